This is an optimization exercise on Yosys and OpenROAD, whose aim is small area, not a production implementation. The RTL was checked by simulation tests, not by an equivalence proof against the original design. Runs are listed by start time; runs that overlapped did not see each other's results, and the first one shown may already differ from the original design. Some runs may be left out. An edit can pass the tests and still lose a function that they never use. The clock input has no modelled driver; a real chip could not lean on it and would need a root buffer or a full tree. Power figures rest on the tool's default switching activity, not on a simulated workload.

==> flow/config.mk <==
export PLATFORM = sky130hd
export DESIGN_NAME = wm_cycle_timer
export DESIGN_NICKNAME = wm_cycle_timer
export VERILOG_FILES = /design/flow/design.v
export SDC_FILE = /design/flow/constraint.sdc
export NUM_CORES = 4
export LEC_CHECK = 0
export CAP_MARGIN = 20
export CORE_MARGIN = 2
export CORE_UTILIZATION = 40
export SLEW_MARGIN = 20
==> flow/constraint.sdc <==
create_clock -name core_clock -period 10.0 [get_ports {clk}]
set_input_delay 2.0000 -clock core_clock [delete_from_list [all_inputs] [get_ports {clk}]]
set_output_delay 2.0000 -clock core_clock [all_outputs]
set_load 0.01 [all_outputs]
==> flow/design.v <==
module wm_classify (
    input  wire [7:0] in_bus,
    output wire [1:0] level,      
    output wire       sel_ext,    
    output wire       valid,      
    output wire       extended    
);
    assign level    = in_bus[1:0];
    assign sel_ext  = in_bus[2];
    assign valid    = (in_bus[1:0] != 2'b11);
    assign extended = valid & sel_ext;
endmodule
module wm_pattern (
    input  wire [1:0] phase,      
    input  wire [7:0] e,
    output reg  [3:0] led
);
    localparam PH_WASH  = 2'd0;
    localparam PH_RINSE = 2'd1;
    localparam PH_SPIN  = 2'd2;
    wire [3:0] step = e[4:1];     
    wire [1:0] pos  = e[2:1];     
    reg [3:0] wash_led;
    reg [3:0] rinse_led;
    reg [3:0] spin_led;
    always @* begin
        if (step < 4'd8)
            wash_led = 4'b0001 << pos;
        else
            wash_led = 4'b1111;
        if (step < 4'd8)
            rinse_led = 4'b0001 << (2'd3 - pos);
        else if (step < 4'd12)
            rinse_led = 4'b1111;
        else
            rinse_led = 4'b0000;
        if (step < 4'd4)
            spin_led = 4'b0001 << pos;
        else if (step < 4'd8)
            spin_led = 4'b0001 << (2'd3 - pos);
        else if (e[0] == 1'b0)
            spin_led = 4'b1111;
        else
            spin_led = 4'b0000;
        case (phase)
            PH_WASH:  led = wash_led;
            PH_RINSE: led = rinse_led;
            default:  led = spin_led;
        endcase
    end
endmodule
module wm_display (
    input  wire [1:0] level,
    input  wire       sel_ext,
    input  wire       digit,
    input  wire       finished,
    output reg  [7:0] disp_byte
);
    localparam [6:0] GLYPH_0    = 7'h3F;   
    localparam [6:0] GLYPH_1    = 7'h06;   
    localparam [6:0] GLYPH_2    = 7'h5B;   
    localparam [6:0] GLYPH_3    = 7'h79;   
    localparam [6:0] GLYPH_4    = 7'h54;   
    localparam [6:0] DONE_GLYPH = 7'h7F;   
    reg [2:0] idx;
    reg [6:0] glyph;
    always @* begin
        if (digit == 1'b0)
            idx = {1'b0, level};
        else if (sel_ext)
            idx = 3'd3;
        else
            idx = 3'd4;
        case (idx)
            3'd0:    glyph = GLYPH_0;
            3'd1:    glyph = GLYPH_1;
            3'd2:    glyph = GLYPH_2;
            3'd3:    glyph = GLYPH_3;
            default: glyph = GLYPH_4;
        endcase
        if (finished)
            disp_byte = {digit, DONE_GLYPH};
        else
            disp_byte = {digit, glyph};
    end
endmodule
module wm_cycle_timer (
    input  wire       clk,
    input  wire       rst,          
    input  wire [7:0] in_bus,       
    input  wire       ev_start,     
    input  wire       ev_reset,     
    input  wire       ev_tick,      
    input  wire       ev_refresh,   
    output reg  [3:0] led,          
    output reg  [7:0] duty,         
    output reg  [7:0] disp          
);
    localparam [7:0] DUTY_WASH  = 8'd230;
    localparam [7:0] DUTY_RINSE = 8'd128;
    localparam [7:0] DUTY_SPIN  = 8'd26;
    localparam [7:0] DUTY_OFF   = 8'd255;
    localparam [7:0] T_WASH_END      = 8'd32;
    localparam [7:0] T_RINSE_END_EXT = 8'd96;
    localparam [7:0] T_SPIN_END_EXT  = 8'd128;
    localparam [7:0] T_RINSE_END_NRM = 8'd64;
    localparam [7:0] T_SPIN_END_NRM  = 8'd96;
    localparam PH_WASH  = 2'd0;
    localparam PH_RINSE = 2'd1;
    localparam PH_SPIN  = 2'd2;
    localparam FG_WAIT  = 1'b0;
    localparam FG_WRITE = 1'b1;
    reg [7:0] elapsed;
    reg       finished;
    reg       tick_en;
    reg       tick_pend;
    reg       start_pend;
    reg       reset_pend;
    reg       refresh_flag;
    reg       digit;
    reg       fg_phase;
    reg [7:0] fg_latch;
    wire [1:0] level;
    wire       sel_ext;
    wire       mode_valid;
    wire       mode_ext;
    wm_classify u_classify (
        .in_bus   (in_bus),
        .level    (level),
        .sel_ext  (sel_ext),
        .valid    (mode_valid),
        .extended (mode_ext)
    );
    wire [7:0] e_next = elapsed + 8'd1;
    wire [7:0] rinse_end = mode_ext ? T_RINSE_END_EXT : T_RINSE_END_NRM;
    wire [7:0] spin_end  = mode_ext ? T_SPIN_END_EXT  : T_SPIN_END_NRM;
    reg [1:0] tick_phase;
    reg       tick_complete;
    reg [7:0] tick_duty;
    always @* begin
        tick_complete = 1'b0;
        if (e_next < T_WASH_END) begin
            tick_phase = PH_WASH;
            tick_duty  = DUTY_WASH;
        end else if (e_next < rinse_end) begin
            tick_phase = PH_RINSE;
            tick_duty  = DUTY_RINSE;
        end else if (e_next < spin_end) begin
            tick_phase = PH_SPIN;
            tick_duty  = DUTY_SPIN;
        end else begin
            tick_phase    = PH_SPIN;
            tick_duty     = DUTY_OFF;
            tick_complete = 1'b1;
        end
    end
    wire [3:0] tick_led;
    wm_pattern u_pattern (
        .phase (tick_phase),
        .e     (e_next),
        .led   (tick_led)
    );
    wire [7:0] disp_byte;
    wm_display u_display (
        .level     (level),
        .sel_ext   (sel_ext),
        .digit     (digit),
        .finished  (finished),
        .disp_byte (disp_byte)
    );
    wire start_en = ~tick_en;
    reg [7:0] elapsed_h;
    reg       finished_h;
    reg       tick_en_h;
    reg       tick_pend_h;
    reg       start_pend_h;
    reg       reset_pend_h;
    reg [3:0] led_h;
    reg [7:0] duty_h;
    always @* begin
        elapsed_h    = elapsed;
        finished_h   = finished;
        tick_en_h    = tick_en;
        tick_pend_h  = tick_pend;
        start_pend_h = start_pend;
        reset_pend_h = reset_pend;
        led_h        = led;
        duty_h       = duty;
        if (reset_pend) begin
            reset_pend_h = 1'b0;
            elapsed_h    = 8'd0;
            tick_en_h    = 1'b0;
            tick_pend_h  = 1'b0;
            duty_h       = DUTY_OFF;
            led_h        = 4'b0000;
            start_pend_h = 1'b0;
        end else if (start_en && start_pend) begin
            start_pend_h = 1'b0;
            if (mode_valid) begin
                finished_h = 1'b0;
                elapsed_h  = 8'd0;
                tick_en_h  = 1'b1;
                duty_h     = DUTY_WASH;
                led_h      = 4'b0001;
            end
        end else if (tick_en && tick_pend) begin
            tick_pend_h = 1'b0;
            if (mode_valid) begin
                if (tick_complete) begin
                    elapsed_h    = 8'd0;
                    tick_en_h    = 1'b0;
                    duty_h       = DUTY_OFF;
                    led_h        = 4'b0000;
                    start_pend_h = 1'b0;
                    finished_h   = 1'b1;
                end else begin
                    elapsed_h = e_next;
                    duty_h    = tick_duty;
                    led_h     = tick_led;
                end
            end
        end
    end
    always @(posedge clk) begin
        if (!rst && fg_phase == FG_WAIT && refresh_flag)
            fg_latch <= disp_byte;
    end
    always @(posedge clk) begin
        if (rst) begin
            elapsed      <= 8'd0;
            finished     <= 1'b0;
            tick_en      <= 1'b0;
            tick_pend    <= 1'b0;
            start_pend   <= 1'b0;
            reset_pend   <= 1'b0;
            refresh_flag <= 1'b0;
            digit        <= 1'b0;
            fg_phase     <= FG_WAIT;
            led          <= 4'b0000;
            duty         <= DUTY_OFF;
            disp         <= 8'd0;
        end else begin
            if (fg_phase == FG_WAIT) begin
                if (refresh_flag)
                    fg_phase <= FG_WRITE;
            end else begin
                disp     <= fg_latch;
                digit    <= ~digit;
                fg_phase <= FG_WAIT;
            end
            if (ev_refresh)
                refresh_flag <= 1'b1;
            else if (fg_phase == FG_WAIT && refresh_flag)
                refresh_flag <= 1'b0;
            elapsed    <= elapsed_h;
            finished   <= finished_h;
            tick_en    <= tick_en_h;
            led        <= led_h;
            duty       <= duty_h;
            tick_pend  <= tick_pend_h  | (ev_tick & tick_en_h);
            start_pend <= start_pend_h | ev_start;
            reset_pend <= reset_pend_h | ev_reset;
        end
    end
endmodule
==> flow/run.sh <==
#!/bin/bash
# synth_recipe.tcl (not shown) runs the flow's synth.tcl, then flattens the netlist and writes it again
# the make line also repeats each setting of config.mk as NAME=value (left out here)
make -C /OpenROAD-flow-scripts/flow DESIGN_CONFIG=/design/flow/config.mk WORK_HOME=/design/flow/orfs CLKGATE_MAP_FILE= SYNTH_SCRIPT=/design/flow/synth_recipe.tcl finish
==> notes.md, run 1 <==
Clock Path Buffers: 2
Cell variety after synth: 60
Wirelength per Cell: 15.8 µm
I/O pin total: 34
Final core occ: 47.2%
Post-synthesis sequential area ratio: 34.6%
Routed WL: 6080 µm
Syn Nets: 319
Worst Tran Pin Value: 0.998 ns
Main flop type after synthesis: dfxtp_1
Nature of the critical path endpoint: flip-flop
Place WS: 5.24 ns
Residual DRC count: 0
Final Instance Area: 2800 µm²
Crit-path cells: clkdlybuf4s50_1 -> nand2_1 -> nand2_1 -> inv_1 -> ha_1 -> o221a_2 -> nor3_1 -> a221o_1 -> nand3_1 -> a22oi_1
Post-Syn Instances: 303
CTS clk-pin slew, worst paths: 0.07 ns
Area after DPL: 2680 µm²
Headroom to the max-slew limit: 33.5%
Worst skew pair latency: 0.29 ns
Initial antenna violation count: 0
Fin. Hold Viols: 0
Die area: 6790 µm²
Max-cap violations: 0
Asr flop ratio synth: 0%
Pleak: 0.940 nW
Crit path DAT: 4.75 ns
Via count: 2296
Hold Crit Class: reg2reg
RePlAce Congestion: 0.874
CTS tree: done
Worst path most repeated cell: nand2_1
Yosys warns: 3
Die Height: 82.4 µm
Crit path largest cell delay: 0.60 ns
Hpwl dp: 4170 µm
Nets: 324
Antenna viol nets, final: 0
Fmax: 220 MHz
Total grt overflow: 0
Post-CTS setup buffers: 0
Largest net degree at the start of global routing: 35
Max-slew violation count: 0
Mapped Avg Cell Area: 8.12 µm²
CP Class: in2reg
RSZ-0062 raised after global routing: no
CP max FO: 10
Tmin final: 4.54 ns
Area grow syn2layout: 13.7%
Most frequent cells in the layout: 32 x dfxtp_1, 28 x clkdlybuf4s50_1, 27 x nand2_1
CP top delay family: compound AO/OA/AOI/OAI gates
Layout cell share with drive strength beyond 1: 7.77%
First-pass GRT wire length: 9720 µm
Antenna diodes: 0
Setup_tns: 0 ns
Startpoint types: input port
Number of flops mapped to enable cells by yosys: 7
R2r startpoint: elapsed[0]$_SDFFE_PP0P_
Most common cell after layout, fill and taps aside: dfxtp_1
Initial Util: 41.5%
Hold Path Origin: duty[0]$_SDFFE_PP1P_
Via/cell ratio: 5.98
PostCTS Resize Cnt: 0
Core region area: 5920 µm²
H-tree levels: 2
Number of global-route vias before repair: 1967
Status: no timing/DRC/antenna violations
Setup violators final: 0
Peak supply drop: 0.0653 mV
Die X: 82.4 µm
Pre-antenna DRT Iters: 5
Post-route clock period utilization: 45.4%
# port buffers: 28
Mapped Area: 2460 µm²
Pwr per Cell Area: 117 nW/µm²
CP startpoint: in_bus[1]
Clock sinks: 39
Root Driver: clkbuf_8
Total GRT Usage: 18.4%
Crit path buf inv count: 2
Critical Path RT: 10.21 ns
Max Clock Skew: 0.0116 ns
Row cnt: 28
Crit-path slowest cell: clkdlybuf4s50_1
DRT iter0 DRCs: 121
Seq cells post-synth: 39
PnR worst setup slack: 5.46 ns
CTS hold repair buffers: 0
TritonCTS Buffers: 5
metrics by stage:
step | total power [W] | hold WS [ns] | instances
final | 0.000326 | 0.480 | 384
after global routing | 0.000341 | 0.511 | 384
after CTS | 0.000331 | 0.484 | 384
after detailed placement | 0.000196 | 0.463 | 376
after global placement | 0.000196 | 0.453 | 376
after floorplan | 0.000185 | 0.406 | 303
worst reg2reg max path, delay by kind of cell, from the launching register on:
family	cells	cell delay (ns)
adders and majority gates	2	1.24
DFF	1	0.64
AOI/OAI and AO/OA	4	1.18
and+or+nand+nor	4	1.04
synth_stat cells (all sizes together), types with 2 or more instances:
master | number | area, µm²
a211oi | 2 | 15.0
a21boi | 6 | 48.8
a21oi | 21 | 105
a221o | 2 | 20.0
a221oi | 2 | 17.5
a22oi | 4 | 30.0
a2bb2oi | 4 | 35.0
a31oi | 9 | 56.3
a32oi | 2 | 17.5
and2 | 3 | 18.8
and3 | 2 | 12.5
buf | 15 | 101
clkbuf | 16 | 60.1
dfxtp | 32 | 641
edfxtp | 7 | 210
ha | 2 | 25.0
inv | 6 | 22.5
mux2i | 11 | 110
nand2 | 27 | 101
nand2b | 3 | 18.8
nand3 | 11 | 60.1
nand4 | 5 | 37.5
nor2 | 24 | 90.1
nor2b | 8 | 50.1
nor3 | 10 | 60.1
nor3b | 3 | 22.5
o211ai | 8 | 60.1
o21a | 3 | 22.5
o21ai | 15 | 75.1
o22ai | 8 | 50.1
o311ai | 2 | 17.5
o31a | 3 | 26.3
o31ai | 2 | 20.0
o32ai | 3 | 26.3
or2 | 5 | 31.3
xnor2 | 3 | 26.3
sequential cells by signal (all words and copies together), names as in the netlist, 4 cells and up:
name and flops:
duty 5, disp 7, led 4, elapsed 8, fg_latch 7
cells by family after synthesis:
family | Yosys count | synth area share [%]
AOI/OAI and AO/OA | 103 | 28.7
xor gates and xnor gates | 4 | 1.42
muxes | 11 | 4.48
DFF | 39 | 34.6
buffers and inverters | 37 | 7.48
adders and majority gates | 2 | 1.02
and+or+nand+nor | 107 | 22.3
routing by layer:
metal / track usage, % / up-vias / wire, µm
met5: 0 / - / 0
met4: 5.00 / 0 / 31
met3: 2.72 / 4 / 344
met2: 29.4 / 70 / 2800
met1: 25.9 / 1088 / 2910
li1: - / 1134 / -
cell type report:
cell class,instances,area [µm²]
Timing Repair Buffer,29,288
Tap cell,75,93.8
Multi-Input combinational cell,227,1430
Clock buffer,5,68.8
Clock inverter,3,43.8
Inverter,6,22.5
Fill cell,585,3120
Sequential cell,39,851
power by group:
part / switching, W / total [W] / internal (W) / leakage [nW]
clock network: 0.0000592 / 0.000134 / 0.0000743 / 0.0581
logic: 0.0000131 / 0.0000250 / 0.0000119 / 0.558
registers: 0.00000346 / 0.000168 / 0.000164 / 0.324
total: 0.0000758 / 0.000326 / 0.000251 / 0.940
path summary, 6_finish.rpt:
check | slack [ns] | end | cells after the start
worst min register to register | 0.48 | duty[0]$_SDFFE_PP1P_ | 1
worst max-delay path | 5.46 | led[3]$_SDFFE_PP0P_ | 10
worst max register to register | 5.80 | led[3]$_SDFFE_PP0P_ | 10
worst min-delay path | 0.48 | duty[0]$_SDFFE_PP1P_ | 1
==> run 2, diff against run 1 <==
==> flow/design.v (replaced) <==
module wm_classify (
    input  wire [7:0] in_bus,
    output wire       valid,
    output wire       ext
);
    assign valid = ~(in_bus[1] & in_bus[0]);
    assign ext   = in_bus[2];
endmodule
module wm_pattern (
    input  wire       active,   
    input  wire       x,        
    input  wire [6:0] e,        
    output reg  [3:0] led,
    output reg  [7:0] duty
);
    wire wash  = active & ~e[6] & ~e[5];
    wire rinse = active & ((~e[6] & e[5]) | (e[6] & ~e[5] & x));
    wire spin  = active & ~wash & ~rinse;
    wire [1:0] pos = e[2:1];
    wire [3:0] fwd = 4'b0001 << pos;
    wire [3:0] rev = 4'b1000 >> pos;
    always @* begin
        if (wash)
            led = e[4] ? 4'b1111 : fwd;
        else if (rinse)
            led = ~e[4] ? rev : (e[3] ? 4'b0000 : 4'b1111);
        else if (spin)
            led = ~e[4] ? (e[3] ? rev : fwd) : {4{~e[0]}};
        else
            led = 4'b0000;
        duty = {~spin, ~rinse & ~spin, ~rinse & ~spin, ~wash & ~rinse,
                ~wash & ~rinse, ~rinse & ~spin, ~rinse, ~active};
    end
endmodule
module wm_display (
    input  wire [2:0] code,
    output reg  [6:0] seg
);
    always @* begin
        case (code)
            3'd0:    seg = 7'h00;   
            3'd1:    seg = 7'h3F;   
            3'd2:    seg = 7'h06;   
            3'd3:    seg = 7'h5B;   
            3'd4:    seg = 7'h79;   
            3'd5:    seg = 7'h54;   
            3'd6:    seg = 7'h7F;   
            default: seg = 7'bxxxxxxx;
        endcase
    end
endmodule
module wm_cycle_timer (
    input  wire       clk,
    input  wire       rst,
    input  wire [7:0] in_bus,
    input  wire       ev_start,
    input  wire       ev_reset,
    input  wire       ev_tick,
    input  wire       ev_refresh,
    output wire [3:0] led,
    output wire [7:0] duty,
    output wire [7:0] disp
);
    localparam [2:0] G_BLANK = 3'd0, G_0 = 3'd1, G_1 = 3'd2, G_2 = 3'd3,
                     G_E = 3'd4, G_N = 3'd5, G_DONE = 3'd6;
    wire valid, ext;
    wm_classify u_classify (.in_bus(in_bus), .valid(valid), .ext(ext));
    reg [6:0] e;           
    reg       tick_en;     
    reg       x;           
    reg       finished;
    reg       pend;        
    reg       reset_pend;
    reg       refresh_flag;
    reg [2:0] fg_latch;    
    reg [2:0] disp_code;
    reg       digit;
    wire h_start = ~reset_pend & ~tick_en & pend & valid;
    wire h_tick  = ~reset_pend &  tick_en & pend & valid;
    wire last    = ext ? (e == 7'd127) : (e >= 7'd95);
    wire done    = h_tick & last;
    wire tick_en_n = ~reset_pend & (h_start | (tick_en & ~done));
    always @(posedge clk) begin
        if (rst | reset_pend | done)
            e <= 7'd0;
        else if (h_tick)
            e <= e + 7'd1;
    end
    always @(posedge clk) begin
        if (h_tick)
            x <= ext;
        reset_pend <= ev_reset;
    end
    always @(posedge clk) begin
        if (rst) begin
            tick_en  <= 1'b0;
            finished <= 1'b0;
            pend     <= 1'b0;
        end else begin
            tick_en  <= tick_en_n;
            if (done)
                finished <= 1'b1;
            else if (h_start)
                finished <= 1'b0;
            pend <= tick_en_n ? ev_tick : ev_start;
        end
    end
    wire fg_write = (fg_latch != G_BLANK);
    reg  [2:0] sample;
    always @* begin
        if (finished)
            sample = G_DONE;
        else if (digit)
            sample = ext ? G_E : G_N;
        else case (in_bus[1:0])
            2'd0: sample = G_0;
            2'd1: sample = G_1;
            2'd2: sample = G_2;
            default: sample = G_E;
        endcase
    end
    always @(posedge clk) begin
        if (rst) begin
            refresh_flag <= 1'b0;
            fg_latch     <= G_BLANK;
            disp_code    <= G_BLANK;
            digit        <= 1'b0;
        end else begin
            refresh_flag <= ev_refresh | (refresh_flag & fg_write);
            fg_latch     <= (refresh_flag & ~fg_write) ? sample : G_BLANK;
            if (fg_write) begin
                disp_code <= fg_latch;
                digit     <= ~digit;
            end
        end
    end
    wire [6:0] seg;
    wm_display u_display (.code(disp_code), .seg(seg));
    assign disp = {~digit & (disp_code != G_BLANK), seg};
    wm_pattern u_pattern (.active(tick_en), .x(x), .e(e), .led(led), .duty(duty));
endmodule
==> run 2 against run 1 <==
Total power down 46%. Clock-buffer cell count fell by 2. Critical path type is now reg2out. Combinational power is essentially flat. Cell count down 41%. Largest cell class unchanged. Critical path depth is 5 lower. Highest routed layer unchanged. Worst setup slack better by 0.16 ns. Clock skew decreased by 0.011 ns.
==> notes.md, run 2 <==
Fin. Hold Viols: 0
Via/cell ratio: 5.26
Total grt overflow: 0
Die X: 60.7 µm
Worst Tran Pin Value: 0.616 ns
Seq pwr share: 48.4%
PnR worst setup slack: 5.62 ns
PostCTS Resize Cnt: 0
Largest area contributor in the netlist: dfxtp_1
Crit-path slowest cell: o41ai_1
Internal power: 0.000137 W
RSZ-0062 raised after global routing: no
Crit path DAT: 2.38 ns
Mapped Area: 1280 µm²
Setup violators final: 0
Root Driver: clkbuf_4
Worst skew pair latency: 0.30 ns
Layout cell share with drive strength beyond 1: 7.73%
Mapped Avg Cell Area: 8.03 µm²
Critical path depth: 5
Worst hold slack: 0.505 ns
Crit path buf inv count: 1
Peak supply drop: 0.0966 mV
Number of global-route vias before repair: 1017
Clock Path Buffers: 2
Asr flop ratio synth: 0%
Most frequent cells in the layout: 28 x clkdlybuf4s50_1, 23 x nor2_1, 19 x dfxtp_1
Top post-synthesis cells by area: dfxtp_1 30%, nor2_1 6.7%, ha_1 5.8%
Most common cell after layout, fill and taps aside: clkdlybuf4s50_1
Post-Syn Instances: 160
Antenna diodes: 0
Logic pwr share: 14.2%
Row cnt: 20
Synth top area share: 29.6%
CTS hold repair buffers: 0
Clock sinks: 20
Largest regs: e: 7 flops, disp_code: 3 flops, fg_latch: 3 flops
Largest net degree at the start of global routing: 16
Wirelength per Cell: 12.3 µm
Fmax: 228 MHz
Clock share of power: 37.3%
Biggest register: e
Max FFs per register: 7
Post-route clock period utilization: 43.8%
Die area: 3680 µm²
Max-cap violations: 0
I/O pin total: 34
CTS tree: done
Hold Crit Class: reg2reg
R2R cell count: 5
Crit path largest cell delay: 0.55 ns
Fillers: 306
Critical Path RT: 8.00 ns
Main combinational cell family by area after synthesis: simple AND/OR/NAND/NOR gates
Initial antenna violation count: 0
CTS clk-pin slew, worst paths: 0.11 ns
Number of flops mapped to enable cells by yosys: 1
Pleak: 0.591 nW
Via count: 1183
Hpwl dp: 2100 µm
Hold Crit Depth: 1
Headroom to the max-slew limit: 58.4%
Core region area: 3050 µm²
Startpoint types: flip-flop
Area grow syn2layout: 24.6%
R2R Setup Slk: 8.21 ns
DRT iter0 DRCs: 72
Final Instance Area: 1600 µm²
Max Clock Skew: 0.000585 ns
Status: no timing/DRC/antenna violations
Syn Nets: 180
Tmin final: 4.38 ns
Xor-xnor portion of the synthesized cell area: 4.77%
Antenna viol nets, final: 0
CP max FO: 13
Crit-path cells: and2_0 -> o41ai_1 -> nand3_1 -> nand3_1 -> clkdlybuf4s50_1
Yosys warns: 3
Total GRT Usage: 16.7%
Initial Util: 42.1%
# port buffers: 28
Place WS: 6.00 ns
TritonCTS Buffers: 3
Max-slew violation count: 0
Area fraction in and, or, nand and nor cells after synthesis: 28.1%
Post-CTS setup buffers: 0
CP Class: reg2out
Routed WL: 2760 µm
Seq cells post-synth: 20
Area after DPL: 1550 µm²
CP top delay family: simple AND/OR/NAND/NOR gates
Pre-antenna DRT Iters: 4
Nature of the critical path endpoint: primary output
Main flop type after synthesis: dfxtp_1
Post-synthesis compound-gate area fraction: 19.2%
Post-synthesis sequential area ratio: 31.9%
Nets: 202
Mux contribution to synthesized area: 0.779%
Setup_tns: 0 ns
H-tree levels: 1
Cell variety after synth: 45
Pwr per Cell Area: 110 nW/µm²
Die Height: 60.7 µm
Synth top cells by count: 23 x nor2_1, 19 x dfxtp_1, 11 x inv_1
Final core occ: 52.5%
First-pass GRT wire length: 4670 µm
Sw power: 0.0000386 W
RePlAce Congestion: 0.781
Residual DRC count: 0
Worst path most repeated cell: nand3_1
Switching share of total power: 22.0%
Most common cell in the netlist: nor2_1
Adder-Cell Fraction of Synth Area: 5.84%
[run 2: changes by cell type after synthesis, sizes merged, moves of 7 or more]
cell | before | now
mux2i | 11 | 1
clkbuf | 16 | 4
o21ai | 15 | 7
o22ai | 8 | 0
a21oi | 21 | 10
a31oi | 9 | 1
dfxtp | 32 | 19
buf | 15 | 8
nand3 | 11 | 4
nand2 | 27 | 4
o211ai | 8 | 0
[run 2: worst reg2reg max path, cell delays in order, from the launching register on]
cell,delay [ns]
dfxtp_1,0.50
ha_1,0.31
nand4_1,0.14
a211oi_2,0.38
a311o_4,0.31
nor2_1,0.06
[run 2: path summary, 6_finish.rpt]
check,start,endpoint
worst max-delay path,e[4]$_SDFFE_PP0P_,led[2]
worst max register to register,e[1]$_SDFFE_PP0P_,e[1]$_SDFFE_PP0P_
worst min register to register,finished$_SDFFE_PP0P_,fg_latch[0]$_SDFF_PP0_
worst min-delay path,finished$_SDFFE_PP0P_,fg_latch[0]$_SDFF_PP0_
[run 2: area by class of cell]
class                      count  area (µm²)  share of cell area [%]
inverter                      11        41.3                    2.58
multi-input combinational    117         754                    47.1
clock inverter                 1        30.0                    1.87
clock buffer                   3        22.5                    1.41
timing repair buffer          29         288                    18.0
sequential                    20         410                    25.6
tap                           44        55.1                    3.44
[run 2: power groups by stage]
stage	sequential (W)	combinational (W)	clock, W
floorplan	0.0000861	0.0000143	0
global placement	0.0000869	0.0000246	0
detailed placement	0.0000870	0.0000252	0
CTS	0.0000852	0.0000253	0.0000679
global route	0.0000858	0.0000278	0.0000712
finish	0.0000852	0.0000250	0.0000656
[run 2: per-layer routing]
layer | track usage (%) | routed length, µm | up-vias
li1 | - | - | 610
met1 | 24.1 | 1340 | 540
met2 | 25.3 | 1270 | 31
met3 | 2.13 | 125 | 2
met4 | 6.52 | 25 | 0
met5 | 0 | 0 | -
[run 2: cells by family (layout without fill, tap and decap cells)]
group	Yosys count	count (layout)
and+or+nand+nor	68	68
AOI/OAI and AO/OA	35	35
buffers and inverters	23	44
DFF	20	20
xor gates and xnor gates	7	7
adders and majority gates	6	6
muxes	1	1
[run 2: through the flow]
stage | std cells | total power (W)
finish | 225 | 0.000176
global route | 225 | 0.000185
CTS | 225 | 0.000178
detailed placement | 221 | 0.000112
global placement | 221 | 0.000111
floorplan | 160 | 0.000100
==> run 3, diff against run 2 <==
==> flow/flow/run.sh (new file) <==
#!/bin/bash
# Standard ORFS layout with smaller port buffers and a lean clock tree.
set -euo pipefail
bash standard.sh \
  "BUFFER_PORTS_ARGS=-buffer_cell sky130_fd_sc_hd__buf_1" \
  "CTS_ARGS=-sink_clustering_enable -repair_clock_nets -dont_use_dummy_load -sink_clustering_size 30 -sink_clustering_max_diameter 200 -buf_list sky130_fd_sc_hd__clkbuf_4 -root_buf sky130_fd_sc_hd__clkbuf_4" \
  finish > orfs_flow.log 2>&1
==> flow/standard.sh (new file) <==
#!/bin/bash
# synth_recipe.tcl (not shown) runs the flow's synth.tcl, then flattens the netlist and writes it again
# the make line also repeats each setting of config.mk as NAME=value (left out here)
make -C /OpenROAD-flow-scripts/flow DESIGN_CONFIG=/design/flow/config.mk WORK_HOME=/design/flow/orfs CLKGATE_MAP_FILE= SYNTH_SCRIPT=/design/flow/synth_recipe.tcl "${@:-finish}"
--- a/flow/config.mk
+++ b/flow/config.mk
@@ -7,2 +7,3 @@
 export LEC_CHECK = 0
+export ABC_AREA = 1
 export CAP_MARGIN = 20
removed: flow/run.sh
==> run 3 against run 2 <==
Sequential power shrank 0.6%. Design area shrank 15%. Synthesized cell count grew 7.5%. Via count shrank 4.1%. Flip-flop and latch count is the same. Cell count grew 2.2%. Worst hold slack lost 0.040 ns. Core utilization shrank 7.0 points. Global-route usage shrank 2.4 points. Die area shrank 2.7%. Clock skew grew 0.025 ns. Critical path depth grew 1.
==> notes.md, run 3 <==
Headroom to the max-slew limit: 79.1%
Startpoint types: flip-flop
Max-cap violations: 0
CP startpoint: disp_code[1]$_SDFFE_PP0P_
RSZ-0062 raised after global routing: no
Initial Util: 41.5%
Critical path depth: 6
RePlAce Congestion: 0.838
First-pass GRT wire length: 4020 µm
Max FFs per register: 7
Worst skew pair latency: 0.30 ns
Number of global-route vias before repair: 969
Pleak: 0.540 nW
Multi-input gate area: 683 µm²
Syn Nets: 192
Hold Crit Class: reg2reg
Worst r2r dst: pend$_SDFF_PP0_
Yosys warns: 3
Synth top area share: 30.5%
R2R cell count: 12
Main flop type after synthesis: dfxtp_1
Mapped Area: 1250 µm²
Die X: 59.8 µm
Antenna diodes: 0
Pwr per Cell Area: 102 nW/µm²
Crit path buf inv count: 2
Pre-antenna DRT Iters: 4
Status: no timing/DRC/antenna violations
Crit-path cells: inv_1 -> ha_1 -> o21ai_0 -> a21boi_0 -> o21ai_0 -> buf_1
Via/cell ratio: 4.93
Fmax: 263 MHz
Tmin final: 3.81 ns
Fillers: 324
Nature of the critical path endpoint: primary output
Via count: 1134
Place WS: 6.50 ns
Worst path most repeated cell: o21ai_0
Hpwl dp: 1940 µm
Largest area contributor in the netlist: dfxtp_1
CTS tree: done
CP top delay family: compound AO/OA/AOI/OAI gates
Max Clock Skew: 0.0261 ns
PostCTS Resize Cnt: 0
Post-Syn Instances: 172
Total grt overflow: 0
Setup violators final: 0
Core region area: 3000 µm²
Row cnt: 20
Nets: 219
CTS clk-pin slew, worst paths: 0.12 ns
Initial antenna violation count: 0
Total GRT Usage: 14.3%
Final Instance Area: 1360 µm²
Seq cells post-synth: 20
Post-route clock period utilization: 38.1%
Routed WL: 2300 µm
Max-slew violation count: 0
Wirelength per Cell: 10.0 µm
Top post-synthesis cells by area: dfxtp_1 30%, nand2_1 8.4%, nor2_1 7.2%
Final Power: 0.000139 W
Worst Tran Pin Value: 0.309 ns
Largest regs: e: 7 flops, disp_code: 3 flops, fg_latch: 3 flops
Number of flops mapped to enable cells by yosys: 1
H-tree levels: 1
Most common cell in the netlist: nand2_1
Setup_tns: 0 ns
Critical Path RT: 8.00 ns
Biggest register: e
Mapped Avg Cell Area: 7.25 µm²
CP Class: reg2out
Root Driver: clkbuf_4
R2R Setup Slk: 8.49 ns
I/O pin total: 34
DRT iter0 DRCs: 50
Synth top cells by count: 28 x nand2_1, 24 x nor2_1, 22 x inv_1
Crit path DAT: 1.81 ns
Area grow syn2layout: 9.33%
Layout cell share with drive strength beyond 1: 11.2%
Cell variety after synth: 32
R2r startpoint: e[1]$_SDFFE_PP0P_
Clock Path Buffers: 2
Crit path largest cell delay: 0.43 ns
Post-CTS setup buffers: 0
Die area: 3580 µm²
PnR worst setup slack: 6.19 ns
CTS hold repair buffers: 0
Post-synthesis sequential area ratio: 32.9%
Crit-path slowest cell: dfxtp_1
Crit path to: disp[0]
Largest net degree at the start of global routing: 13
TritonCTS Buffers: 3
Clock sinks: 20
CP max FO: 5
Residual DRC count: 0
Peak supply drop: 0.0588 mV
# port buffers: 28
Register area: 410 µm²
Area after DPL: 1340 µm²
Die Height: 59.8 µm
Antenna viol nets, final: 0
Most frequent cells in the layout: 28 x nand2_1, 28 x buf_1, 24 x nor2_1
Fin. Hold Viols: 0
Asr flop ratio synth: 0%
run 3: cell type report:
cell class | count | share of cell area [%]
multi-input combinational | 119 | 50.1
sequential | 20 | 30.1
timing repair buffer | 28 | 7.71
inverter | 27 | 7.43
tap | 33 | 3.03
clock buffer | 3 | 1.65
run 3: cells by family after synthesis:
group	synth area share (%)
simple gates	30.3
compound gates	16.4
buf+inv	12.3
flops	32.9
fa+ha+maj	6.02
xor+xnor	2.11
run 3: worst min-delay path by stage:
stage	cells after the start	slack, ns	start	end
2_1_floorplan	2	0.43	fg_latch[1]$_SDFF_PP0_	disp_code[1]$_SDFFE_PP0P_
3_3_place_gp	2	0.45	fg_latch[1]$_SDFF_PP0_	disp_code[1]$_SDFFE_PP0P_
3_5_place_dp	2	0.45	fg_latch[1]$_SDFF_PP0_	disp_code[1]$_SDFFE_PP0P_
4_1_cts	2	0.47	fg_latch[1]$_SDFF_PP0_	disp_code[1]$_SDFFE_PP0P_
5_1_grt	2	0.50	fg_latch[1]$_SDFF_PP0_	disp_code[1]$_SDFFE_PP0P_
6_report	2	0.47	fg_latch[1]$_SDFF_PP0_	disp_code[1]$_SDFFE_PP0P_
run 3: worst min-delay path, delay by kind of cell, from the launching register on:
family,cells,cell delay (ns)
flip-flops,1,0.32
buffers and inverters,1,0.06
AO/OA/AOI/OAI,1,0.06
run 3: layer usage:
layer  wire (µm)  part of all wire (%)  global-route usage, %  up-vias
li1            -                     -                      -      603
met1        1160                    50                   20.0      503
met2        1020                    44                   22.0       24
met3          89                   3.9                   2.16        4
met4          34                   1.5                   5.71        0
met5           0                     0                      0        -
run 3: power breakdown:
part | internal (W) | leakage [nW] | total (W) | switching, W
clock | 0.0000140 | 0.0138 | 0.0000358 | 0.0000218
sequential | 0.0000825 | 0.164 | 0.0000847 | 0.00000217
combinational | 0.00000676 | 0.362 | 0.0000189 | 0.0000122
total | 0.000103 | 0.540 | 0.000139 | 0.0000361
run 3: through the flow:
stage | util, % | hold slack [ns] | cells
2_1_floorplan | - | 0.430 | 172
3_3_place_gp | 44.7 | 0.450 | 227
3_5_place_dp | 44.7 | 0.450 | 227
4_1_cts | 45.4 | 0.467 | 230
5_1_grt | 45.4 | 0.499 | 230
6_report | 45.4 | 0.465 | 230
==> run 4, diff against run 3 <==
==> flow/flow/run.sh (replaced) <==
#!/bin/bash
# Layout flow: the standard synthesis, its gates re-mapped for area (flops
# untouched), then the standard ORFS layout with single-strength port
# buffers and a clock tree without dummy loads.
set -euo pipefail
RES=orfs/results/${FLOW_PLATFORM}/wm_cycle_timer/base
STD_VARS=(
  "BUFFER_PORTS_ARGS=-buffer_cell sky130_fd_sc_hd__buf_1"
  "CTS_ARGS=-sink_clustering_enable -repair_clock_nets -dont_use_dummy_load -sink_clustering_size 30 -sink_clustering_max_diameter 200 -buf_list sky130_fd_sc_hd__clkbuf_4 -root_buf sky130_fd_sc_hd__clkbuf_4"
)
bash standard.sh "${STD_VARS[@]}" synth > synth.log 2>&1
cp $RES/1_2_yosys.v std_1_2_yosys.v
mkdir -p remap
(cd remap && bash ../flow/remap.sh ../std_1_2_yosys.v ../remapped.v "$FLOW_TOP") > remap.log 2>&1
cp remapped.v $RES/1_2_yosys.v
rm -f $RES/1_synth.odb
bash standard.sh "${STD_VARS[@]}" finish > layout.log 2>&1
==> flow/flow/abc/a1.abc (new file) <==
strash
 dc2
 dch -f
 map -a
 topo
==> flow/flow/abc/a2.abc (new file) <==
strash
 dc2
 balance
 rewrite
 refactor
 balance
 rewrite
 rewrite -z
 balance
 refactor -z
 rewrite -z
 balance
 dch -f
 map -a
 strash
 dch -f
 map -a
 topo
==> flow/flow/abc/a3.abc (new file) <==
strash
 ifraig
 dc2
 dch -f
 map -a
 amap
 topo
==> flow/flow/abc/a4.abc (new file) <==
strash
 dch -f
 amap
 topo
==> flow/flow/abc/a5.abc (new file) <==
strash
 &get -n
 &fraig -x
 &put
 scorr
 dc2
 dretime
 strash
 &get -n
 &dch -f
 &nf -R 1000
 &put
 topo
==> flow/flow/remap.sh (new file) <==
#!/bin/bash
set -uo pipefail
IN=$1; OUT=$2; TOP=$3
HERE=$(cd "$(dirname "$0")" && pwd)
LIB=$FLOW_HOME/platforms/sky130hd/lib/sky130_fd_sc_hd__tt_025C_1v80.lib
DU=$(grep -o 'cell *( *"\?sky130_fd_sc_hd__\(lpflow\|probe\)[a-z0-9_]*' $LIB | grep -o "sky130_fd_sc_hd__[a-z0-9_]*" | sort -u | sed 's/^/-dont_use /' | tr '\n' ' ')
SEQ="sky130_fd_sc_hd__df* sky130_fd_sc_hd__edf* sky130_fd_sc_hd__sdf* sky130_fd_sc_hd__dl* sky130_fd_sc_hd__sedf*"
best=""; bestA=""
for s in $HERE/abc/*.abc; do
  n=$(basename $s .abc)
  cat > remap_$n.ys <<EOT
read_liberty -ignore_miss_func $LIB
blackbox $SEQ
read_verilog $IN
hierarchy -top $TOP
flatten
opt_clean -purge
abc -liberty $LIB $DU -script $s
opt_clean -purge
splitnets
opt_clean -purge
hilomap -singleton -hicell sky130_fd_sc_hd__conb_1 HI -locell sky130_fd_sc_hd__conb_1 LO
insbuf -buf sky130_fd_sc_hd__buf_1 A X
opt_clean -purge
tee -o remap_$n.stat stat -liberty $LIB
write_verilog -noattr -nohex -nodec remap_$n.v
EOT
  yosys -l remap_$n.log -q remap_$n.ys > /dev/null 2>&1 || continue
  # prove the re-mapped netlist equal to the input, flop by flop
  cat > equiv_$n.ys <<EOT
read_liberty -ignore_miss_func $LIB
read_verilog -overwrite $HERE/seq_models.v
read_verilog $IN
rename $TOP gold
read_verilog remap_$n.v
rename $TOP gate
proc
flatten
rename -hide w:* x:* %d w:*.Q %d
equiv_make gold gate equiv
hierarchy -top equiv
equiv_simple
equiv_induct
equiv_status -assert
EOT
  yosys -l equiv_$n.log -q equiv_$n.ys > /dev/null 2>&1 || { echo "$n: not proven equal"; continue; }
  a=$(awk '/Chip area/{print $NF}' remap_$n.stat | tail -1)
  echo "$n: area $a"
  if [ -z "$bestA" ] || awk "BEGIN{exit !($a < $bestA)}"; then best=$n; bestA=$a; fi
done
if [ -n "$best" ]; then
  echo "using $best ($bestA)"
  cp remap_$best.v $OUT
else
  echo "no re-mapping proven; keeping the input"
  cp $IN $OUT
fi
==> flow/flow/seq_models.v (new file) <==
// Behavioural models of the flip-flop cells, for the equivalence check only.
module sky130_fd_sc_hd__dfxtp_1 (input CLK, input D, output reg Q);
    always @(posedge CLK) Q <= D;
endmodule
module sky130_fd_sc_hd__edfxtp_1 (input CLK, input D, input DE, output reg Q);
    always @(posedge CLK) if (DE) Q <= D;
endmodule
==> run 4 against run 3 <==
Non-clock buffer count is the same. Register-to-register slack lost 0.59 ns. Via count shrank 12%. Highest routed layer unchanged.
==> notes.md, run 4 <==
Pre-antenna DRT Iters: 4
CTS tree: done
Number of global-route vias before repair: 899
PnR worst setup slack: 5.98 ns
Hold Crit Class: reg2reg
Nets: 189
Worst skew pair latency: 0.30 ns
CP max FO: 5
Die area: 2830 µm²
Die Height: 53.2 µm
CTS hold repair buffers: 0
PostCTS Resize Cnt: 0
Crit-path cells: clkinv_1 -> a21oi_1 -> nand3_1 -> o21ai_0 -> a22oi_1 -> nand2_1 -> buf_1
Startpoint types: flip-flop
Tmin final: 4.02 ns
Hpwl dp: 1650 µm
Clock Path Buffers: 2
Nature of the critical path endpoint: primary output
Residual DRC count: 0
Antenna diodes: 0
DRT iter0 DRCs: 11
Crit path DAT: 2.02 ns
Most frequent cells in the layout: 28 x buf_1, 25 x nand2_1, 24 x nor2_1
Worst hold slack: 0.467 ns
Fin cells: 201
RePlAce Congestion: 0.831
Total grt overflow: 0
Root Driver: clkbuf_4
Most common cell after layout, fill and taps aside: buf_1
Max-slew violation count: 0
Pwr per Cell Area: 122 nW/µm²
Largest net degree at the start of global routing: 12
RSZ-0062 raised after global routing: no
Crit path largest cell delay: 0.43 ns
Clock sinks: 20
Mapped Area: 970 µm²
Mapped Avg Cell Area: 6.64 µm²
Setup_tns: 0 ns
Routed WL: 2100 µm
Row cnt: 17
Post-Syn Instances: 146
H-tree levels: 1
Fin. Hold Viols: 0
Area grow syn2layout: 15.2%
Post-route clock period utilization: 40.2%
# port buffers: 28
Place WS: 6.30 ns
Initial antenna violation count: 0
First-pass GRT wire length: 3680 µm
Max Clock Skew: 0.00884 ns
Antenna viol nets, final: 0
Pleak: 0.393 nW
Die X: 53.2 µm
Via/cell ratio: 4.94
Headroom to the max-slew limit: 59.8%
Status: no timing/DRC/antenna violations
Layout cell share with drive strength beyond 1: 3.47%
Yosys warns: 3
Largest regs: e: 7 flops, disp_code: 3 flops, fg_latch: 3 flops
Max FFs per register: 7
CTS clk-pin slew, worst paths: 0.11 ns
CP Class: reg2out
Via count: 993
Wirelength per Cell: 10.4 µm
Initial Util: 43.0%
Crit-path slowest cell: o21ai_0
Critical Path RT: 8.00 ns
Peak supply drop: 0.0738 mV
Setup violators final: 0
Placed cells: 198
Total GRT Usage: 17.3%
Fmax: 249 MHz
I/O pin total: 34
Max-cap violations: 0
TritonCTS Buffers: 3
Syn Nets: 160
Worst Tran Pin Value: 0.599 ns
Core region area: 2250 µm²
Post-CTS setup buffers: 0
Biggest register: e
==> run 4: cell types whose count changed in the layout (fill, tap and decap cells not counted), moves of 3 or more <==
cell,change
o211ai_1,-3
nand2_2,-3
o21ai_0,-5
clkinv_1,+22
nor3_1,+8
inv_1,-22
a31oi_1,+3
nand2_1,-3
ha_1,-6
inv_2,-4
a22oi_1,+5
==> run 4: power by group <==
group          leakage [nW]   total, W  switching (W)  internal (W)
combinational         0.216  0.0000148     0.00000964    0.00000520
clock                0.0138  0.0000374      0.0000233     0.0000140
sequential            0.164  0.0000843     0.00000180     0.0000825
total                 0.393   0.000137      0.0000348      0.000102
==> run 4: per-layer routing <==
layer	global-route usage, %	share of wire [%]
met3	2.54	4.4
met4	6.41	0.48
met1	23.2	51
met2	28.0	44
met5	0	0
==> run 4: per-stage QoR <==
| step | power (W) | cell area, µm² | util, % |
|---|---|---|---|
| 3_3_place_gp | 0.000101 | 1090 | 48.6 |
| 3_5_place_dp | 0.000101 | 1090 | 48.6 |
| 5_1_grt | 0.000144 | 1120 | 49.6 |
| 4_1_cts | 0.000138 | 1120 | 49.6 |
| 6_report | 0.000137 | 1120 | 49.6 |
| 2_1_floorplan | 0.0000955 | 970 | - |
==> run 4: path summary, 6_finish.rpt <==
kind | start | end | slack (ns) | cells past startpoint
setup / recovery | e[5]$_SDFFE_PP0P_ | led[3] | 5.98 | 7
hold / removal | fg_latch[2]$_SDFF_PP0_ | disp_code[2]$_SDFFE_PP0P_ | 0.47 | 2
setup reg to reg | tick_en$_SDFF_PP0_ | pend$_SDFF_PP0_ | 7.90 | 11
hold reg to reg | fg_latch[2]$_SDFF_PP0_ | disp_code[2]$_SDFFE_PP0P_ | 0.47 | 2
==> run 4: final cells by class <==
cell class / instances / area (µm²)
multi-input cells: 99 / 458
inverters: 23 / 86.3
clock buffers: 3 / 22.5
well taps: 28 / 35.0
fillers: 242 / 1140
flip-flops and latches: 20 / 410
repair buffers: 28 / 105
==> run 4: critical path, delay by kind of cell (launching register included) <==
family | cells | cell delay, ns
flops | 1 | 0.41
simple gates | 2 | 0.24
buf+inv | 2 | 0.23
compound gates | 3 | 0.86
==> run 5, diff against run 4 <==
--- a/flow/design.v
+++ b/flow/design.v
@@ -12,23 +12,17 @@
     input  wire [6:0] e,        
-    output reg  [3:0] led,
-    output reg  [7:0] duty
+    output wire [3:0] led,
+    output wire [7:0] duty
 );
-    wire wash  = active & ~e[6] & ~e[5];
-    wire rinse = active & ((~e[6] & e[5]) | (e[6] & ~e[5] & x));
-    wire spin  = active & ~wash & ~rinse;
-    wire [1:0] pos = e[2:1];
-    wire [3:0] fwd = 4'b0001 << pos;
-    wire [3:0] rev = 4'b1000 >> pos;
-    always @* begin
-        if (wash)
-            led = e[4] ? 4'b1111 : fwd;
-        else if (rinse)
-            led = ~e[4] ? rev : (e[3] ? 4'b0000 : 4'b1111);
-        else if (spin)
-            led = ~e[4] ? (e[3] ? rev : fwd) : {4{~e[0]}};
-        else
-            led = 4'b0000;
-        duty = {~spin, ~rinse & ~spin, ~rinse & ~spin, ~wash & ~rinse,
-                ~wash & ~rinse, ~rinse & ~spin, ~rinse, ~active};
-    end
+    wire wash  = ~e[6] & ~e[5];
+    wire rinse = (~e[6] & e[5]) | (e[6] & ~e[5] & x);
+    wire spin  = ~wash & ~rinse;
+    wire       rev  = rinse | (spin & e[3]);
+    wire [1:0] p    = e[2:1] ^ {2{rev}};
+    wire       fill = wash | (rinse & ~e[3]) | (spin & ~e[0]);
+    assign led[0] = active & (e[4] ? fill : (p == 2'd0));
+    assign led[1] = active & (e[4] ? fill : (p == 2'd1));
+    assign led[2] = active & (e[4] ? fill : (p == 2'd2));
+    assign led[3] = active & (e[4] ? fill : (p == 2'd3));
+    wire w = active & wash, r = active & rinse, s = active & spin;
+    assign duty = {~s, ~r & ~s, ~r & ~s, ~w & ~r, ~w & ~r, ~r & ~s, ~r, ~active};
 endmodule
@@ -70,3 +64,2 @@
     reg       x;           
-    reg       finished;
     reg       pend;        
@@ -77,2 +70,3 @@
     reg       digit;
+    wire finished = ~tick_en & x;
     wire h_start = ~reset_pend & ~tick_en & pend & valid;
@@ -83,3 +77,3 @@
     always @(posedge clk) begin
-        if (rst | reset_pend | done)
+        if (!tick_en)
             e <= 7'd0;
@@ -89,4 +83,2 @@
     always @(posedge clk) begin
-        if (h_tick)
-            x <= ext;
         reset_pend <= ev_reset;
@@ -96,3 +88,3 @@
             tick_en  <= 1'b0;
-            finished <= 1'b0;
+            x        <= 1'b0;
             pend     <= 1'b0;
@@ -100,6 +92,6 @@
             tick_en  <= tick_en_n;
-            if (done)
-                finished <= 1'b1;
-            else if (h_start)
-                finished <= 1'b0;
+            if (reset_pend)
+                x <= x & ~tick_en;      
+            else if (h_tick)
+                x <= last | ext;        
             pend <= tick_en_n ? ev_tick : ev_start;
==> flow/flow/abc/a1.abc (replaced) <==
strash
dc2
dch -f
map -a
topo
==> flow/flow/abc/a2.abc (replaced) <==
strash
dc2
balance
rewrite
refactor
balance
rewrite
rewrite -z
balance
refactor -z
rewrite -z
balance
dch -f
map -a
strash
dch -f
map -a
topo
==> flow/flow/abc/a3.abc (replaced) <==
strash
ifraig
dc2
dch -f
map -a
amap
topo
==> flow/flow/abc/a4.abc (replaced) <==
strash
dch -f
amap
topo
==> flow/flow/abc/a5.abc (replaced) <==
strash
&get -n
&fraig -x
&put
scorr
dc2
dretime
strash
&get -n
&dch -f
&nf -R 1000
&put
topo
==> flow/flow/abc/a6.abc (new file) <==
strash
dc2
balance
rewrite
refactor
balance
rewrite
rewrite -z
balance
refactor -z
rewrite -z
balance
&get -n
&dch -f
&nf -R 1000
&put
topo
--- a/flow/flow/remap.sh
+++ b/flow/flow/remap.sh
@@ -24,2 +24,3 @@
 opt_clean -purge
+rename -hide w:*.* x:* %d
 tee -o remap_$n.stat stat -liberty $LIB
--- a/flow/config.mk
+++ b/flow/config.mk
@@ -9,4 +9,4 @@
 export CAP_MARGIN = 20
-export CORE_MARGIN = 2
-export CORE_UTILIZATION = 40
+export CORE_AREA = 2 2 62 62
+export DIE_AREA = 0 0 64 64
 export SLEW_MARGIN = 20
==> run 5 against run 4 <==
Global-route usage down 7.2 points. Combinational power up 29%. Die area up 45%. Clock skew up 0.0057 ns. Worst setup slack worse by 0.20 ns. Core utilization down 18 points. Largest power group unchanged. Non-clock buffer count unchanged. Critical path depth unchanged. Maximum frequency down 4.8%. Critical path type unchanged.
==> notes.md, run 5 <==
Initial Util: 26.3%
PostCTS Resize Cnt: 0
Pre-antenna DRT Iters: 4
Nets: 167
Critical Path RT: 8.00 ns
Post-Syn Instances: 124
CP Class: reg2out
I/O pin total: 34
Pwr per Cell Area: 132 nW/µm²
# port buffers: 28
Tmin final: 4.22 ns
Worst path most repeated cell: o21ai_0
Row cnt: 21
Most common cell after layout, fill and taps aside: buf_1
Via count: 876
CTS tree: done
Worst r2r dst: pend$_SDFF_PP0_
Total GRT Usage: 10.1%
R2R Setup Slk: 7.63 ns
Total grt overflow: 0
Hold Crit Depth: 1
Initial antenna violation count: 0
Antenna viol nets, final: 0
Hpwl dp: 1460 µm
Worst Tran Pin Value: 0.580 ns
Crit path buf inv count: 3
Clock sinks: 19
Die area: 4100 µm²
Register area: 380 µm²
Startpoint types: flip-flop
Final core occ: 31.3%
Wirelength per Cell: 9.50 µm
CTS hold repair buffers: 0
R2R cell count: 9
Layout cell share with drive strength beyond 1: 1.99%
Largest regs: e: 7 flops, disp_code: 3 flops, fg_latch: 3 flops
Critical path depth: 7
Max-cap violations: 0
Placed cells: 194
Crit-path slowest cell: o21ai_0
Setup_tns: 0 ns
Area grow syn2layout: 19.1%
Status: no timing/DRC/antenna violations
Setup violators final: 0
Largest net degree at the start of global routing: 12
Max-slew violation count: 0
Fmax: 237 MHz
Fillers: 385
Core region area: 3390 µm²
Worst hold slack: 0.483 ns
Worst skew pair latency: 0.31 ns
Crit path DAT: 2.22 ns
CTS clk-pin slew, worst paths: 0.11 ns
First-pass GRT wire length: 3250 µm
Number of global-route vias before repair: 789
Hold Crit Class: reg2reg
Hold Path Origin: reset_pend$_DFF_P_
Peak supply drop: 0.0286 mV
Syn Nets: 138
Antenna diodes: 0
Hold endpoint: x$_SDFFE_PP0P_
RSZ-0062 raised after global routing: no
R2r startpoint: tick_en$_SDFF_PP0_
DRT iter0 DRCs: 25
RePlAce Congestion: 0.694
Routed WL: 1870 µm
Fin. Hold Viols: 0
Max FFs per register: 7
Nature of the critical path endpoint: primary output
Multi-input gate area: 435 µm²
Mapped Avg Cell Area: 7.18 µm²
Yosys warns: 2
Crit path largest cell delay: 0.46 ns
Die X: 64 µm
Crit-path cells: clkinv_1 -> o21ai_0 -> o21ai_0 -> o21ai_0 -> clkinv_1 -> o21ai_0 -> buf_1
Via/cell ratio: 4.45
Root Driver: clkbuf_4
Fin cells: 197
TritonCTS Buffers: 3
Die Height: 64 µm
Mapped Area: 891 µm²
Pleak: 0.341 nW
Post-route clock period utilization: 42.2%
Max Clock Skew: 0.0145 ns
H-tree levels: 1
Residual DRC count: 0
CP max FO: 5
Most frequent cells in the layout: 28 x buf_1, 21 x nor2_1, 19 x dfxtp_1
CP top delay family: compound AO/OA/AOI/OAI gates
Headroom to the max-slew limit: 61.0%
Post-CTS setup buffers: 0
Biggest register: e
Clock Path Buffers: 2
==> run 5: changes by cell type in the layout (fill, tap and decap cells not counted), sizes merged, moves of 3 or more <==
cell	delta
nand3b	+4
nand2	-13
a22oi	-4
o22ai	+3
o21a	+4
clkinv	-7
nor3	-5
a21oi	-3
nor2	-3
==> run 5: worst max path at each step <==
stage	startpoint	end	slack (ns)
final	x$_SDFFE_PP0P_	led[3]	5.78
after global routing	x$_SDFFE_PP0P_	led[3]	5.38
after CTS	x$_SDFFE_PP0P_	led[3]	5.73
after detailed placement	x$_SDFFE_PP0P_	led[3]	6.08
after global placement	x$_SDFFE_PP0P_	led[2]	6.12
after floorplan	x$_SDFFE_PP0P_	led[2]	6.41
==> run 5: where the power goes <==
group	internal [W]	switching [W]	total, W
clock	0.0000141	0.0000230	0.0000371
sequential	0.0000796	0.00000390	0.0000836
combinational	0.00000730	0.0000118	0.0000191
==> run 5: area by class of cell <==
class	instances	area share (%)
clock buffer	3	2.12
inverter	16	5.66
multi-input combinational	85	41.0
sequential	19	35.8
tap	46	5.42
timing repair buffer	28	9.91
==> run 5: through the flow <==
| step | worst slack [ns] | instance area [µm²] | power, W |
|---|---|---|---|
| 2_1_floorplan | 6.41 | 891 | 0.0000980 |
| 3_3_place_gp | 6.12 | 1040 | 0.000105 |
| 3_5_place_dp | 6.08 | 1040 | 0.000105 |
| 4_1_cts | 5.73 | 1060 | 0.000142 |
| 5_1_grt | 5.38 | 1060 | 0.000147 |
| 6_report | 5.78 | 1060 | 0.000140 |
==> run 5: layer usage <==
metal / share of wire (%) / track usage (%)
met5: 0 / 0
met3: 2.3 / 1.06
met4: 3.2 / 8.15
met2: 44 / 14.8
met1: 51 / 13.4
==> run 6, diff against run 5 <==
--- a/flow/design.v
+++ b/flow/design.v
@@ -34,9 +34,9 @@
         case (code)
-            3'd0:    seg = 7'h00;   
-            3'd1:    seg = 7'h3F;   
-            3'd2:    seg = 7'h06;   
-            3'd3:    seg = 7'h5B;   
-            3'd4:    seg = 7'h79;   
-            3'd5:    seg = 7'h54;   
-            3'd6:    seg = 7'h7F;   
+            3'd0: seg = 7'h00;   
+            3'd1: seg = 7'h3F;   
+            3'd3: seg = 7'h06;   
+            3'd4: seg = 7'h5B;   
+            3'd6: seg = 7'h79;   
+            3'd7: seg = 7'h54;   
+            3'd5: seg = 7'h7F;   
             default: seg = 7'bxxxxxxx;
@@ -57,4 +57,3 @@
 );
-    localparam [2:0] G_BLANK = 3'd0, G_0 = 3'd1, G_1 = 3'd2, G_2 = 3'd3,
-                     G_E = 3'd4, G_N = 3'd5, G_DONE = 3'd6;
+    localparam [2:0] G_BLANK = 3'd0, G_0 = 3'd1, G_1 = 3'd3, G_2 = 3'd4, G_E = 3'd6, G_N = 3'd7, G_DONE = 3'd5;
     wire valid, ext;
--- a/flow/flow/remap.sh
+++ b/flow/flow/remap.sh
@@ -22,2 +22,4 @@
 hilomap -singleton -hicell sky130_fd_sc_hd__conb_1 HI -locell sky130_fd_sc_hd__conb_1 LO
+opt_clean -purge
+tee -o remap_$n.stat stat -liberty $LIB
 insbuf -buf sky130_fd_sc_hd__buf_1 A X
@@ -25,3 +27,2 @@
 rename -hide w:*.* x:* %d
-tee -o remap_$n.stat stat -liberty $LIB
 write_verilog -noattr -nohex -nodec remap_$n.v
==> run 6 against run 5 <==
Still clean on timing, DRC and antenna. Maximum frequency decreased by 1.0%. Via count is 5.9% lower. Sequential share of layout area up 1.5 points. Sequential power decreased by 2.6%. Die area stayed put. Worst hold slack improved by 0.0026 ns. Wire length down 10%. Clock power shrank 5%. Clock skew is 0.0045 ns lower. Largest power group unchanged.
==> notes.md, run 6 <==
CTS clk-pin slew, worst paths: 0.10 ns
Via count: 824
Layout cell share with drive strength beyond 1: 2.17%
Final Instance Area: 1020 µm²
Initial antenna violation count: 0
Clock sinks: 19
PnR worst setup slack: 5.74 ns
Die area: 4100 µm²
Crit path DAT: 2.26 ns
Syn Nets: 127
Most frequent cells in the layout: 28 x buf_1, 19 x dfxtp_1, 18 x a21oi_1
Peak supply drop: 0.0514 mV
Post-Syn Instances: 113
CTS hold repair buffers: 0
Max-cap violations: 0
Pwr per Cell Area: 129 nW/µm²
Post-CTS setup buffers: 0
Total grt overflow: 0
Largest net degree at the start of global routing: 11
Pre-antenna DRT Iters: 4
PostCTS Resize Cnt: 0
Mapped Avg Cell Area: 7.56 µm²
Max-slew violation count: 0
H-tree levels: 1
Largest regs: e: 7 flops, disp_code: 3 flops, fg_latch: 3 flops
Worst Tran Pin Value: 0.587 ns
Number of global-route vias before repair: 689
Fmax: 234 MHz
Tmin final: 4.26 ns
Core region area: 3390 µm²
# port buffers: 28
Startpoint types: flip-flop
Die X: 64 µm
Max FFs per register: 7
Area after DPL: 995 µm²
DRT iter0 DRCs: 79
Hold Crit Class: reg2reg
Post-route clock period utilization: 42.6%
CP Class: reg2out
Die Height: 64 µm
First-pass GRT wire length: 2860 µm
Biggest register: e
Initial Util: 25.2%
Root Driver: clkbuf_4
Routed WL: 1680 µm
Wirelength per Cell: 9.10 µm
Yosys warns: 2
Setup_tns: 0 ns
Max Clock Skew: 0.0100 ns
Status: no timing/DRC/antenna violations
TritonCTS Buffers: 3
Place WS: 6.04 ns
Nature of the critical path endpoint: primary output
Residual DRC count: 0
Row cnt: 21
RSZ-0062 raised after global routing: no
Worst hold slack: 0.486 ns
Via/cell ratio: 4.48
I/O pin total: 34
Total GRT Usage: 8.82%
Antenna viol nets, final: 0
Pleak: 0.354 nW
Fin. Hold Viols: 0
CTS tree: done
Most common cell after layout, fill and taps aside: buf_1
Nets: 154
Area grow syn2layout: 19.0%
CP max FO: 8
Headroom to the max-slew limit: 60.6%
Mapped Area: 855 µm²
Worst skew pair latency: 0.29 ns
Critical Path RT: 8.00 ns
RePlAce Congestion: 0.726
Clock Path Buffers: 2
Hpwl dp: 1330 µm
Setup violators final: 0
Antenna diodes: 0
## run 6: cell count changes in the layout (fill, tap and decap cells not counted), moves of 3 or more
cell / change
a21oi_1: +9
clkinv_1: -11
nand2_1: -3
nand3_1: -3
nand3b_1: -3
nor2_1: -4
o21a_1: -3
o22ai_1: -3
xor2_1: +3
## run 6: metrics by stage
step / total power, W / std cells / utilization [%]
3_3_place_gp: 0.0000976 / 181 / 29.3
2_1_floorplan: 0.0000925 / 113 / -
6_report: 0.000131 / 184 / 30.0
3_5_place_dp: 0.0000976 / 181 / 29.3
4_1_cts: 0.000133 / 184 / 30.0
5_1_grt: 0.000142 / 184 / 30.0
## run 6: worst paths after layout
kind / startpoint / slack (ns) / cells after the start / end
worst max-delay path: e[5]$_SDFFE_PN0P_ / 5.74 / 6 / led[1]
worst min-delay path: fg_latch[2]$_SDFF_PP0_ / 0.49 / 2 / disp_code[2]$_SDFFE_PP0P_
worst max register to register: e[1]$_SDFFE_PN0P_ / 8.39 / 8 / pend$_SDFF_PP0_
worst min register to register: fg_latch[2]$_SDFF_PP0_ / 0.49 / 2 / disp_code[2]$_SDFFE_PP0P_
## run 6: per-layer routing
metal	global-route usage [%]	vias up	wire (µm)	part of all wire [%]
met3	2.64	0	83	5.0
met5	0	-	0	0
met4	3.26	0	0	0
met2	13.4	24	756	45
li1	-	440	-	-
met1	11.7	360	834	50
## run 6: area by class of cell
cell class,count,area [µm²]
sequential,19,380
fill,393,2370
inverter,5,18.8
timing repair buffer,28,105
tap,46,57.6
multi-input combinational,83,433
clock buffer,3,22.5
## run 6: worst max-delay path: stages (launching register included)
cell and delay [ns]:
dfxtp_1 0.38, o21ai_0 0.50, o22a_1 0.32, xor2_1 0.10
or3_1 0.33, o21ai_0 0.17, buf_1 0.17
## run 6: report_power, final
group	switching [W]	internal [W]	leakage (nW)
Clock	0.0000213	0.0000140	0.0138
Sequential	0.00000294	0.0000785	0.155
Combinational	0.00000857	0.00000562	0.186
Total	0.0000328	0.0000981	0.354
==> run 7, diff against run 6 <==
--- a/flow/design.v
+++ b/flow/design.v
@@ -21,6 +21,9 @@
     wire       fill = wash | (rinse & ~e[3]) | (spin & ~e[0]);
-    assign led[0] = active & (e[4] ? fill : (p == 2'd0));
-    assign led[1] = active & (e[4] ? fill : (p == 2'd1));
-    assign led[2] = active & (e[4] ? fill : (p == 2'd2));
-    assign led[3] = active & (e[4] ? fill : (p == 2'd3));
+    wire on = active & ~e[4];
+    wire all = active & e[4] & fill;
+    wire q1 = e[2] ^ rev, q0 = e[1] ^ rev;
+    assign led[0] = all | (on & ~q1 & ~q0);
+    assign led[1] = all | (on & ~q1 &  q0);
+    assign led[2] = all | (on &  q1 & ~q0);
+    assign led[3] = all | (on &  q1 &  q0);
     wire w = active & wash, r = active & rinse, s = active & spin;
--- a/flow/flow/run.sh
+++ b/flow/flow/run.sh
@@ -3,3 +3,3 @@
 # untouched), then the standard ORFS layout with single-strength port
-# buffers and a clock tree without dummy loads.
+# buffers and a clock tree whose root buffer is dropped (fix_clock.tcl).
 set -euo pipefail
@@ -9,2 +9,3 @@
   "CTS_ARGS=-sink_clustering_enable -repair_clock_nets -dont_use_dummy_load -sink_clustering_size 30 -sink_clustering_max_diameter 200 -buf_list sky130_fd_sc_hd__clkbuf_4 -root_buf sky130_fd_sc_hd__clkbuf_4"
+  "POST_CTS_TCL=$PWD/flow/fix_clock.tcl"
 )
==> flow/flow/fix_clock.tcl (new file) <==
# Drop the root of the clock tree: the clock buffer fed by the clock port,
# when it drives only other clock buffers, hands them to the port's net.
# The port then feeds the leaf buffers directly (a few pins).
set block [ord::get_db_block]
foreach inst [$block getInsts] {
  if { ![string match "sky130_fd_sc_hd__clkbuf_*" [[$inst getMaster] getName]] } { continue }
  set in_net ""
  set out_net ""
  foreach it [$inst getITerms] {
    set mt [$it getMTerm]
    if { [$mt getSigType] != "SIGNAL" && [$mt getSigType] != "CLOCK" } { continue }
    if { [$mt getIoType] == "INPUT" } { set in_net [$it getNet] }
    if { [$mt getIoType] == "OUTPUT" } { set out_net [$it getNet] }
  }
  if { $in_net == "" || $out_net == "" } { continue }
  if { [llength [$in_net getBTerms]] == 0 } { continue }
  set only_bufs 1
  set n 0
  foreach it [$out_net getITerms] {
    if { [$it getInst] == $inst } { continue }
    incr n
    if { ![string match "sky130_fd_sc_hd__clkbuf_*" [[[$it getInst] getMaster] getName]] } { set only_bufs 0 }
  }
  if { !$only_bufs || $n > 4 } { continue }
  foreach it [$out_net getITerms] {
    if { [$it getInst] == $inst } { continue }
    $it disconnect
    $it connect $in_net
  }
  puts "removed root clock buffer [$inst getName]"
  odb::dbInst_destroy $inst
  odb::dbNet_destroy $out_net
  break
}
set_propagated_clock [all_clocks]
detailed_placement
estimate_parasitics -placement
report_clock_skew
==> run 7 against run 6 <==
Critical path depth is 1 higher. Flip-flop and latch count stayed put. Highest routed layer is now met4. Total power is 4.7% lower. Sequential power hardly changed. Register-to-register slack worse by 0.14 ns. Sequential share of layout area is 0.51 points higher. Largest power group unchanged. Global-route usage is 0.62 points higher. Design area is 1.4% lower. Worst setup slack better by 0.20 ns. Area after synthesis is 0.73% lower. Clock-buffer cell count is 1 lower.
==> notes.md, run 7 <==
Pleak: 0.357 nW
Crit path DAT: 2.07 ns
CP top delay family: compound AO/OA/AOI/OAI gates
Setup violators final: 0
Yosys warns: 2
Layout cell share with drive strength beyond 1: 1.52%
Max-slew violation count: 0
I/O pin total: 34
Routed WL: 1880 µm
Max FFs per register: 7
Wirelength per Cell: 10.6 µm
Fin cells: 178
Setup_tns: 0 ns
GRT met2 Usage: 14.5%
CP max FO: 4
Residual DRC count: 0
Nature of the critical path endpoint: primary output
Met1 Use GR: 13.3%
Die Height: 64 µm
Pwr per Cell Area: 124 nW/µm²
R2R cell count: 4
Tmin final: 4.07 ns
Biggest register: e
Fin. Hold Viols: 0
RePlAce Congestion: 0.803
Startpoint types: flip-flop
Critical Path RT: 8.00 ns
Worst r2r dst: pend$_SDFF_PP0_
CP startpoint: x$_SDFFE_PP0P_
Initial antenna violation count: 0
Number of global-route vias before repair: 727
Mapped Area: 848 µm²
Hpwl dp: 1430 µm
Crit path largest cell delay: 0.39 ns
GR Util met3: 0.528%
Crit-path slowest cell: dfxtp_1
Max Clock Skew: 0.0151 ns
Clock sinks: 19
Row cnt: 21
Core region area: 3390 µm²
Crit path to: led[2]
# port buffers: 28
Status: no timing/DRC/antenna violations
Antenna viol nets, final: 0
Via count: 818
Total grt overflow: 0
DRT iter0 DRCs: 47
Antenna diodes: 0
Initial Util: 25.0%
GR peak layer: met2
Critical path depth: 7
R2R Setup Slk: 8.25 ns
Pre-antenna DRT Iters: 4
Worst skew pair latency: 0.17 ns
Most frequent cells in the layout: 28 x buf_1, 19 x dfxtp_1, 18 x a21oi_1
Peak supply drop: 0.0344 mV
Nets: 148
CP Class: reg2out
R2r startpoint: tick_en$_SDFF_PP0_
Via/cell ratio: 4.60
Headroom to the max-slew limit: 54.3%
Die X: 64 µm
Crit-path cells: clkinv_1 -> o21ai_0 -> o22a_1 -> xor2_1 -> clkinv_1 -> o41ai_1 -> buf_1
Largest regs: e: 7 flops, disp_code: 3 flops, fg_latch: 3 flops
CTS clk-pin slew, worst paths: 0.11 ns
Max-cap violations: 0
Worst Tran Pin Value: 0.680 ns
Fmax: 246 MHz
RSZ-0062 raised after global routing: no
Post-route clock period utilization: 40.7%
Largest net degree at the start of global routing: 13
Mapped Avg Cell Area: 7.85 µm²
Worst path most repeated cell: clkinv_1
Hold Crit Class: reg2reg
Post-Syn Instances: 108
Crit path buf inv count: 3
Area grow syn2layout: 18.3%
Most common cell after layout, fill and taps aside: buf_1
Syn Nets: 122
First-pass GRT wire length: 3150 µm
Placed cells: 176
Total GRT Usage: 9.45%
Fillers: 376
Die area: 4100 µm²
-- run 7: worst min path at each step --
| stage | startpoint | end | slack, ns | cells past startpoint |
|---|---|---|---|---|
| finish | reset_pend$_DFF_P_ | x$_SDFFE_PP0P_ | 0.47 | 1 |
| global route | fg_latch[1]$_SDFF_PP0_ | disp_code[1]$_SDFFE_PP0P_ | 0.50 | 2 |
| detailed placement | fg_latch[1]$_SDFF_PP0_ | disp_code[1]$_SDFFE_PP0P_ | 0.45 | 2 |
| global placement | fg_latch[1]$_SDFF_PP0_ | disp_code[1]$_SDFFE_PP0P_ | 0.45 | 2 |
| floorplan | fg_latch[1]$_SDFF_PP0_ | disp_code[1]$_SDFFE_PP0P_ | 0.44 | 2 |
-- run 7: where the power goes --
part | leakage (nW) | total, W | internal (W) | switching (W)
Combinational | 0.193 | 0.0000147 | 0.00000571 | 0.00000898
Clock | 0.00920 | 0.0000285 | 0.00000960 | 0.0000189
Sequential | 0.155 | 0.0000816 | 0.0000785 | 0.00000310
Total | 0.357 | 0.000125 | 0.0000938 | 0.0000310
-- run 7: through the flow --
step / instance area, µm² / utilization, % / hold slack (ns) / setup slack [ns] / total power, W
after floorplan: 848 / - / 0.438 / 6.33 / 0.0000926
after global placement: 988 / 29.2 / 0.451 / 6.24 / 0.0000973
after detailed placement: 988 / 29.2 / 0.452 / 6.13 / 0.0000979
after global routing: 1000 / 29.6 / 0.498 / 5.62 / 0.000133
final: 1000 / 29.6 / 0.473 / 5.93 / 0.000125
-- run 7: final cells by class --
| class | count | area, µm² | area share [%] |
|---|---|---|---|
| clock buffer | 2 | 15.0 | 1.50 |
| inverter | 7 | 26.3 | 2.62 |
| multi-input combinational | 76 | 419 | 41.8 |
| sequential | 19 | 380 | 37.9 |
| tap | 46 | 57.6 | 5.74 |
| timing repair buffer | 28 | 105 | 10.5 |
-- run 7: routing by layer --
layer	share of wire (%)	vias to the layer above
li1	-	427
met1	53	360
met2	41	26
met3	3.5	5
met4	2.8	0
met5	0	-
==> run 8, diff against run 7 <==
--- a/flow/design.v
+++ b/flow/design.v
@@ -18,8 +18,8 @@
     wire spin  = ~wash & ~rinse;
-    wire       rev  = rinse | (spin & e[3]);
-    wire [1:0] p    = e[2:1] ^ {2{rev}};
-    wire       fill = wash | (rinse & ~e[3]) | (spin & ~e[0]);
-    wire on = active & ~e[4];
-    wire all = active & e[4] & fill;
-    wire q1 = e[2] ^ rev, q0 = e[1] ^ rev;
+    wire rev  = rinse | (spin & e[3]);
+    wire fill = wash | (rinse & ~e[3]) | (spin & ~e[0]);
+    wire q1   = e[2] ^ rev;
+    wire q0   = e[1] ^ rev;
+    wire on   = active & ~e[4];
+    wire all  = active & e[4] & fill;
     assign led[0] = all | (on & ~q1 & ~q0);
@@ -60,3 +60,4 @@
 );
-    localparam [2:0] G_BLANK = 3'd0, G_0 = 3'd1, G_1 = 3'd3, G_2 = 3'd4, G_E = 3'd6, G_N = 3'd7, G_DONE = 3'd5;
+    localparam [2:0] G_BLANK = 3'd0, G_0 = 3'd1, G_1 = 3'd3, G_2 = 3'd4,
+                     G_E = 3'd6, G_N = 3'd7, G_DONE = 3'd5;
     wire valid, ext;
==> flow/flow/abc/a10.abc (new file) <==
strash
dc2
balance
rewrite
refactor
balance
rewrite
rewrite -z
balance
refactor -z
rewrite -z
balance
&get -n
&dch -f
&nf -R 1000 -F 20 -A 20
&put
topo
==> flow/flow/abc/a11.abc (new file) <==
strash
dc2
balance
rewrite
refactor
balance
rewrite
rewrite -z
balance
refactor -z
rewrite -z
balance
&get -n
&dch -f
&nf -R 1000
&put
strash
dc2
&get -n
&dch -f
&nf -R 1000
&put
topo
==> flow/flow/abc/a7.abc (new file) <==
strash
resub -K 6
rewrite
resub -K 6 -N 2
refactor
resub -K 8
balance
resub -K 8 -N 2
rewrite
resub -K 10
rewrite -z
resub -K 10 -N 2
balance
resub -K 12
refactor -z
resub -K 12 -N 2
rewrite -z
balance
&get -n
&dch -f
&nf -R 1000
&put
topo
==> flow/flow/abc/a8.abc (new file) <==
strash
dc2
balance
rewrite
refactor
balance
rewrite
rewrite -z
balance
refactor -z
rewrite -z
balance
dc2
balance
rewrite
refactor
balance
rewrite
rewrite -z
balance
refactor -z
rewrite -z
balance
&get -n
&dch -f
&nf -R 1000
&put
topo
==> flow/flow/abc/a9.abc (new file) <==
strash
dc2
balance
rewrite
refactor
balance
rewrite
rewrite -z
balance
refactor -z
rewrite -z
balance
&get -n
&dch -f
&nf -R 1000 -E 100
&put
topo
==> run 8 against run 7 <==
Still clean on timing, DRC and antenna. Worst setup slack worse by 0.14 ns. Cell count stayed put. Design area is 0.25% lower. Critical path depth is 1 lower. Synthesized cell count is the same. Worst hold slack improved by 0.022 ns.
==> notes.md, run 8 <==
Most frequent cells in the layout: 28 x buf_1, 19 x dfxtp_1, 16 x a21oi_1
Antenna viol nets, final: 0
Tmin final: 4.20 ns
Number of global-route vias before repair: 744
Headroom to the max-slew limit: 56.9%
Worst Tran Pin Value: 0.640 ns
Max Clock Skew: 0.00443 ns
Clock sinks: 19
Via count: 802
Row cnt: 21
Mapped Avg Cell Area: 7.83 µm²
Total grt overflow: 0
Pwr per Cell Area: 125 nW/µm²
Fin cells: 178
Fillers: 361
Antenna diodes: 0
Worst skew pair latency: 0.16 ns
Pleak: 0.350 nW
Largest regs: e: 7 flops, disp_code: 3 flops, fg_latch: 3 flops
Status: no timing/DRC/antenna violations
Max-cap violations: 0
Die X: 64 µm
Setup violators final: 0
CP Class: reg2out
Core region area: 3390 µm²
Hold Crit Class: reg2reg
Crit path DAT: 2.20 ns
RePlAce Congestion: 0.715
Final Power: 0.000125 W
Total GRT Usage: 9.24%
Nets: 148
Area grow syn2layout: 18.3%
Syn Nets: 122
Die area: 4100 µm²
Layout cell share with drive strength beyond 1: 1.52%
Max FFs per register: 7
Fmax: 238 MHz
CTS clk-pin slew, worst paths: 0.10 ns
Setup_tns: 0 ns
DRT iter0 DRCs: 12
CP max FO: 8
I/O pin total: 34
Startpoint types: flip-flop
Residual DRC count: 0
Initial antenna violation count: 0
Most common cell after layout, fill and taps aside: buf_1
Hold Crit Depth: 2
Initial Util: 25.0%
Post-route clock period utilization: 42.0%
First-pass GRT wire length: 3080 µm
Fin. Hold Viols: 0
Die Height: 64 µm
Nature of the critical path endpoint: primary output
Max-slew violation count: 0
R2R cell count: 6
Wirelength per Cell: 10.1 µm
Critical Path RT: 8.00 ns
Pre-antenna DRT Iters: 4
Routed WL: 1790 µm
# port buffers: 28
Via/cell ratio: 4.51
Post-Syn Instances: 108
Largest net degree at the start of global routing: 12
Area after DPL: 986 µm²
Final Instance Area: 1000 µm²
Biggest register: e
Hpwl dp: 1460 µm
Mapped Area: 846 µm²
Peak supply drop: 0.0358 mV
RSZ-0062 raised after global routing: no
Yosys warns: 2
Placed cells: 176
-- run 8: cell types whose count changed in the layout (fill, tap and decap cells not counted), sizes merged, moves of 2 or more --
cell	before	now
nor2	11	15
and3	4	1
nand3	0	3
a21oi	18	16
nand2	7	5
nand4	2	0
nor2b	2	0
o41ai	2	0
-- run 8: path summary, 6_finish.rpt --
path | from | endpoint | slack [ns]
max | e[5]$_SDFFE_PN0P_ | led[0] | 5.80
min | refresh_flag$_SDFF_PP0_ | refresh_flag$_SDFF_PP0_ | 0.50
max reg2reg | e[0]$_SDFFE_PN0P_ | e[6]$_SDFFE_PN0P_ | 8.22
min reg2reg | refresh_flag$_SDFF_PP0_ | refresh_flag$_SDFF_PP0_ | 0.50
-- run 8: area by class of cell --
| class | instances | area (µm²) | share of cell area (%) |
|---|---|---|---|
| multi-input combinational | 77 | 420 | 42.0 |
| inverter | 6 | 22.5 | 2.25 |
| sequential | 19 | 380 | 38.0 |
| tap | 46 | 57.6 | 5.75 |
| clock buffer | 2 | 15.0 | 1.50 |
| timing repair buffer | 28 | 105 | 10.5 |
-- run 8: critical path: stages (launching register included) --
cell and delay, ns:
dfxtp_1 0.39, o21ai_0 0.55, o22a_1 0.34, xor2_1 0.10
or3_1 0.33, o21ai_0 0.16, buf_1 0.17
-- run 8: per-layer routing --
| layer | GRT usage (%) | up-vias | wire length, µm |
|---|---|---|---|
| met2 | 17.8 | 14 | 921 |
| met5 | 0 | - | 0 |
| li1 | - | 430 | - |
| met1 | 10.2 | 355 | 785 |
| met4 | 3.26 | 0 | 28 |
| met3 | 1.06 | 3 | 58 |
-- run 8: power by group --
group,leakage (nW),internal (W),switching (W)
combinational,0.186,0.00000570,0.00000901
clock,0.00920,0.00000959,0.0000188
sequential,0.155,0.0000785,0.00000302
total,0.350,0.0000938,0.0000309
-- run 8: metrics by stage --
stage	util [%]	setup slack, ns	hold WS (ns)
2_1_floorplan	-	6.29	0.438
3_3_place_gp	29.1	6.07	0.456
3_5_place_dp	29.1	5.99	0.476
5_1_grt	29.5	5.57	0.525
6_report	29.5	5.80	0.496

## what the ideal ports hide
In the flow no input, the clock included, has a driving cell. The finished layouts below were timed again as built, in two steps.
Step 1: set_driving_cell puts a clkbuf_16 on clk and a buf_2 on each other input, an assumption about the parent block.
Step 2 times the ports against the registers' clock, not the clock port: input delays grow and output delays shrink by t, the midpoint of the rising clock arrivals with the driver on.
a / b / c = ideal / step 1 / step 2; a / b = the first two.
| run | t (ns) | slack for setup (ns) | clock arrival spread, ns | cell pins on the clock port's net |
|---|---|---|---|---|
| run 1 | 0.314 | 5.455 / 5.458 / 5.145 | 0.012 / 0.011 | 1 |
| run 2 | 0.317 | 5.620 / 5.599 / 5.916 | 0.001 / 0.001 | 1 |
| run 3 | 0.308 | 6.191 / 6.170 / 6.478 | 0.027 / 0.026 | 1 |
| run 4 | 0.312 | 5.980 / 5.959 / 6.272 | 0.009 / 0.009 | 1 |
| run 5 | 0.320 | 5.779 / 5.757 / 6.077 | 0.015 / 0.014 | 1 |
| run 6 | 0.305 | 5.735 / 5.717 / 6.022 | 0.010 / 0.011 | 1 |
| run 7 | 0.183 | 5.931 / 5.906 / 6.090 | 0.015 / 0.015 | 2 |
| run 8 | 0.184 | 5.795 / 5.769 / 5.954 | 0.005 / 0.005 | 2 |
After both steps setup and hold are still met in every run listed. The setup slack of run 1, which loses most, moves by +0.003 ns with the drivers and by -0.310 ns with both steps.
